This design comes from an exercise in tuning for small area on the open sky130 flow, not from production work. In this exercise RTL edits were held to simulation tests only and were not proved equivalent to the original. Order is by start time. A run may have started before the one above it ended, and the first run may already hold edits. Not every run is shown, and edits may drop behaviour that the tests do not exercise. Power figures rest on the tool's default switching activity, not on a simulated workload.

**flow/config.mk**
```make
export PLATFORM = sky130hd
export DESIGN_NAME = ubxcodec
export DESIGN_NICKNAME = ubxcodec
export VERILOG_FILES = /design/flow/design.v
export SDC_FILE = /design/flow/constraint.sdc
export NUM_CORES = 4
export LEC_CHECK = 0
export CAP_MARGIN = 20
export CORE_MARGIN = 2
export CORE_UTILIZATION = 40
export SLEW_MARGIN = 20
```
**flow/constraint.sdc**
```tcl
create_clock -name core_clock -period 10.0 [get_ports {clk}]
set_input_delay 2.0000 -clock core_clock [delete_from_list [all_inputs] [get_ports {clk}]]
set_output_delay 2.0000 -clock core_clock [all_outputs]
set_load 0.01 [all_outputs]
```
**flow/design.v**
```verilog
module ubxcodec (
    input  wire        clk,
    input  wire        rst,           
    input  wire        reg_we,
    input  wire [3:0]  reg_waddr,
    input  wire [31:0] reg_wdata,
    input  wire [3:0]  reg_raddr,
    output reg  [31:0] reg_rdata,
    output wire        done_irq,
    output wire        txbuf_re,
    output wire [14:0] txbuf_addr,
    input  wire [7:0]  txbuf_rdata,
    output wire        rxbuf_we,
    output wire [14:0] rxbuf_waddr,
    output wire [7:0]  rxbuf_wdata,
    output wire        rx_req,
    input  wire        rx_valid,
    input  wire        rx_none,
    input  wire [7:0]  rx_data,
    input  wire        tick,
    output reg         tx_valid,
    output reg  [7:0]  tx_data,
    input  wire        tx_ready,
    input  wire        sin_valid,
    input  wire [9:0]  sin_sym,
    output reg         sin_ready,
    output reg         sout_valid,
    output reg  [9:0]  sout_sym,
    input  wire        sout_ready,
    input  wire        din_valid,
    input  wire [7:0]  din_data,
    output reg         din_ready
);
    localparam [14:0] MAX_PAYLOAD        = 15'd32767;
    localparam        CFG_FRAME_DEADLINE = 1'b0;
    localparam [3:0] R_CMD = 4'd0, R_STATUS = 4'd1, R_RESULT = 4'd2, R_ARG_CLSID = 4'd3,
                     R_ARG_LEN = 4'd4, R_ARG_NAME = 4'd5, R_TIMEOUT = 4'd6, R_ELAPSED = 4'd7,
                     R_MSG_CLSID = 4'd8, R_MSG_LEN = 4'd9, R_CKOUT = 4'd10, R_RCKOUT = 4'd11,
                     R_XOUT = 4'd12, R_CONFIG = 4'd13;
    localparam [7:0] RES_IDLE = 8'h00, RES_OK = 8'h01, RES_NO_MESSAGE = 8'h02,
                     ERR_PAYLOAD_TOO_LARGE = 8'h10, ERR_UNKNOWN_MESSAGE_TYPE = 8'h11,
                     ERR_FRAMING = 8'h12, ERR_CHECKSUM_MISMATCH = 8'h13, ERR_TRANSPORT = 8'h14,
                     ERR_TEXT_FORMAT = 8'h15, ERR_BAD_COMMAND = 8'h16;
    localparam [1:0] SYM_CH = 2'b00, SYM_FS = 2'b01, SYM_END = 2'b10;
    localparam [5:0]
        IDLE    = 6'd0,
        E_SYNC1 = 6'd1,  E_SYNC2 = 6'd2,  E_CLS  = 6'd3,  E_ID    = 6'd4,  E_LEN0 = 6'd5,
        E_LEN1  = 6'd6,  E_PAY   = 6'd7,  E_CKA  = 6'd8,  E_CKB   = 6'd9,
        R_SEEK  = 6'd10, R_SYNC2 = 6'd11, R_CLS  = 6'd12, R_ID    = 6'd13, R_LEN0 = 6'd14,
        R_LEN1  = 6'd15, R_PAY   = 6'd16, R_CKA  = 6'd17, R_CKB   = 6'd18,
        T_FIRST = 6'd19, T_BODY  = 6'd20, T_HEXHI = 6'd21, T_HEXLO = 6'd22, T_CR  = 6'd23,
        T_LF    = 6'd24,
        N_START = 6'd25, N_BODY  = 6'd26, N_HEX1 = 6'd27, N_HEX2  = 6'd28, N_CR   = 6'd29,
        N_LF    = 6'd30,
        C_CK2   = 6'd31, C_CKX   = 6'd32;
    reg [5:0]  opstate;
    reg        done, msg_valid, fe_sync2;
    reg [7:0]  result;
    reg [15:0] arg_clsid, arg_len;
    reg [7:0]  arg_name;
    reg [31:0] timeout, elapsed;
    reg [7:0]  ck_a, ck_b, xacc;
    reg [7:0]  cls, id;
    reg [15:0] len, cnt;
    reg [7:0]  rck_a, rck_b, rxck;
    reg [7:0]  msg_cls, msg_id;
    reg [15:0] msg_len;
    wire busy = (opstate != IDLE);
    wire rx_state = (opstate >= R_SEEK) && (opstate <= R_CKB);
    wire expired = (elapsed > timeout);
    wire deadline = CFG_FRAME_DEADLINE && expired;
    function [3:0] hexval;
        input [7:0] b;
        begin
            if (b >= 8'h30 && b <= 8'h39) hexval = b[3:0];
            else                          hexval = b[3:0] + 4'd9;     
        end
    endfunction
    function is_hex;
        input [7:0] b;
        begin
            is_hex = (b >= 8'h30 && b <= 8'h39) || (b >= 8'h41 && b <= 8'h46);
        end
    endfunction
    function [7:0] hexchar;
        input [3:0] n;
        begin
            if (n <= 4'd9) hexchar = 8'h30 + {4'd0, n};
            else           hexchar = 8'h37 + {4'd0, n};
        end
    endfunction
    wire [7:0] ck_in;
    wire [7:0] ck_a_next = ck_a + ck_in;
    wire [7:0] ck_b_next = ck_b + ck_a_next;
    wire [7:0] sin_ch = sin_sym[7:0];
    wire [1:0] sin_kind = sin_sym[9:8];
    always @(*) begin
        tx_valid  = 1'b0;
        tx_data   = 8'h00;
        sin_ready = 1'b0;
        case (opstate)
            E_SYNC1: begin tx_valid = 1'b1; tx_data = 8'hB5; end
            E_SYNC2: begin tx_valid = 1'b1; tx_data = 8'h62; end
            E_CLS:   begin tx_valid = 1'b1; tx_data = cls; end
            E_ID:    begin tx_valid = 1'b1; tx_data = id; end
            E_LEN0:  begin tx_valid = 1'b1; tx_data = len[7:0]; end
            E_LEN1:  begin tx_valid = 1'b1; tx_data = len[15:8]; end
            E_PAY:   begin tx_valid = 1'b1; tx_data = txbuf_rdata; end
            E_CKA:   begin tx_valid = 1'b1; tx_data = ck_a; end
            E_CKB:   begin tx_valid = 1'b1; tx_data = ck_b; end
            T_FIRST: begin
                if (sin_valid && sin_kind == SYM_CH && sin_ch == 8'h24) begin
                    tx_valid  = 1'b1;
                    tx_data   = 8'h24;
                    sin_ready = tx_ready;
                end else begin
                    sin_ready = 1'b1;
                end
            end
            T_BODY: begin
                if (sin_valid && sin_kind == SYM_CH) begin
                    tx_valid = 1'b1; tx_data = sin_ch; sin_ready = tx_ready;
                end else if (sin_valid && sin_kind == SYM_FS) begin
                    tx_valid = 1'b1; tx_data = 8'h2C; sin_ready = tx_ready;
                end else if (sin_valid && sin_kind == SYM_END) begin
                    tx_valid = 1'b1; tx_data = 8'h2A; sin_ready = tx_ready;
                end else begin
                    sin_ready = 1'b1;
                end
            end
            T_HEXHI: begin tx_valid = 1'b1; tx_data = hexchar(xacc[7:4]); end
            T_HEXLO: begin tx_valid = 1'b1; tx_data = hexchar(xacc[3:0]); end
            T_CR:    begin tx_valid = 1'b1; tx_data = 8'h0D; end
            T_LF:    begin tx_valid = 1'b1; tx_data = 8'h0A; end
            default: ;
        endcase
    end
    always @(*) begin
        sout_valid = 1'b0;
        sout_sym   = 10'h000;
        din_ready  = 1'b0;
        case (opstate)
            N_START: begin
                if (din_valid && din_data == 8'h24) begin
                    sout_valid = 1'b1; sout_sym = {SYM_CH, 8'h24}; din_ready = sout_ready;
                end else begin
                    din_ready = 1'b1;
                end
            end
            N_BODY: begin
                if (din_valid && din_data == 8'h2C) begin
                    sout_valid = 1'b1; sout_sym = {SYM_FS, 8'h00}; din_ready = sout_ready;
                end else if (din_valid && din_data != 8'h2A && din_data != 8'h0D &&
                             din_data != 8'h0A && din_data != 8'h24) begin
                    sout_valid = 1'b1; sout_sym = {SYM_CH, din_data}; din_ready = sout_ready;
                end else begin
                    din_ready = 1'b1;
                end
            end
            N_HEX1, N_HEX2, N_CR: din_ready = 1'b1;
            N_LF: begin
                if (din_valid && din_data == 8'h0A && rxck == xacc) begin
                    sout_valid = 1'b1; sout_sym = {SYM_END, 8'h00}; din_ready = sout_ready;
                end else begin
                    din_ready = 1'b1;
                end
            end
            default: ;
        endcase
    end
    wire tx_fire  = tx_valid && tx_ready;
    wire sin_fire = sin_valid && sin_ready;
    wire din_fire = din_valid && din_ready;
    wire rx_fire  = rx_req && rx_valid;
    assign rx_req     = rx_state;
    assign txbuf_re   = (opstate == E_PAY) ||
                        ((opstate == C_CK2 || opstate == C_CKX) && cnt != arg_len);
    assign txbuf_addr = cnt[14:0];
    assign rxbuf_we    = (opstate == R_PAY) && rx_fire && !rx_none && !deadline;
    assign rxbuf_waddr = cnt[14:0];
    assign rxbuf_wdata = rx_data;
    assign ck_in = rx_state ? rx_data : (opstate == E_PAY || opstate == C_CK2) ? txbuf_rdata : tx_data;
    assign done_irq = done;
    always @(*) begin
        case (reg_raddr)
            R_STATUS:    reg_rdata = {28'd0, fe_sync2, msg_valid, done, busy};
            R_RESULT:    reg_rdata = {24'd0, result};
            R_ARG_CLSID: reg_rdata = {16'd0, arg_clsid};
            R_ARG_LEN:   reg_rdata = {16'd0, arg_len};
            R_ARG_NAME:  reg_rdata = {24'd0, arg_name};
            R_TIMEOUT:   reg_rdata = timeout;
            R_ELAPSED:   reg_rdata = elapsed;
            R_MSG_CLSID: reg_rdata = {16'd0, msg_id, msg_cls};
            R_MSG_LEN:   reg_rdata = {16'd0, msg_len};
            R_CKOUT:     reg_rdata = {16'd0, ck_b, ck_a};
            R_RCKOUT:    reg_rdata = {16'd0, rck_b, rck_a};
            R_XOUT:      reg_rdata = {16'd0, rxck, xacc};
            R_CONFIG:    reg_rdata = {16'd0, CFG_FRAME_DEADLINE, MAX_PAYLOAD};
            default:     reg_rdata = 32'd0;
        endcase
    end
    wire        cmd_fire = reg_we && !busy && reg_waddr == R_CMD;
    wire [7:0]  op       = reg_wdata[7:0];
    wire [15:0] rx_len   = {rx_data, len[7:0]};
    task complete;
        input [7:0] code;
        begin
            result  <= code;
            done    <= 1'b1;
            opstate <= IDLE;
        end
    endtask
    always @(posedge clk) begin
        if (rst) begin
            opstate   <= IDLE;
            done      <= 1'b0;
            msg_valid <= 1'b0;
            fe_sync2  <= 1'b0;
            result    <= RES_IDLE;
            arg_clsid <= 16'd0;
            arg_len   <= 16'd0;
            arg_name  <= 8'd0;
            timeout   <= 32'd0;
            elapsed   <= 32'd0;
            ck_a      <= 8'd0;
            ck_b      <= 8'd0;
            xacc      <= 8'd0;
            cls       <= 8'd0;
            id        <= 8'd0;
            len       <= 16'd0;
            cnt       <= 16'd0;
            rck_a     <= 8'd0;
            rck_b     <= 8'd0;
            rxck      <= 8'd0;
            msg_cls   <= 8'd0;
            msg_id    <= 8'd0;
            msg_len   <= 16'd0;
        end else begin
            if (tick && rx_state && elapsed != 32'hFFFFFFFF)
                elapsed <= elapsed + 32'd1;
            if (reg_we && !busy) begin
                case (reg_waddr)
                    R_ARG_CLSID: arg_clsid <= reg_wdata[15:0];
                    R_ARG_LEN:   arg_len   <= reg_wdata[15:0];
                    R_ARG_NAME:  arg_name  <= reg_wdata[7:0];
                    R_TIMEOUT:   timeout   <= reg_wdata;
                    default: ;
                endcase
            end
            case (opstate)
                IDLE: begin
                    if (cmd_fire) begin
                        done <= 1'b0;
                        case (op)
                            8'h01, 8'h02: begin        
                                if (arg_len > 16'd32768) begin
                                    result <= ERR_PAYLOAD_TOO_LARGE;
                                    done   <= 1'b1;
                                end else begin
                                    cnt <= 16'd0;
                                    if (op == 8'h01) begin
                                        ck_a <= 8'd0;
                                        ck_b <= 8'd0;
                                        opstate <= C_CK2;
                                    end else begin
                                        xacc <= 8'd0;
                                        opstate <= C_CKX;
                                    end
                                end
                            end
                            8'h03: begin               
                                done <= 1'b1;
                                result <= RES_OK;
                                case (arg_name)
                                    8'h00: arg_clsid <= 16'h0106;
                                    8'h01: arg_clsid <= 16'h2406;
                                    8'h02: arg_clsid <= 16'h0906;
                                    8'h80: arg_clsid <= 16'h01F0;
                                    8'h81: arg_clsid <= 16'h04F0;
                                    8'h82: arg_clsid <= 16'h03F0;
                                    default: result <= ERR_UNKNOWN_MESSAGE_TYPE;
                                endcase
                            end
                            8'h04: begin               
                                if (arg_len[15]) begin
                                    result <= ERR_PAYLOAD_TOO_LARGE;
                                    done   <= 1'b1;
                                end else begin
                                    cls  <= arg_clsid[7:0];
                                    id   <= arg_clsid[15:8];
                                    len  <= arg_len;
                                    ck_a <= 8'd0;
                                    ck_b <= 8'd0;
                                    cnt  <= 16'd0;
                                    opstate <= E_SYNC1;
                                end
                            end
                            8'h05: begin               
                                elapsed   <= 32'd0;
                                fe_sync2  <= 1'b0;
                                msg_valid <= 1'b0;
                                opstate   <= R_SEEK;
                            end
                            8'h06: begin               
                                xacc <= 8'd0;
                                opstate <= T_FIRST;
                            end
                            8'h07: begin               
                                xacc <= 8'd0;
                                rxck <= 8'd0;
                                opstate <= N_START;
                            end
                            default: begin
                                result <= ERR_BAD_COMMAND;
                                done   <= 1'b1;
                            end
                        endcase
                    end
                end
                C_CK2: begin
                    if (cnt == arg_len) begin
                        complete(RES_OK);
                    end else begin
                        ck_a <= ck_a_next;
                        ck_b <= ck_b_next;
                        cnt  <= cnt + 16'd1;
                    end
                end
                C_CKX: begin
                    if (cnt == arg_len) begin
                        complete(RES_OK);
                    end else begin
                        xacc <= xacc ^ txbuf_rdata;
                        cnt  <= cnt + 16'd1;
                    end
                end
                E_SYNC1: if (tx_fire) opstate <= E_SYNC2;
                E_SYNC2: if (tx_fire) opstate <= E_CLS;
                E_CLS: if (tx_fire) begin
                    ck_a <= ck_a_next; ck_b <= ck_b_next; opstate <= E_ID;
                end
                E_ID: if (tx_fire) begin
                    ck_a <= ck_a_next; ck_b <= ck_b_next; opstate <= E_LEN0;
                end
                E_LEN0: if (tx_fire) begin
                    ck_a <= ck_a_next; ck_b <= ck_b_next; opstate <= E_LEN1;
                end
                E_LEN1: if (tx_fire) begin
                    ck_a <= ck_a_next; ck_b <= ck_b_next;
                    opstate <= (len == 16'd0) ? E_CKA : E_PAY;
                end
                E_PAY: if (tx_fire) begin
                    ck_a <= ck_a_next; ck_b <= ck_b_next;
                    cnt  <= cnt + 16'd1;
                    if (cnt + 16'd1 == len) opstate <= E_CKA;
                end
                E_CKA: if (tx_fire) opstate <= E_CKB;
                E_CKB: if (tx_fire) complete(RES_OK);
                R_SEEK: if (rx_fire) begin
                    if (expired)
                        complete(RES_NO_MESSAGE);
                    else if (!rx_none && rx_data == 8'hB5)
                        opstate <= R_SYNC2;
                end
                R_SYNC2, R_CLS, R_ID, R_LEN0, R_LEN1, R_PAY, R_CKA, R_CKB: if (rx_fire) begin
                    if (deadline) begin
                        complete(RES_NO_MESSAGE);
                    end else if (rx_none) begin
                        complete(ERR_TRANSPORT);
                    end else begin
                        case (opstate)
                            R_SYNC2: begin
                                if (rx_data == 8'h62) begin
                                    ck_a <= 8'd0; ck_b <= 8'd0; opstate <= R_CLS;
                                end else begin
                                    fe_sync2 <= 1'b1; opstate <= R_SEEK;
                                end
                            end
                            R_CLS: begin
                                cls <= rx_data; ck_a <= ck_a_next; ck_b <= ck_b_next;
                                opstate <= R_ID;
                            end
                            R_ID: begin
                                id <= rx_data; ck_a <= ck_a_next; ck_b <= ck_b_next;
                                opstate <= R_LEN0;
                            end
                            R_LEN0: begin
                                len[7:0] <= rx_data; ck_a <= ck_a_next; ck_b <= ck_b_next;
                                opstate <= R_LEN1;
                            end
                            R_LEN1: begin
                                len <= rx_len; ck_a <= ck_a_next; ck_b <= ck_b_next;
                                cnt <= 16'd0;
                                if (rx_len[15] || rx_len[14:0] > MAX_PAYLOAD)
                                    complete(ERR_FRAMING);
                                else if (rx_len == 16'd0)
                                    opstate <= R_CKA;
                                else
                                    opstate <= R_PAY;
                            end
                            R_PAY: begin
                                ck_a <= ck_a_next; ck_b <= ck_b_next;
                                cnt  <= cnt + 16'd1;
                                if (cnt + 16'd1 == len) opstate <= R_CKA;
                            end
                            R_CKA: begin
                                rck_a <= rx_data; opstate <= R_CKB;
                            end
                            default: begin     
                                rck_b <= rx_data;
                                if (rck_a == ck_a && rx_data == ck_b) begin
                                    msg_cls   <= cls;
                                    msg_id    <= id;
                                    msg_len   <= len;
                                    msg_valid <= 1'b1;
                                    complete(RES_OK);
                                end else begin
                                    complete(ERR_CHECKSUM_MISMATCH);
                                end
                            end
                        endcase
                    end
                end
                T_FIRST: if (sin_fire) begin
                    if (sin_kind == SYM_CH && sin_ch == 8'h24) opstate <= T_BODY;
                    else complete(ERR_TEXT_FORMAT);
                end
                T_BODY: if (sin_fire) begin
                    case (sin_kind)
                        SYM_CH:  xacc <= xacc ^ sin_ch;
                        SYM_FS:  xacc <= xacc ^ 8'h2C;
                        SYM_END: opstate <= T_HEXHI;
                        default: complete(ERR_TEXT_FORMAT);
                    endcase
                end
                T_HEXHI: if (tx_fire) opstate <= T_HEXLO;
                T_HEXLO: if (tx_fire) opstate <= T_CR;
                T_CR:    if (tx_fire) opstate <= T_LF;
                T_LF:    if (tx_fire) complete(RES_OK);
                N_START: if (din_fire) begin
                    if (din_data == 8'h24) opstate <= N_BODY;
                    else complete(ERR_TEXT_FORMAT);
                end
                N_BODY: if (din_fire) begin
                    if (din_data == 8'h2A)
                        opstate <= N_HEX1;
                    else if (din_data == 8'h0D || din_data == 8'h0A || din_data == 8'h24)
                        complete(ERR_TEXT_FORMAT);
                    else
                        xacc <= xacc ^ din_data;
                end
                N_HEX1: if (din_fire) begin
                    if (is_hex(din_data)) begin
                        rxck[7:4] <= hexval(din_data); opstate <= N_HEX2;
                    end else begin
                        complete(ERR_TEXT_FORMAT);
                    end
                end
                N_HEX2: if (din_fire) begin
                    if (is_hex(din_data)) begin
                        rxck[3:0] <= hexval(din_data); opstate <= N_CR;
                    end else begin
                        complete(ERR_TEXT_FORMAT);
                    end
                end
                N_CR: if (din_fire) begin
                    if (din_data == 8'h0D) opstate <= N_LF;
                    else complete(ERR_TEXT_FORMAT);
                end
                N_LF: if (din_fire) begin
                    if (din_data != 8'h0A)  complete(ERR_TEXT_FORMAT);
                    else if (rxck == xacc)  complete(RES_OK);
                    else                    complete(ERR_CHECKSUM_MISMATCH);
                end
                default: opstate <= IDLE;
            endcase
        end
    end
endmodule
```
**flow/run.sh**
```bash
#!/bin/bash
# synth_recipe.tcl (not shown) runs the flow's synth.tcl, then flattens the netlist and writes it again
# the make line also repeats each setting of config.mk as NAME=value (left out here)
make -C /OpenROAD-flow-scripts/flow DESIGN_CONFIG=/design/flow/config.mk WORK_HOME=/design/flow/orfs CLKGATE_MAP_FILE= SYNTH_SCRIPT=/design/flow/synth_recipe.tcl finish
```
==> metrics.md, run 1 <==
| Metric | Value |
|---|---|
| Outcome | `finished clean` |
| Setup TNS | `0 ps` |
| Slew Limit Fails | `0` |
| Power Dens Cells | `153 nW/um2` |
| Ys flop type | `dfxtp_1` |
| Final Hold Vio Count | `0` |
| Final setup vio count | `0` |
| First-pass GRT wire length | `between 100,000 and 150,000 um` |
| Clock Sink Count | `~250` |
| Distinct cell type count after synthesis | `between 90 and 100` |
| Syn Nets | `2,393` |
| Starting Density | `40.4%` |
| Row Count | `75` |
| CP Data Required Time | `around 8000 ps` |
| #FFs+latches synth | `245` |
| Via density | `6.25` |
| GPL Wtd Cong | `1.03` |
| Longest Clk Path Bufs | `3` |
| Critical Path End Type | `output port` |
| VDD IR max | `89.9 uV` |
| Vias in the first global route | `16,500` |
| Top cells by area, synth | `dfxtp_1, a21oi_1, nand2_1` |
| Post-DP HPWL | `55,800 um` |
| Drt first-iter violations | `2,197` |
| Reg clk slew, reported paths | `50 ps` |
| Hold slack final | `476 ps` |
| Area Overhead vs Synth | `16.5%` |
| Core footprint | `41,800 um2` |
| Die footprint | `43,800 um2` |
| Sequential fraction of the synthesis area | `approximately 29%` |
| Fmax | `141 MHz` |
| Largest family of logic cells by synthesized area | `simple AND/OR/NAND/NOR gates` |
| Crit path cell chain | `clkdlybuf4s50_1 > nand2b_1 > nor2_1 > buf_4 > a22o_1 > a221oi_1 > o21ai_0 > or4_1 > clkdlybuf4s50_1` |
| Crit-path max cell delay | `790 ps` |
| H-tree levels | `1` |
| XOR/XNOR Fraction of Synth Area | `5.85%` |
| Synth warn | `1` |
| Clk Latency, worst-skew pair | `around 580 ps` |
| Final worst setup slack | `2890 ps` |
| CTS tree | `done` |
| CTS root buffer | `clkbuf_16` |
| Arr. time, crit path | `5110 ps` |
| Post-synth EDFFs | `0` |
| Post-synthesis simple-gate area fraction | `26.4%` |
| Fin crit period | `7110 ps` |
| Syn_area_per_cell | `~7.5 um2` |
| Rel. slew slack | `24.6%` |
| Worst R2R Path Depth | `20` |
| Vias after detailed routing | `17,900` |
| First drt pass iteration count | `5` |
| Pre-CTS WS | `between 2000 and 3000 ps` |
| Crit start category | `input port` |
| DRC | `0` |
| Slowest stage cell, crit path | `clkdlybuf4s50_1` |
| Most used cell, CP | `clkdlybuf4s50_1` |
| Port Buffers | `179` |
| Post-CTS Setup Inserts | `0` |
| Adder-cell share of the synthesized area | `approximately 4.5%` |
| Largest net degree at the start of global routing | `109` |
| Post-route ant nets | `0` |
| Min-Delay Path Depth | `2` |
| Max-cap violations | `0` |
| Top cell type's share of synthesized area | `29.1%` |
| GRT overflow | `0` |
| Post-Route WL | `about 74,000 um` |
| Worst slew pin tran | `1130 ps` |
| Initial antenna violation count | `1` |
| Total track usage | `32.8%` |
| Share of synthesized area spent on multiplexers | `3.83%` |
| Clock Skew | `17.0 ps` |
| Post-cts resize count | `0` |
| CTS Hold Bufs | `0` |
| Die height | `about 210 um` |
| Hold Path Sink | `timeout[20]$_SDFFE_PP0P_` |
| Yosys top cell by area | `dfxtp_1` |
| Static leakage | `7.12 nW` |
| Mapped cell area | `between 15,000 and 20,000 um2` |
| Num CTS Buffers | `29` |
| Final #Nets | `2,444` |
| Worst Path Max Fanout | `15` |
| RR Endpoint | `ck_b[7]$_SDFFE_PP0P_` |
| Hold Startpoint | `timeout[20]$_SDFFE_PP0P_` |
| RSZ-0062 raised after global routing | `false` |
| Top Ports | `180` |
| WL/cell | `~26 um` |
| R2r setup slk | `4310 ps` |
| Share of layout cells above drive strength 1 | `under 10%` |
| Hold WC Path Type | `register to register` |
| Critical Setup Path Class | `input port to output port` |
| Compound-Gate Fraction of Synth Area | `23.5%` |
| Post-Synthesis Cells | `2,250` |
| Async SR Flop Fraction | `0%` |
| Period utilisation layout | `71.1%` |
| RR Startpoint | `opstate[1]$_SDFFE_PP0P_` |
| Finished Core Util | `47.1%` |
| Die Span X | `209 um` |
cell families after synthesis:
logic type               after synthesis
XOR/XNOR                             111
flip-flops                           245
adder cells (fa/ha/maj)               59
AO/OA/AOI/OAI                        596
buffers and inverters                260
AND/OR/NAND/NOR                      916
multiplexers                          63
cells in the final DEF, fill, tap and decap left out, types with 57 or more instances in the layout:
cell | synthesis | final
mux2i_1 | 60 | 60
inv_1 | 63 | 63
o21ai_0 | 66 | 66
nand2_1 | 288 | 288
nor2_1 | 241 | 235
clkdlybuf4s50_1 | 0 | 178
ha_1 | 57 | 57
dfxtp_1 | 245 | 245
a21oi_1 | 221 | 218
xor2_1 | 62 | 62
nand3_1 | 80 | 80
cell usage after synthesis, types with 48 or more instances:
library cell	count
xor2_1	62
a22o_1	52
xnor2_1	48
nand3_1	80
mux2i_1	60
inv_1	63
dfxtp_1	245
a21oi_1	221
nor2_1	241
ha_1	57
clkbuf_1	128
o21ai_0	66
nand2_1	288
a211oi_1	50
critical path: cells and delay by family:
| family | cells | cell delay (ps) |
|---|---|---|
| compound gates | 3 | 580 |
| buf+inv | 3 | 1540 |
| simple gates | 3 | 970 |
where the power goes:
part           leakage (nW)  internal, mW  switching (mW)
Combinational          4.70         0.313           0.615
Clock                 0.444         0.609           0.441
Sequential             1.97         0.997          0.0266
Total                  7.12          1.92            1.08
per-layer routing:
layer | share of wire (%) | global-route usage, % | wire length [um]
met3 | 8.7 | 5.52 | 6470
met1 | 42 | 44.3 | 31300
met5 | 0 | 0 | 0
met2 | 44 | 51.4 | 32300
met4 | 5.3 | 14.9 | 3890
worst max path at each step:
stage | to | start
2_1_floorplan | ck_b[7]$_SDFFE_PP0P_ | sin_sym[9]
3_3_place_gp | reg_rdata[0] | reg_raddr[0]
3_5_place_dp | reg_rdata[0] | reg_raddr[0]
4_1_cts | reg_rdata[0] | reg_raddr[0]
5_1_grt | reg_rdata[2] | reg_raddr[0]
6_report | reg_rdata[2] | reg_raddr[0]
final cells by class:
| type | count | area (um2) |
|---|---|---|
| fill | 4143 | 22100 |
| multi-input combinational | 1745 | 10800 |
| sequential | 245 | 4900 |
| timing repair buffer | 215 | 2080 |
| clock buffer | 41 | 811 |
| tap | 539 | 674 |
| inverter | 65 | 244 |
| clock inverter | 8 | 96.3 |
| antenna | 1 | 2.50 |
registers in the layout, summed over array words and instances, names as in the netlist, 16 cells and up:
name       cells
arg_clsid     16
cnt           16
len           16
timeout       32
arg_len       16
elapsed       32
msg_len       16
per-stage QoR:
step | std cells | power, mW | area, um2
4_1_cts | 2857 | 2.98 | 19600
2_1_floorplan | 2250 | 1.59 | 16900
5_1_grt | 2858 | 3.11 | 19700
6_report | 2859 | 3.00 | 19700
3_3_place_gp | 2807 | 1.94 | 18700
3_5_place_dp | 2808 | 1.94 | 18700
==> inputs of run 2 (changes only) <==
==> flow/design.v (replaced) <==
module ubxcodec (
    input  wire        clk,
    input  wire        rst,           
    input  wire        reg_we,
    input  wire [3:0]  reg_waddr,
    input  wire [31:0] reg_wdata,
    input  wire [3:0]  reg_raddr,
    output reg  [31:0] reg_rdata,
    output wire        done_irq,
    output wire        txbuf_re,
    output wire [14:0] txbuf_addr,
    input  wire [7:0]  txbuf_rdata,
    output wire        rxbuf_we,
    output wire [14:0] rxbuf_waddr,
    output wire [7:0]  rxbuf_wdata,
    output wire        rx_req,
    input  wire        rx_valid,
    input  wire        rx_none,
    input  wire [7:0]  rx_data,
    input  wire        tick,
    output reg         tx_valid,
    output reg  [7:0]  tx_data,
    input  wire        tx_ready,
    input  wire        sin_valid,
    input  wire [9:0]  sin_sym,
    output reg         sin_ready,
    output reg         sout_valid,
    output reg  [9:0]  sout_sym,
    input  wire        sout_ready,
    input  wire        din_valid,
    input  wire [7:0]  din_data,
    output reg         din_ready
);
    localparam [3:0] R_CMD = 4'd0, R_STATUS = 4'd1, R_RESULT = 4'd2, R_ARG_CLSID = 4'd3,
                     R_ARG_LEN = 4'd4, R_ARG_NAME = 4'd5, R_TIMEOUT = 4'd6, R_ELAPSED = 4'd7,
                     R_MSG_CLSID = 4'd8, R_MSG_LEN = 4'd9, R_CKOUT = 4'd10, R_RCKOUT = 4'd11,
                     R_XOUT = 4'd12, R_CONFIG = 4'd13;
    localparam [3:0] RES_OK = 4'b0001, RES_NO_MESSAGE = 4'b0010,
                     ERR_PAYLOAD_TOO_LARGE = 4'b1000, ERR_UNKNOWN_MESSAGE_TYPE = 4'b1001,
                     ERR_FRAMING = 4'b1010, ERR_CHECKSUM_MISMATCH = 4'b1011,
                     ERR_TRANSPORT = 4'b1100, ERR_TEXT_FORMAT = 4'b1101,
                     ERR_BAD_COMMAND = 4'b1110;
    localparam [1:0] G_IDLE = 2'd0, G_UBX = 2'd1, G_NMEA = 2'd2, G_CK = 2'd3;
    reg [1:0]  grp;
    reg        dir;           
    reg [3:0]  ph;
    reg        done, msg_valid, fe_sync2;
    reg [3:0]  res;
    reg [15:0] arg_clsid, arg_len;
    reg [7:0]  arg_name;
    reg [31:0] timeout, elapsed;
    reg [7:0]  ck_a, ck_b, xacc;
    reg [7:0]  rck_a, rck_b, rxck;
    reg [7:0]  msg_cls, msg_id;
    reg [14:0] msg_len;
    reg [7:0]  cls, id;
    reg [14:0] len;
    reg [14:0] cnt;
    reg        lst;           
    reg        expd;          
    wire busy = (grp != G_IDLE);
    wire ubx  = (grp == G_UBX);
    wire nmea = (grp == G_NMEA);
    wire ckg  = (grp == G_CK);
    wire uenc = ubx & ~dir;
    wire urcv = ubx & dir;
    wire nenc = nmea & ~dir;
    wire ndec = nmea & dir;
    wire p0 = (ph == 4'd0), p1 = (ph == 4'd1), p2 = (ph == 4'd2), p3 = (ph == 4'd3);
    wire p4 = (ph == 4'd4), p5 = (ph == 4'd5), p6 = (ph == 4'd6), p7 = (ph == 4'd7);
    wire p8 = (ph == 4'd8);
    function [32:0] inc32;
        input [31:0] a;
        integer i;
        reg c;
        begin
            c = 1'b1;
            for (i = 0; i < 32; i = i + 1) begin
                inc32[i] = a[i] ^ c;
                c = c & a[i];
            end
            inc32[32] = c;
        end
    endfunction
    function [15:0] inc15;
        input [14:0] a;
        integer i;
        reg c;
        begin
            c = 1'b1;
            for (i = 0; i < 15; i = i + 1) begin
                inc15[i] = a[i] ^ c;
                c = c & a[i];
            end
            inc15[15] = c;
        end
    endfunction
    function [7:0] add8;
        input [7:0] a, b;
        integer i;
        reg c;
        begin
            c = 1'b0;
            for (i = 0; i < 8; i = i + 1) begin
                add8[i] = a[i] ^ b[i] ^ c;
                c = (a[i] & b[i]) | (c & (a[i] ^ b[i]));
            end
        end
    endfunction
    wire [7:0] sin_ch   = sin_sym[7:0];
    wire [1:0] sin_kind = sin_sym[9:8];
    wire [3:0] nib      = p2 ? xacc[7:4] : xacc[3:0];
    wire [7:0] hexc     = (nib <= 4'd9) ? {4'h3, nib} : {4'h3, nib} + 8'h07;
    wire t_txb = ckg | (uenc & p6);
    wire [7:0] symb = (sin_kind == 2'b00) ? sin_ch : (sin_kind == 2'b01) ? 8'h2C : 8'h2A;
    wire [7:0] tbyte = ({8{t_txb}} & txbuf_rdata) |
                       ({8{urcv}} & rx_data) | ({8{ndec}} & din_data) |
                       ({8{uenc & p0}} & 8'hB5) | ({8{uenc & p1}} & 8'h62) |
                       ({8{uenc & p2}} & arg_clsid[7:0]) | ({8{uenc & p3}} & arg_clsid[15:8]) |
                       ({8{uenc & p4}} & arg_len[7:0]) | ({8{uenc & p5}} & arg_len[15:8]) |
                       ({8{uenc & p7}} & ck_a) | ({8{uenc & p8}} & ck_b) |
                       ({8{nenc & (p0 | p1)}} & symb) | ({8{nenc & (p2 | p3)}} & hexc) |
                       ({8{nenc & p4}} & 8'h0D) | ({8{nenc & p5}} & 8'h0A);
    wire sin_pass = sin_valid & (p0 ? (sin_kind == 2'b00 && sin_ch == 8'h24) : (sin_kind != 2'b11));
    wire nfb      = p0 | p1;
    always @(*) begin
        tx_data   = tbyte;
        tx_valid  = uenc | (nenc & (nfb ? sin_pass : 1'b1));
        sin_ready = nenc & nfb & (~sin_pass | tx_ready);
    end
    wire d_24 = (din_data == 8'h24);
    wire d_2c = (din_data == 8'h2C);
    wire d_2a = (din_data == 8'h2A);
    wire d_0d = (din_data == 8'h0D);
    wire d_0a = (din_data == 8'h0A);
    wire d_hex = (din_data[7:4] == 4'h3 && din_data[3:0] <= 4'd9) ||
                 (din_data[7:4] == 4'h4 && din_data[3:0] >= 4'd1 && din_data[3:0] <= 4'd6);
    wire [3:0] d_hexval = din_data[6] ? din_data[3:0] + 4'd9 : din_data[3:0];
    wire ck_match = (rxck == xacc);
    always @(*) begin
        sout_valid = ndec & din_valid & (p0 ? d_24 :
                                         p1 ? ~(d_2a | d_0d | d_0a | d_24) :
                                         p5 ? (d_0a & ck_match) : 1'b0);
        sout_sym   = {d_0a, d_2c, din_data & {8{~(d_2c | d_0a)}}};
        din_ready  = ndec & (~sout_valid | sout_ready);
    end
    wire tx_fire  = tx_valid && tx_ready;
    wire sin_fire = sin_valid && sin_ready;
    wire din_fire = din_valid && din_ready;
    wire rx_fire  = rx_req && rx_valid;
    wire rx_byte  = rx_fire & ~rx_none;
    wire [7:0] byte_in = tbyte;
    wire [7:0] ck_a_next = add8(ck_a, byte_in);
    wire [7:0] ck_b_next = add8(ck_b, ck_a_next);
    wire [15:0] cnt_inc = inc15(cnt);
    wire [15:0] lim     = urcv ? {1'b0, len} : arg_len;
    wire        at_end  = (cnt_inc == lim);
    assign rx_req     = urcv;
    assign txbuf_re   = (uenc & p6) | (ckg & ~lst);
    assign txbuf_addr = cnt;
    assign rxbuf_we    = urcv & p6 & rx_byte;
    assign rxbuf_waddr = cnt;
    assign rxbuf_wdata = rx_data;
    assign done_irq = done;
    always @(*) begin
        case (reg_raddr)
            R_STATUS:    reg_rdata = {28'd0, fe_sync2, msg_valid, done, busy};
            R_RESULT:    reg_rdata = {27'd0, res[3], 1'b0, res[2:0]};
            R_ARG_CLSID: reg_rdata = {16'd0, arg_clsid};
            R_ARG_LEN:   reg_rdata = {16'd0, arg_len};
            R_ARG_NAME:  reg_rdata = {24'd0, arg_name};
            R_TIMEOUT:   reg_rdata = timeout;
            R_ELAPSED:   reg_rdata = elapsed;
            R_MSG_CLSID: reg_rdata = {16'd0, msg_id, msg_cls};
            R_MSG_LEN:   reg_rdata = {17'd0, msg_len};
            R_CKOUT:     reg_rdata = {16'd0, ck_b, ck_a};
            R_RCKOUT:    reg_rdata = {16'd0, rck_b, rck_a};
            R_XOUT:      reg_rdata = {16'd0, rxck, xacc};
            R_CONFIG:    reg_rdata = 32'h00007FFF;
            default:     reg_rdata = 32'd0;
        endcase
    end
    wire        cmd_fire = reg_we && !busy && reg_waddr == R_CMD;
    wire [7:0]  op       = reg_wdata[7:0];
    wire        len_zero = (arg_len == 16'd0);
    wire [32:0] el_pre;
    assign el_pre[0] = 1'b1;
    genvar gk;
    generate
        for (gk = 0; gk < 32; gk = gk + 1) begin : g_elp
            assign el_pre[gk + 1] = el_pre[gk] & elapsed[gk];
        end
    endgenerate
    wire [31:0] el_inc_p = el_pre[31:0];
    wire [32:0] el_inc   = {el_pre[32], 32'd0};
    wire        host_wr  = reg_we && !busy;
    wire        ck_len_ok  = !(arg_len > 16'd32768);
    wire        enc_len_ok = !arg_len[15];
    reg        lk_hit;
    reg [15:0] lk_val;
    always @(*) begin
        lk_hit = 1'b1;
        case (arg_name)
            8'h00:   lk_val = 16'h0106;
            8'h01:   lk_val = 16'h2406;
            8'h02:   lk_val = 16'h0906;
            8'h80:   lk_val = 16'h01F0;
            8'h81:   lk_val = 16'h04F0;
            8'h82:   lk_val = 16'h03F0;
            default: begin lk_val = 16'h0000; lk_hit = 1'b0; end
        endcase
    end
    wire nrst = ~rst;
    wire w_clsid = nrst & host_wr & (reg_waddr == R_ARG_CLSID);
    wire l_clsid = nrst & cmd_fire & (op == 8'h03) & lk_hit;
    wire h_clsid = nrst & ~(host_wr & (reg_waddr == R_ARG_CLSID)) & ~(cmd_fire & (op == 8'h03) & lk_hit);
    wire w_len   = nrst & host_wr & (reg_waddr == R_ARG_LEN);
    wire h_len   = nrst & ~(host_wr & (reg_waddr == R_ARG_LEN));
    wire w_name  = nrst & host_wr & (reg_waddr == R_ARG_NAME);
    wire h_name  = nrst & ~(host_wr & (reg_waddr == R_ARG_NAME));
    wire w_to    = nrst & host_wr & (reg_waddr == R_TIMEOUT);
    wire h_to    = nrst & ~(host_wr & (reg_waddr == R_TIMEOUT));
    wire el_clr  = cmd_fire & (op == 8'h05);
    wire el_step = tick & urcv & ~el_inc[32];
    wire s_el_inc  = nrst & el_step;
    wire s_el_hold = nrst & ~el_step & ~el_clr;
    wire in_ubx_fold = (ph >= 4'd2) && (ph <= 4'd6);
    wire ck_fold = (ckg & ~lst & ~ph[0]) | (uenc & tx_fire & in_ubx_fold) |
                   (urcv & rx_byte & in_ubx_fold);
    wire ck_clr  = (cmd_fire & (((op == 8'h01) & ck_len_ok) | ((op == 8'h04) & enc_len_ok))) |
                   (urcv & rx_byte & p1 & (rx_data == 8'h62));
    wire s_ck_f  = nrst & ck_fold;
    wire s_ck_h  = nrst & ~ck_fold & ~ck_clr;
    wire x_fold = (ckg & ~lst & ph[0]) | (nenc & p1 & sin_fire & ~sin_kind[1]) |
                  (ndec & p1 & din_fire & ~(d_2a | d_0d | d_0a | d_24));
    wire x_clr  = cmd_fire & (((op == 8'h02) & ck_len_ok) | (op == 8'h06) | (op == 8'h07));
    wire s_x_f  = nrst & x_fold;
    wire s_x_h  = nrst & ~x_fold & ~x_clr;
    wire rx_clr = cmd_fire & (op == 8'h07);
    wire rx_hi  = ndec & p2 & din_fire & d_hex;
    wire rx_lo  = ndec & p3 & din_fire & d_hex;
    wire s_rxh_w = nrst & rx_hi;
    wire s_rxh_h = nrst & ~rx_hi & ~rx_clr;
    wire s_rxl_w = nrst & rx_lo;
    wire s_rxl_h = nrst & ~rx_lo & ~rx_clr;
    wire rck_a_w = urcv & rx_byte & p7;
    wire rck_b_w = urcv & rx_byte & p8;
    wire frame_ok = (rck_a == ck_a) && (rx_data == ck_b);
    wire msg_w   = rck_b_w & frame_ok;
    always @(posedge clk) begin
        arg_clsid <= ({16{w_clsid}} & reg_wdata[15:0]) | ({16{l_clsid}} & lk_val) |
                     ({16{h_clsid}} & arg_clsid);
        arg_len   <= ({16{w_len}} & reg_wdata[15:0]) | ({16{h_len}} & arg_len);
        arg_name  <= ({8{w_name}} & reg_wdata[7:0]) | ({8{h_name}} & arg_name);
        timeout   <= ({32{w_to}} & reg_wdata) | ({32{h_to}} & timeout);
        elapsed   <= {32{nrst & ~el_clr}} & (elapsed ^ ({32{el_step}} & el_inc_p));
        ck_a      <= ({8{s_ck_f}} & ck_a_next) | ({8{s_ck_h}} & ck_a);
        ck_b      <= ({8{s_ck_f}} & ck_b_next) | ({8{s_ck_h}} & ck_b);
        xacc      <= ({8{s_x_f}} & (xacc ^ byte_in)) | ({8{s_x_h}} & xacc);
        rxck[7:4] <= ({4{s_rxh_w}} & d_hexval) | ({4{s_rxh_h}} & rxck[7:4]);
        rxck[3:0] <= ({4{s_rxl_w}} & d_hexval) | ({4{s_rxl_h}} & rxck[3:0]);
        rck_a     <= ({8{nrst & rck_a_w}} & rx_data) | ({8{nrst & ~rck_a_w}} & rck_a);
        rck_b     <= ({8{nrst & rck_b_w}} & rx_data) | ({8{nrst & ~rck_b_w}} & rck_b);
        msg_cls   <= ({8{nrst & msg_w}} & cls) | ({8{nrst & ~msg_w}} & msg_cls);
        msg_id    <= ({8{nrst & msg_w}} & id)  | ({8{nrst & ~msg_w}} & msg_id);
        msg_len   <= ({15{nrst & msg_w}} & len) | ({15{nrst & ~msg_w}} & msg_len);
    end
    wire cnt_step = (ckg & ~lst) | (uenc & p6 & tx_fire) | (urcv & p6 & rx_byte);
    always @(posedge clk) begin
        cnt <= ({15{cnt_step}} & cnt_inc[14:0]) | ({15{busy & ~cnt_step}} & cnt);
        if (!busy)
            lst <= len_zero;
        else if (ckg)
            lst <= at_end;
        if (!busy)
            expd <= 1'b0;
        else if (tick && urcv && !el_inc[32] && elapsed == timeout)
            expd <= 1'b1;
        if (urcv & rx_byte) begin
            if (p2) cls <= rx_data;
            if (p3) id  <= rx_data;
            if (p4) len[7:0]  <= rx_data;
            if (p5) len[14:8] <= rx_data[6:0];
        end
    end
    reg       adv, adv2, resync, fin;
    reg [3:0] code;
    always @(*) begin
        adv = 1'b0; adv2 = 1'b0; resync = 1'b0; fin = 1'b0; code = RES_OK;
        case (grp)
            G_CK: fin = lst;
            G_UBX: begin
                if (!dir) begin
                    if (tx_ready) begin
                        fin  = p8;
                        adv  = ~p8 & (~p6 | at_end);
                        adv2 = p5 & len_zero;
                    end
                end else if (rx_valid) begin
                    if (p0) begin
                        fin  = expd;
                        code = RES_NO_MESSAGE;
                        adv  = ~expd & ~rx_none & (rx_data == 8'hB5);
                    end else if (rx_none) begin
                        fin  = 1'b1;
                        code = ERR_TRANSPORT;
                    end else begin
                        if (p1) begin
                            adv    = (rx_data == 8'h62);
                            resync = ~(rx_data == 8'h62);
                        end
                        if (p2 | p3 | p4 | p7) adv = 1'b1;
                        if (p5) begin
                            fin  = rx_data[7];
                            code = ERR_FRAMING;
                            adv  = ~rx_data[7];
                            adv2 = ({rx_data, len[7:0]} == 16'd0);
                        end
                        if (p6) adv = at_end;
                        if (p8) begin
                            fin  = 1'b1;
                            code = frame_ok ? RES_OK : ERR_CHECKSUM_MISMATCH;
                        end
                    end
                end
            end
            G_NMEA: begin
                if (!dir) begin
                    if (nfb) begin
                        if (sin_fire) begin
                            code = ERR_TEXT_FORMAT;
                            if (p0) begin
                                adv = sin_pass;
                                fin = ~sin_pass;
                            end else begin
                                adv = (sin_kind == 2'b10);
                                fin = (sin_kind == 2'b11);
                            end
                        end
                    end else if (tx_ready) begin
                        fin = p5;
                        adv = ~p5;
                    end
                end else if (din_fire) begin
                    code = ERR_TEXT_FORMAT;
                    if (p0) begin adv = d_24; fin = ~d_24; end
                    if (p1) begin adv = d_2a; fin = d_0d | d_0a | d_24; end
                    if (p2 | p3) begin adv = d_hex; fin = ~d_hex; end
                    if (p4) begin adv = d_0d; fin = ~d_0d; end
                    if (p5) begin
                        fin = 1'b1;
                        code = !d_0a ? ERR_TEXT_FORMAT : ck_match ? RES_OK : ERR_CHECKSUM_MISMATCH;
                    end
                end
            end
            default: ;
        endcase
    end
    reg        c_busy;
    reg [1:0]  c_grp;
    reg        c_dir;
    reg [3:0]  c_code;
    always @(*) begin
        c_busy = 1'b1; c_grp = G_UBX; c_dir = 1'b0; c_code = RES_OK;
        case (op)
            8'h01, 8'h02: begin c_busy = ck_len_ok; c_grp = G_CK; c_code = ERR_PAYLOAD_TOO_LARGE; end
            8'h03: begin c_busy = 1'b0; c_code = lk_hit ? RES_OK : ERR_UNKNOWN_MESSAGE_TYPE; end
            8'h04: begin c_busy = enc_len_ok; c_grp = G_UBX; c_code = ERR_PAYLOAD_TOO_LARGE; end
            8'h05: begin c_grp = G_UBX; c_dir = 1'b1; end
            8'h06: begin c_grp = G_NMEA; end
            8'h07: begin c_grp = G_NMEA; c_dir = 1'b1; end
            default: begin c_busy = 1'b0; c_code = ERR_BAD_COMMAND; end
        endcase
    end
    always @(posedge clk) begin
        if (rst) begin
            grp       <= G_IDLE;
            dir       <= 1'b0;
            ph        <= 4'd0;
            done      <= 1'b0;
            msg_valid <= 1'b0;
            fe_sync2  <= 1'b0;
            res       <= 4'd0;
        end else if (!busy) begin
            ph <= 4'd0;
            if (cmd_fire) begin
                done <= ~c_busy;
                if (c_busy) begin
                    grp <= c_grp;
                    dir <= c_dir;
                    ph  <= {3'b000, (c_grp == G_CK) & op[1]};
                end else begin
                    res <= c_code;
                end
                if (op == 8'h05) begin
                    fe_sync2  <= 1'b0;
                    msg_valid <= 1'b0;
                end
            end
        end else begin
            if (fin) begin
                res  <= code;
                done <= 1'b1;
                grp  <= G_IDLE;
            end
            if (resync) begin
                ph       <= 4'd0;
                fe_sync2 <= 1'b1;
            end else begin
                ph <= ph + {2'b00, adv & adv2, adv & ~adv2};
            end
            if (urcv & rx_valid & p8 & ~rx_none & frame_ok)
                msg_valid <= 1'b1;
        end
    end
endmodule
==> flow/flow/run.sh (new file) <==
#!/bin/bash
# Layout flow: the standard flow (standard.sh), with two changes.
#  1. Synthesis runs the standard flow's own synthesis script unchanged, but ABC maps the logic with an
#     area-oriented script (flow/abc_area.script) in place of ORFS's speed script.
#  2. Port buffers are sky130_fd_sc_hd__buf_1 cells, and CTS uses the flow's CTS_ARGS.
# Each step's full output goes to a log file in the work folder.
set -euo pipefail
W=$(pwd)
rm -rf "$W/scripts_area"
cp -r "$FLOW_HOME/scripts" "$W/scripts_area"
cp "$W/flow/abc_area.script" "$W/scripts_area/abc_speed.script"
bash "$W/standard.sh" SCRIPTS_DIR="$W/scripts_area" synth > "$W/synth.log" 2>&1
CTS="-sink_clustering_enable -repair_clock_nets"
if [[ -f "$W/flow/cts_args" ]]; then CTS=$(cat "$W/flow/cts_args"); fi
bash "$W/standard.sh" "BUFFER_PORTS_ARGS=-buffer_cell sky130_fd_sc_hd__buf_1" "CTS_ARGS=$CTS" finish > "$W/layout.log" 2>&1
==> flow/flow/abc_area.script (new file) <==
strash
dc2
&get -n
&deepsyn -I 10 -J 3
&dch
&nf -R 1000 -F 8 -A 4 -C 32 -p
&put
strash
dc2
&get -n
&dch
&nf -R 1000 -F 8 -A 4 -C 32 -p
&put
==> flow/flow/cts_args (new file) <==
-sink_clustering_enable -repair_clock_nets -dont_use_dummy_load -buf_list sky130_fd_sc_hd__clkbuf_8 -sink_clustering_size 12 -sink_clustering_max_diameter 80
==> flow/standard.sh (new file) <==
#!/bin/bash
# synth_recipe.tcl (not shown) runs the flow's synth.tcl, then flattens the netlist and writes it again
# the make line also repeats each setting of config.mk as NAME=value (left out here)
make -C /OpenROAD-flow-scripts/flow DESIGN_CONFIG=/design/flow/config.mk WORK_HOME=/design/flow/orfs CLKGATE_MAP_FILE= SYNTH_SCRIPT=/design/flow/synth_recipe.tcl "${@:-finish}"
removed: flow/run.sh
==> run 2 against run 1 <==
Utilization decreased by 0.91 points; power decreased by 44%; via count decreased by 32%; hold slack got worse by 8.6 ps.
==> metrics.md, run 2 <==
| Metric | Value |
|---|---|
| Outcome | `finished clean` |
| Final Hold Vio Count | `0 (unchanged)` |
| Period utilisation layout | `71.4% (+0.33 points)` |
| Area Overhead vs Synth | `13.2%` |
| Port Buffers | `179 (unchanged)` |
| Final #Nets | `1,594 (-35%)` |
| Post-CTS Setup Inserts | `0 (unchanged)` |
| Core footprint | `29,800 um2 (-29%)` |
| Slowest stage cell, crit path | `clkinv_1` |
| DP Cell Count | `1,832 (-35%)` |
| Cell with the most instances after synthesis | `dfxtp_1` |
| CP Data Required Time | `10,440 ps (+2440 ps)` |
| Reg clk slew, reported paths | `90 ps (+40 ps)` |
| CTS root buffer | `clkbuf_8` |
| Via density | `6.59 (+5.4%)` |
| Starting Density | `40.8% (+0.40 points)` |
| H-tree levels | `1 (unchanged)` |
| Die height | `178 um (-15%)` |
| Arr. time, crit path | `7570 ps (+2460 ps)` |
| Longest Clk Path Bufs | `3 (unchanged)` |
| DRC | `0 (unchanged)` |
| Fmax | `140 MHz (-0.46%)` |
| First-pass GRT wire length | `75,600 um (-31%)` |
| Row Count | `63 (-16%)` |
| Yosys top cell by area | `dfxtp_1` |
| Sw Ratio | `25.3% (-11 points)` |
| Most frequent cells in the layout | `dfxtp_1, buf_1, a22o_1` |
| GR Util met2 | `48.5% (-2.9 points)` |
| Static leakage | `4.96 nW (-30%)` |
| RSZ-0062 raised after global routing | `false` |
| Mapped cell area | `12,200 um2 (-28%)` |
| Hold Startpoint | `cls[4]$_DFFE_PP_` |
| Largest registers | `elapsed x32, timeout x32` |
| Die Span X | `178 um (-15%)` |
| Most common cell after layout, fill and taps aside | `dfxtp_1` |
| Busiest grt layer | `met2` |
| Share of layout cells above drive strength 1 | `4.71% (-0.30 points)` |
| Top cell type's share of synthesized area | `35.1% (+6.0 points)` |
| Hold WC Path Type | `register to register` |
| Setup TNS | `0 ps (unchanged)` |
| Slew Limit Fails | `0 (unchanged)` |
| Rel. slew slack | `25.1% (+0.57 points)` |
| WL/cell | `27.8 um (+7.3%)` |
| Vias in the first global route | `11,600 (-30%)` |
| Clk pwr share | `32.6% (-2.4 points)` |
| Global-route track usage on met1 | `43.5% (-0.71 points)` |
| Num CTS Buffers | `24 (-17%)` |
| CTS Hold Bufs | `0 (unchanged)` |
| Crit path from | `grp[1]$_SDFFE_PP0P_` |
| WP buf/inv | `4 (+1)` |
| Clock Sink Count | `245 (unchanged)` |
| Syn Nets | `1,383 (-42%)` |
| Critical Setup Path Class | `register to register` |
| VDD IR max | `115 uV (+28%)` |
| First drt pass iteration count | `9 (+4)` |
| Ys flop type | `dfxtp_1` |
| Post-Synthesis Cells | `1,257 (-44%)` |
| Post-DP HPWL | `38,900 um (-30%)` |
| Most common library cells after synthesis | `dfxtp_1, a22o_1, nor2_1` |
| Vias after detailed routing | `12,200 (-32%)` |
| Fin crit period | `7140 ps (+33.1 ps)` |
| Crit start category | `register` |
| Critical Path End Type | `register` |
| Distinct cell type count after synthesis | `57 (-41%)` |
| GR Util met3 | `6.20% (+0.68 points)` |
| Post-synth EDFFs | `32 (+32)` |
| Layout Cells excl Fill | `1,856 (-35%)` |
| Post-cts resize count | `0 (unchanged)` |
| Sequential fraction of the synthesis area | `43.0% (+14 points)` |
| Syn_area_per_cell | `9.67 um2 (+29%)` |
| Largest net degree at the start of global routing | `34 (-69%)` |
| Fill count | `2,906 (-30%)` |
| Power Dens Cells | `121 nW/um2 (-21%)` |
| Post-Route WL | `51,600 um (-30%)` |
| Synth warn | `1 (unchanged)` |
| Top Ports | `180 (unchanged)` |
| Drt first-iter violations | `1,531 (-30%)` |
| #FFs+latches synth | `245 (unchanged)` |
| Initial antenna violation count | `0 (-1)` |
| Combinational power share | `7.0% (-24 points)` |
| Most used cell, CP | `fa_1` |
| Min-Delay Path Depth | `1 (-1)` |
| Worst R2R Path Depth | `22 (+10%)` |
| Design internal power | `1.25 mW (-35%)` |
| P_sw | `0.422 mW (-61%)` |
| Max-cap violations | `0 (unchanged)` |
| Crit path cell chain | `clkinv_1 > ha_1 > nand2_1 > clkinv_1 > a221oi_1 > o221ai_1 > a221oi_1 > nand4_1 > a21oi_1 > o21ai_0 > fa_1 > fa_1 > fa_1 > fa_1 > fa_1 > clkinv_1 > fa_1 > clkinv_1 > fa_1 > xnor2_1 > xnor2_1 > o21ai_0` |
| R2r setup slk | `2860 ps (-1450 ps)` |
| Post-route ant nets | `0 (unchanged)` |
| Async SR Flop Fraction | `0% (unchanged)` |
| Final setup vio count | `0 (unchanged)` |
| RR Startpoint | `grp[1]$_SDFFE_PP0P_` |
| Worst Path Max Fanout | `16 (+1)` |
| Worst slew pin tran | `1110 ps (-14.7 ps)` |
| CTS tree | `done` |
| GPL Wtd Cong | `1.01 (-2.0%)` |
| Clk Latency, worst-skew pair | `560 ps (-20 ps)` |
| Cell count along the critical path | `22 (+13)` |
| Sequential Power Share | `60.4% (+26 points)` |
| # diodes | `0 (-1)` |
| Crit-path max cell delay | `910 ps (+120 ps)` |
| GRT overflow | `0 (unchanged)` |
| Total track usage | `32.2% (-0.58 points)` |
| Die footprint | `31,800 um2 (-27%)` |
| Clock Skew | `35.4 ps (+18.3 ps)` |
| Top cells by area, synth | `dfxtp_1, a22o_1, edfxtp_1` |
| CP top delay family | `adder cells` |
## run 2: changes by cell type in the layout (fill, tap and decap cells not counted), moves of 49 or more
cell / previous run / this run
a21oi_1: 218 / 52
a222oi_1: 6 / 60
a22o_1: 52 / 165
buf_1: 0 / 179
clkdlybuf4s50_1: 178 / 0
clkinv_1: 1 / 68
inv_1: 63 / 0
nand2_1: 288 / 75
nand3_1: 80 / 29
nor2_1: 235 / 77
xor2_1: 62 / 13
## run 2: cell families (layout without fill, tap and decap cells)
kind of cell    after synthesis  in the layout  synth area share [%]
buf+inv                      96            305                  3.74
simple gates                365            365                  15.0
xor+xnor                     34             34                  2.45
mux                          21             21                  1.77
fa+ha+maj                    42             42                  5.13
flops                       245            245                  43.0
compound gates              454            454                  28.9
## run 2: stage by stage
step           util, %  cell area (um2)  setup slack (ps)  power [mW]  hold slack [ps]
2_1_floorplan        -            12200              3610        1.07              431
3_3_place_gp      45.0            13400              3210        1.14              446
3_5_place_dp      45.0            13400              3030        1.14              452
4_1_cts           46.1            13700              2990        1.68              468
5_1_grt           46.2            13800              2640        1.72              478
6_report          46.2            13800              2860        1.67              468
## run 2: worst paths after layout
| check | endpoint |
|---|---|
| max | ck_b[7]$_DFF_P_ |
| min | msg_cls[4]$_DFF_P_ |
| max reg2reg | ck_b[7]$_DFF_P_ |
| min reg2reg | msg_cls[4]$_DFF_P_ |
## run 2: power groups by stage
| stage | clock network (mW) | registers, mW | logic, mW |
|---|---|---|---|
| after floorplan | 0 | 1.03 | 0.0478 |
| after global placement | 0 | 1.03 | 0.113 |
| after detailed placement | 0 | 1.03 | 0.114 |
| after CTS | 0.555 | 1.01 | 0.114 |
| after global routing | 0.587 | 1.01 | 0.124 |
| final | 0.544 | 1.01 | 0.117 |
## run 2: layout make-up
cell class                      count  area, um2  area share, %
Multi-Input combinational cell    916       6530           47.5
Sequential cell                   245       5230           38.0
Timing Repair Buffer              213        927           6.74
Tap cell                          390        488           3.55
Clock buffer                       24        330           2.40
Inverter                           68        255           1.86
## run 2: per-layer routing
metal  part of all wire, %  vias to the layer above  routed length, um
li1                      -                     5409                  -
met1                    41                     5895              21200
met2                    43                      786              21900
met3                    10                      146               5310
met4                   5.8                        2               2990
met5                  0.20                        -                101
==> inputs of run 3 (changes only) <==
==> flow/run.sh (new file) <==
#!/bin/bash
# synth_recipe.tcl (not shown) runs the flow's synth.tcl, then flattens the netlist and writes it again
# the make line also repeats each setting of config.mk as NAME=value (left out here)
make -C /OpenROAD-flow-scripts/flow DESIGN_CONFIG=/design/flow/config.mk WORK_HOME=/design/flow/orfs CLKGATE_MAP_FILE= SYNTH_SCRIPT=/design/flow/synth_recipe.tcl finish
--- a/flow/config.mk
+++ b/flow/config.mk
@@ -10,2 +10,5 @@
 export CORE_UTILIZATION = 40
+export CTS_BUF_LIST = sky130_fd_sc_hd__clkbuf_8
+export CTS_CLUSTER_DIAMETER = 80
+export CTS_CLUSTER_SIZE = 12
 export SLEW_MARGIN = 20
removed: flow/flow/run.sh
removed: flow/flow/abc_area.script
removed: flow/flow/cts_args
removed: flow/standard.sh
==> run 3 against run 2 <==
Critical path depth down 14; wire length up 12%; non-clock buffer count up 3; utilization up 1.7 points; clock power up 12%; via count up 10%; critical endpoint is now reg_rdata[10]; largest cell class unchanged; highest routed layer is now met4.
==> metrics.md, run 3 <==
| Metric | Value |
|---|---|
| Total track usage | `31.0% (-1.3 points)` |
| Die height | `192 um (+7.6%)` |
| Share of layout cells above drive strength 1 | `5.75% (+1.0 points)` |
| Clock Sink Count | `245 (unchanged)` |
| Post-route ant nets | `0 (unchanged)` |
| Outcome | `finished clean` |
| H-tree levels | `1 (unchanged)` |
| Most common library cells after synthesis | `dfxtp_1, nand2_1, nor2_1` |
| Arr. time, crit path | `5160 ps (-2410 ps)` |
| Rel. slew slack | `27.8% (+2.6 points)` |
| Most common cell after layout, fill and taps aside | `dfxtp_1` |
| Design area | `16,600 um2 (+20%)` |
| Largest registers | `elapsed x32, timeout x32` |
| Num CTS Buffers | `25 (+4.2%)` |
| Fill count | `3,335 (+15%)` |
| Syn_area_per_cell | `8.70 um2 (-10%)` |
| Adder-cell share of the synthesized area | `4.41% (-0.71 points)` |
| Static leakage | `6.20 nW (+25%)` |
| Vias after detailed routing | `13,500 (+10%)` |
| Row Count | `68 (+7.9%)` |
| Starting Density | `40.8% (about the same)` |
| First-pass GRT wire length | `84,300 um (+11%)` |
| Synth warn | `1 (unchanged)` |
| Longest Clk Path Bufs | `3 (unchanged)` |
| Sequential fraction of the synthesis area | `37.0% (-6.0 points)` |
| Yosys top cell by area | `dfxtp_1` |
| Clock Skew | `51.8 ps (+16.4 ps)` |
| Setup TNS | `0 ps (unchanged)` |
| Syn Nets | `1,749 (+26%)` |
| Post-Route WL | `57,800 um (+12%)` |
| Post-synthesis simple-gate area fraction | `21.1% (+6.1 points)` |
| Cell with the most instances after synthesis | `dfxtp_1` |
| Top Ports | `180 (unchanged)` |
| Reg clk slew, reported paths | `90 ps (about the same)` |
| DRC | `0 (unchanged)` |
| Critical Path End Type | `output port` |
| Final setup vio count | `0 (unchanged)` |
| Via density | `6.16 (-6.5%)` |
| Area Overhead vs Synth | `17.3%` |
| Drt first-iter violations | `1,692 (+11%)` |
| Largest net degree at the start of global routing | `71 (+110%)` |
| Hold WC Path Type | `register to register` |
| Finished Core Util | `47.9% (+1.7 points)` |
| Largest family of logic cells by synthesized area | `simple AND/OR/NAND/NOR gates` |
| CTS Hold Bufs | `0 (unchanged)` |
| Placed cell areas | `16,100 um2 (+20%)` |
| Clk Latency, worst-skew pair | `600 ps (+40 ps)` |
| RR Startpoint | `ph[1]$_SDFF_PP0_` |
| Mapped cell area | `14,100 um2 (+16%)` |
| Fmax | `140 MHz (-0.33%)` |
| Post-synth EDFFs | `32 (unchanged)` |
| RSZ-0062 raised after global routing | `false` |
| Compound-Gate Fraction of Synth Area | `20.6% (-8.3 points)` |
| Distinct cell type count after synthesis | `91 (+60%)` |
| Initial antenna violation count | `2 (+2)` |
| Post-cts resize count | `0 (unchanged)` |
| Hold slack final | `468 ps (+0.800 ps)` |
| #FFs+latches synth | `245 (unchanged)` |
| CTS root buffer | `clkbuf_8` |
| Max-cap violations | `0 (unchanged)` |
| Power Dens Cells | `108 nW/um2 (-11%)` |
| Ys flop type | `dfxtp_1` |
| Worst Path Max Fanout | `14 (-2)` |
| # diodes | `0 (unchanged)` |
| Top cells by area, synth | `dfxtp_1, edfxtp_1, a22o_1` |
| XOR/XNOR Fraction of Synth Area | `6.86% (+4.4 points)` |
| Final #Nets | `1,853 (+16%)` |
| Die Span X | `192 um (+7.6%)` |
| CP Data Required Time | `8000 ps (-2440 ps)` |
| Period utilisation layout | `71.6% (+0.24 points)` |
| Share of synthesized area spent on multiplexers | `4.38% (+2.6 points)` |
| Async SR Flop Fraction | `0% (unchanged)` |
| Worst slew pin tran | `1080 ps (-33.4 ps)` |
| Hold Startpoint | `rck_b[6]$_DFF_P_` |
| WL/cell | `26.4 um (-5.1%)` |
| Slew Limit Fails | `0 (unchanged)` |
| Core footprint | `34,600 um2 (+16%)` |
| Top cell type's share of synthesized area | `30.2% (-4.9 points)` |
| Vias in the first global route | `12,900 (+11%)` |
| Crit start category | `input port` |
| Crit path from | `reg_raddr[2]` |
| Die footprint | `36,800 um2 (+16%)` |
| Fin crit period | `7160 ps (+24.0 ps)` |
| Post-Synthesis Cells | `1,623 (+29%)` |
| Port Buffers | `179 (unchanged)` |
| GRT overflow | `0 (unchanged)` |
| Post-DP HPWL | `43,700 um (+12%)` |
| CTS tree | `done` |
| Post-CTS Setup Inserts | `0 (unchanged)` |
| Final Hold Vio Count | `0 (unchanged)` |
| VDD IR max | `85.3 uV (-26%)` |
| First drt pass iteration count | `7 (-2)` |
| Critical Setup Path Class | `input port to output port` |
| Most frequent cells in the layout | `dfxtp_1, nand2_1, clkdlybuf4s50_1` |
| GPL Wtd Cong | `0.986 (-2.7%)` |
[run 3: worst max-delay path, stage by stage]
cell,delay [ps]
clkdlybuf4s50_1,680
nand2b_1,350
nor3_1,750
buf_4,320
a22o_1,210
a221oi_1,60
nand4_1,210
clkdlybuf4s50_1,580
[run 3: power breakdown]
group / switching, mW / internal [mW] / total, mW
logic: 0.0973 / 0.0680 / 0.165
clock network: 0.361 / 0.250 / 0.611
registers: 0.0126 / 1.00 / 1.01
[run 3: metrics by stage]
| step | instances | total power, mW | setup WS, ps |
|---|---|---|---|
| 2_1_floorplan | 1623 | 1.10 | 3120 |
| 3_3_place_gp | 2155 | 1.20 | 2330 |
| 3_5_place_dp | 2155 | 1.20 | 2190 |
| 4_1_cts | 2193 | 1.80 | 2810 |
| 5_1_grt | 2193 | 1.85 | 2430 |
| 6_report | 2193 | 1.79 | 2840 |
[run 3: path summary, 6_finish.rpt]
| kind | end | slack [ps] | cells after the start |
|---|---|---|---|
| hold reg to reg | rck_b[6]$_DFF_P_ | 470 | 2 |
| hold / removal | rck_b[6]$_DFF_P_ | 470 | 2 |
| setup reg to reg | ck_b[7]$_DFF_P_ | 2940 | 23 |
| setup / recovery | reg_rdata[10] | 2840 | 8 |
[run 3: kinds of logic after synthesis]
| family | count (synthesis) |
|---|---|
| XOR/XNOR | 109 |
| AND/OR/NAND/NOR | 597 |
| flip-flops | 245 |
| buffers and inverters | 179 |
| multiplexers | 61 |
| adder cells (fa/ha/maj) | 42 |
| AO/OA/AOI/OAI | 390 |
[run 3: per-layer routing]
| layer | up-vias | part of all wire (%) | global-route usage (%) |
|---|---|---|---|
| met5 | - | 0 | 0 |
| met4 | 0 | 5.2 | 14.7 |
| met3 | 157 | 8.7 | 4.97 |
| met2 | 679 | 43 | 47.2 |
| met1 | 6561 | 43 | 42.7 |
| li1 | 6122 | - | - |
[run 3: cell type report]
class	instances	area, um2	area share [%]
Multi-Input combinational cell	1199	8130	49.1
Sequential cell	245	5230	31.5
Timing Repair Buffer	216	2070	12.5
Tap cell	455	569	3.44
Clock buffer	27	372	2.24
Inverter	40	150	0.906
Clock inverter	11	58.8	0.355
==> inputs of run 4 (changes only) <==
--- a/flow/design.v
+++ b/flow/design.v
@@ -59,4 +59,4 @@
     reg        lst;           
-    reg        expd;          
     wire busy = (grp != G_IDLE);
+    wire expd = lst;
     wire ubx  = (grp == G_UBX);
@@ -271,9 +271,7 @@
         if (!busy)
-            lst <= len_zero;
+            lst <= len_zero & (op != 8'h05);
         else if (ckg)
             lst <= at_end;
-        if (!busy)
-            expd <= 1'b0;
         else if (tick && urcv && !el_inc[32] && elapsed == timeout)
-            expd <= 1'b1;
+            lst <= 1'b1;
         if (urcv & rx_byte) begin
==> flow/flow/run.sh (new file) <==
#!/bin/bash
# Layout flow: the standard flow (standard.sh), with two changes.
#  1. Synthesis runs the standard flow's own synthesis script unchanged, but ABC maps the logic with an
#     area-oriented script (flow/abc_area.script) in place of ORFS's speed script.
#  2. Port buffers are sky130_fd_sc_hd__buf_1 cells, and CTS uses the flow's CTS_ARGS.
# Each step's full output goes to a log file in the work folder.
set -euo pipefail
W=$(pwd)
rm -rf "$W/scripts_area"
cp -r "$FLOW_HOME/scripts" "$W/scripts_area"
cp "$W/flow/abc_area.script" "$W/scripts_area/abc_speed.script"
bash "$W/standard.sh" SCRIPTS_DIR="$W/scripts_area" synth > "$W/synth.log" 2>&1
CTS="-sink_clustering_enable -repair_clock_nets"
if [[ -f "$W/flow/cts_args" ]]; then CTS=$(cat "$W/flow/cts_args"); fi
bash "$W/standard.sh" "BUFFER_PORTS_ARGS=-buffer_cell sky130_fd_sc_hd__buf_1" "CTS_ARGS=$CTS" finish > "$W/layout.log" 2>&1
==> flow/flow/abc_area.script (new file) <==
strash
dc2
&get -n
&deepsyn -I 10 -J 3
&dch
&nf -R 1000 -F 8 -A 4 -C 32 -p
&put
strash
dc2
&get -n
&dch
&nf -R 1000 -F 8 -A 4 -C 32 -p
&put
==> flow/flow/cts_args (new file) <==
-sink_clustering_enable -repair_clock_nets -dont_use_dummy_load -buf_list sky130_fd_sc_hd__clkbuf_8 -sink_clustering_size 12 -sink_clustering_max_diameter 80
==> flow/standard.sh (new file) <==
#!/bin/bash
# synth_recipe.tcl (not shown) runs the flow's synth.tcl, then flattens the netlist and writes it again
# the make line also repeats each setting of config.mk as NAME=value (left out here)
make -C /OpenROAD-flow-scripts/flow DESIGN_CONFIG=/design/flow/config.mk WORK_HOME=/design/flow/orfs CLKGATE_MAP_FILE= SYNTH_SCRIPT=/design/flow/synth_recipe.tcl "${@:-finish}"
--- a/flow/config.mk
+++ b/flow/config.mk
@@ -10,5 +10,2 @@
 export CORE_UTILIZATION = 40
-export CTS_BUF_LIST = sky130_fd_sc_hd__clkbuf_8
-export CTS_CLUSTER_DIAMETER = 80
-export CTS_CLUSTER_SIZE = 12
 export SLEW_MARGIN = 20
removed: flow/run.sh
==> run 4 against run 3 <==
Cell count is 15% lower; clock skew is 25 ps lower; highest routed layer unchanged; utilization is 1.8 points lower; non-clock buffer count is 8 lower; largest cell class unchanged.
==> metrics.md, run 4 <==
| Metric | Value |
|---|---|
| CTS tree | `done` |
| Top cell type's share of synthesized area | `34.9% (+4.7 points)` |
| Slew Limit Fails | `0 (unchanged)` |
| Cell with the most instances after synthesis | `dfxtp_1` |
| Most common cell after layout, fill and taps aside | `dfxtp_1` |
| Vias in the first global route | `11,400 (-11%)` |
| Total track usage | `31.1% (+0.13 points)` |
| Final Hold Vio Count | `0 (unchanged)` |
| H-tree levels | `1 (unchanged)` |
| Rel. slew slack | `24.3% (-3.5 points)` |
| Top Ports | `180 (unchanged)` |
| Row Count | `63 (-7.4%)` |
| Outcome | `finished clean` |
| Worst Path Max Fanout | `10 (-4)` |
| Vias after detailed routing | `12,300 (-9.0%)` |
| Hold slack final | `458 ps (-10.1 ps)` |
| Die Span X | `178 um (-7.1%)` |
| Post-Synthesis Cells | `1,272 (-22%)` |
| Finished Core Util | `46.1% (-1.8 points)` |
| DRC | `0 (unchanged)` |
| GPL Wtd Cong | `1.02 (+2.9%)` |
| Most common library cells after synthesis | `dfxtp_1, a22o_1, nand2_1` |
| Arr. time, crit path | `4590 ps (-570 ps)` |
| Syn Nets | `1,398 (-20%)` |
| CTS root buffer | `clkbuf_8` |
| Multi-input logic area | `6510 um2 (-20%)` |
| Fill count | `2,975 (-11%)` |
| Yosys top cell by area | `dfxtp_1` |
| Critical Setup Path Class | `input port to output port` |
| Fmax | `152 MHz (+8.7%)` |
| Period utilisation layout | `65.9% (-5.7 points)` |
| Port Buffers | `179 (unchanged)` |
| Via density | `6.59 (+6.9%)` |
| RSZ-0062 raised after global routing | `false` |
| Max-cap violations | `0 (unchanged)` |
| Worst slew pin tran | `1130 ps (+46.5 ps)` |
| Area Overhead vs Synth | `13.0%` |
| Post-route ant nets | `0 (unchanged)` |
| Sequential fraction of the synthesis area | `42.8% (+5.8 points)` |
| Synth warn | `1 (unchanged)` |
| Post-synth EDFFs | `32 (unchanged)` |
| Fin crit period | `6590 ps (-575 ps)` |
| Largest net degree at the start of global routing | `34 (-52%)` |
| Post-CTS Setup Inserts | `0 (unchanged)` |
| First-pass GRT wire length | `73,800 um (-12%)` |
| Syn_area_per_cell | `9.56 um2 (+9.8%)` |
| R2r setup slk | `3460 ps (+520 ps)` |
| FF+latch area | `5200 um2 (-0.38%)` |
| Share of layout cells above drive strength 1 | `4.54% (-1.2 points)` |
| VDD IR max | `77.4 uV (-9.2%)` |
| Clk Latency, worst-skew pair | `550 ps (-50 ps)` |
| Async SR Flop Fraction | `0% (unchanged)` |
| Static leakage | `5.03 nW (-19%)` |
| Post-Route WL | `50,300 um (-13%)` |
| First drt pass iteration count | `10 (+3)` |
| Clock Sink Count | `244 (-0.41%)` |
| Post-DP HPWL | `37,600 um (-14%)` |
| Hold WC Path Type | `register to register` |
| Critical Path End Type | `output port` |
| Num CTS Buffers | `24 (-4.0%)` |
| Clock Skew | `27.2 ps (-24.5 ps)` |
| Largest registers | `elapsed x32, timeout x32` |
| Die footprint | `31,800 um2 (-14%)` |
| Crit start category | `input port` |
| Power Dens Cells | `122 nW/um2 (+13%)` |
| CP Data Required Time | `8000 ps (about the same)` |
| Initial antenna violation count | `1 (-1)` |
| Longest Clk Path Bufs | `3 (unchanged)` |
| #FFs+latches synth | `244 (-0.41%)` |
| CTS Hold Bufs | `0 (unchanged)` |
| Core footprint | `29,800 um2 (-14%)` |
| Drt first-iter violations | `1,945 (+15%)` |
| Top cells by area, synth | `dfxtp_1, a22o_1, edfxtp_1` |
| Most frequent cells in the layout | `dfxtp_1, buf_1, a22o_1` |
| Post-cts resize count | `0 (unchanged)` |
| Mapped cell area | `12,200 um2 (-14%)` |
| Reg clk slew, reported paths | `80 ps (about the same)` |
| Distinct cell type count after synthesis | `59 (-35%)` |
| Final setup vio count | `0 (unchanged)` |
| GRT overflow | `0 (unchanged)` |
| Starting Density | `40.8% (about the same)` |
| Die height | `178 um (-7.1%)` |
| Setup TNS | `0 ps (unchanged)` |
| Ys flop type | `dfxtp_1` |
| WL/cell | `26.9 um (+2.3%)` |
| Final #Nets | `1,604 (-13%)` |
## run 4: changes by cell type after synthesis, sizes merged, moves of 26 or more
cell | previous run | this run
a21oi | 77 | 49
a222oi | 10 | 58
a22o | 93 | 157
clkbuf | 98 | 0
clkinv | 0 | 82
inv | 40 | 0
mux2i | 58 | 16
nand2 | 205 | 95
nor2 | 136 | 83
xnor2 | 68 | 14
xor2 | 40 | 14
## run 4: routing by layer
metal | vias to the layer above | global-route usage (%) | wire (um)
met5 | - | 0 | 0
met4 | 0 | 12.9 | 2130
met3 | 133 | 6.31 | 5510
met2 | 810 | 48.2 | 22100
met1 | 5933 | 42.2 | 20600
li1 | 5430 | - | -
## run 4: cell type report
class | count | area share (%)
repair buffers | 208 | 6.48
well taps | 390 | 3.55
inverters | 82 | 2.24
clock buffers | 24 | 2.40
multi-input cells | 918 | 47.4
flip-flops and latches | 244 | 37.9
diodes | 1 | 0.0182
## run 4: cell families (layout without fill, tap and decap cells)
logic type,Yosys count,count (layout),synth area share [%]
AOI/OAI and AO/OA,458,458,29.4
and+or+nand+nor,373,373,15.0
DFF,244,244,42.8
buffers and inverters,110,314,4.17
adders and majority gates,42,42,5.13
xor gates and xnor gates,28,28,2.02
muxes,17,17,1.41
other,0,1,0
## run 4: worst paths after layout
check,start,end,cells past startpoint
worst max-delay path,din_data[6],din_ready,9
worst min-delay path,cls[4]$_DFFE_PP_,msg_cls[4]$_DFF_P_,1
worst max register to register,ph[0]$_SDFF_PP0_,ck_b[7]$_DFF_P_,23
worst min register to register,cls[4]$_DFFE_PP_,msg_cls[4]$_DFF_P_,1
## run 4: through the flow
step	instance area, um2	worst slack [ps]	total power, mW	std cells
5_1_grt	13700	2990	1.72	1866
3_3_place_gp	13400	3390	1.14	1842
2_1_floorplan	12200	3720	1.07	1272
6_report	13700	3410	1.67	1867
3_5_place_dp	13400	3240	1.14	1842
4_1_cts	13700	3500	1.67	1866
## run 4: critical path, cell delays in order
cell,delay (ps)
buf_1,230
nor3_1,340
nand2_1,110
or4_1,500
nor4_1,570
nor3_1,110
a211oi_1,340
a21boi_0,220
buf_1,170
## run 4: power breakdown
| part | switching, mW | leakage (nW) | internal, mW | total (mW) |
|---|---|---|---|---|
| sequential | 0.00898 | 2.00 | 0.996 | 1.00 |
| clock | 0.337 | 0.173 | 0.214 | 0.552 |
| combinational | 0.0812 | 2.86 | 0.0330 | 0.114 |
| total | 0.428 | 5.03 | 1.24 | 1.67 |
==> inputs of run 5 (changes only) <==
==> flow/flow/cts_args (replaced) <==
-sink_clustering_enable -repair_clock_nets -dont_use_dummy_load -buf_list sky130_fd_sc_hd__clkbuf_8 -sink_clustering_size 14 -sink_clustering_max_diameter 100
==> run 5 against run 4 <==
Still clean; hold slack improved by 8.3 ps; synthesized area unchanged; sequential power about the same; wire length decreased by 0.70%; global-route usage decreased by 0.13 points; critical path type unchanged.
==> metrics.md, run 5 <==
| Metric | Value |
|---|---|
| Outcome | `finished clean` |
| Hold WC Path Type | `register to register` |
| Starting Density | `40.8% (unchanged)` |
| Post-cts resize count | `0 (unchanged)` |
| DRC | `0 (unchanged)` |
| Distinct cell type count after synthesis | `59 (unchanged)` |
| Fmax | `150 MHz (-1.4%)` |
| Row Count | `63 (unchanged)` |
| Most common cell after layout, fill and taps aside | `dfxtp_1` |
| Pre-CTS WS | `3240 ps (unchanged)` |
| Port Buffers | `179 (unchanged)` |
| Die height | `178 um (unchanged)` |
| Initial antenna violation count | `0 (-1)` |
| Final #Nets | `1,601 (-0.19%)` |
| VDD IR max | `62.9 uV (-19%)` |
| Worst Path Max Fanout | `16 (+6)` |
| Most common library cells after synthesis | `dfxtp_1, a22o_1, nand2_1` |
| Core footprint | `29,800 um2 (unchanged)` |
| Crit start category | `input port` |
| Worst slew pin tran | `1170 ps (+40.9 ps)` |
| Combinational power share | `7.0% (+0.2 points)` |
| Longest Clk Path Bufs | `3 (unchanged)` |
| Sw Ratio | `25.5% (-0.065 points)` |
| # diodes | `0 (-1)` |
| Vias after detailed routing | `12,200 (-0.59%)` |
| Most frequent cells in the layout | `dfxtp_1, buf_1, a22o_1` |
| Num CTS Buffers | `21 (-13%)` |
| Period utilisation layout | `66.9% (+0.97 points)` |
| RSZ-0062 raised after global routing | `false` |
| Reg clk slew, reported paths | `90 ps (about the same)` |
| H-tree levels | `1 (unchanged)` |
| Largest registers | `elapsed x32, timeout x32` |
| Total power | `1.63 mW (-2.1%)` |
| GRT overflow | `0 (unchanged)` |
| Async SR Flop Fraction | `0% (unchanged)` |
| Syn_area_per_cell | `9.56 um2 (unchanged)` |
| GPL Wtd Cong | `1.02 (unchanged)` |
| Rel. slew slack | `21.5% (-2.7 points)` |
| CTS Hold Bufs | `0 (unchanged)` |
| Total track usage | `31.0% (-0.13 points)` |
| Synth warn | `1 (unchanged)` |
| Drt first-iter violations | `1,949 (+0.21%)` |
| CP Data Required Time | `8000 ps (about the same)` |
| Power Dens Cells | `119 nW/um2 (-1.8%)` |
| Clock Sink Count | `244 (unchanged)` |
| Critical Setup Path Class | `input port to output port` |
| Post-route ant nets | `0 (unchanged)` |
| Vias in the first global route | `11,400 (-0.35%)` |
| Fin crit period | `6690 ps (+96.6 ps)` |
| Yosys top cell by area | `dfxtp_1` |
| Top Ports | `180 (unchanged)` |
| Top cell type's share of synthesized area | `34.9% (unchanged)` |
| Final worst setup slack | `3310 ps (-96.6 ps)` |
| Ys flop type | `dfxtp_1` |
| #FFs+latches synth | `244 (unchanged)` |
| CTS root buffer | `clkbuf_8` |
| Final setup vio count | `0 (unchanged)` |
| Static leakage | `5.01 nW (-0.43%)` |
| Area Overhead vs Synth | `12.7%` |
| First-pass GRT wire length | `73,600 um (-0.32%)` |
| Clk pwr share | `31.6% (-1.4 points)` |
| Final Hold Vio Count | `0 (unchanged)` |
| Largest net degree at the start of global routing | `34 (unchanged)` |
| Finished Core Util | `46.0% (-0.15 points)` |
| Mapped cell area | `12,200 um2 (unchanged)` |
| Max-cap violations | `0 (unchanged)` |
| Fill count | `2,963 (-0.40%)` |
| Post-synth EDFFs | `32 (unchanged)` |
| Post-CTS Setup Inserts | `0 (unchanged)` |
| Sequential fraction of the synthesis area | `42.8% (unchanged)` |
| Critical Path End Type | `output port` |
| Setup TNS | `0 ps (unchanged)` |
| Cell with the most instances after synthesis | `dfxtp_1` |
| Die Span X | `178 um (unchanged)` |
| Sequential Power Share | `61.5% (+1.4 points)` |
| Slew Limit Fails | `0 (unchanged)` |
| CTS tree | `done` |
| Die footprint | `31,800 um2 (unchanged)` |
| Post-Synthesis Cells | `1,272 (unchanged)` |
| P_sw | `0.417 mW (-2.4%)` |
| Post-Route WL | `50,000 um (-0.70%)` |
| First drt pass iteration count | `12 (+2)` |
| Syn Nets | `1,398 (unchanged)` |
| Top cells by area, synth | `dfxtp_1, a22o_1, edfxtp_1` |
| Via density | `6.57 (-0.37%)` |
| Post-DP HPWL | `37,600 um (unchanged)` |
| Clk Latency, worst-skew pair | `550 ps (about the same)` |
| Design internal power | `1.22 mW (-2.1%)` |
| WL/cell | `26.8 um (-0.48%)` |
| Arr. time, crit path | `4690 ps (+100 ps)` |
| Share of layout cells above drive strength 1 | `4.34% (-0.19 points)` |
| Clock Skew | `23.4 ps (-3.78 ps)` |
## run 5: cells by family after synthesis
family          after synthesis  synth area share [%]
flops                       244                  42.8
mux                          17                  1.41
fa+ha+maj                    42                  5.13
compound gates              458                  29.4
simple gates                373                  15.0
buf+inv                     110                  4.17
xor+xnor                     28                  2.02
## run 5: cell type report
class | instances | area (um2) | area share (%)
multi-input combinational | 918 | 6510 | 47.6
inverter | 82 | 308 | 2.25
clock buffer | 21 | 289 | 2.11
sequential | 244 | 5200 | 38.0
timing repair buffer | 208 | 890 | 6.50
tap | 390 | 488 | 3.56
## run 5: metal layers
metal | wire length (um) | track usage [%] | up-vias
li1 | - | - | 5428
met3 | 5330 | 5.82 | 155
met5 | 0 | 0 | -
met2 | 21600 | 48.3 | 813
met1 | 20600 | 42.1 | 5838
met4 | 2370 | 12.8 | 0
## run 5: metrics by stage
| step | hold slack, ps | instances | instance area, um2 |
|---|---|---|---|
| 4_1_cts | 470 | 1863 | 13700 |
| 6_report | 467 | 1863 | 13700 |
| 5_1_grt | 480 | 1863 | 13700 |
| 3_3_place_gp | 444 | 1842 | 13400 |
| 2_1_floorplan | 425 | 1272 | 12200 |
| 3_5_place_dp | 451 | 1842 | 13400 |
## run 5: worst paths after layout
check                                 startpoint                  to  slack, ps  depth (start not counted)
worst min-delay path            cls[0]$_DFFE_PP_  msg_cls[0]$_DFF_P_        470                          1
worst max-delay path                reg_raddr[3]        reg_rdata[0]       3310                          7
worst max register to register  ph[0]$_SDFF_PP0_     ck_b[7]$_DFF_P_       3470                         23
worst min register to register  cls[0]$_DFFE_PP_  msg_cls[0]$_DFF_P_        470                          1
## run 5: power groups by stage
stage | Clock (mW) | Sequential, mW | Combinational [mW]
after floorplan | 0 | 1.02 | 0.0479
after global placement | 0 | 1.03 | 0.110
after detailed placement | 0 | 1.03 | 0.111
after CTS | 0.521 | 1.00 | 0.111
after global routing | 0.554 | 1.00 | 0.121
final | 0.516 | 1.00 | 0.114
## run 5: critical path: stages
cell	delay [ps]
buf_1	560
nand2b_1	340
nor2_1	200
buf_4	230
a222oi_1	780
nand4_1	350
buf_1	220
==> inputs of run 6 (changes only) <==
--- a/flow/config.mk
+++ b/flow/config.mk
@@ -9,3 +9,3 @@
 export CORE_MARGIN = 2
-export CORE_UTILIZATION = 40
+export CORE_UTILIZATION = 55
 export SLEW_MARGIN = 20
==> run 6 against run 5 <==
Still clean; utilization grew 16 points; first-iteration DRC count shrank 10%; synthesized cell count is the same; largest power group unchanged.
==> metrics.md, run 6 <==
| Metric | Value |
|---|---|
| Die height | `153 um (-14%)` |
| Hold WC Path Type | `register to register` |
| Clock Skew | `70.5 ps (+47.0 ps)` |
| First drt pass iteration count | `14 (+2)` |
| DRC | `0 (unchanged)` |
| Post-Route WL | `48,300 um (-3.4%)` |
| Static leakage | `4.98 nW (-0.60%)` |
| Top cell type's share of synthesized area | `34.9% (unchanged)` |
| Vias after detailed routing | `12,400 (+1.1%)` |
| Max-cap violations | `0 (unchanged)` |
| Via density | `7.07 (+7.7%)` |
| Syn_area_per_cell | `9.56 um2 (unchanged)` |
| Total track usage | `40.0% (+9.0 points)` |
| Final worst setup slack | `2870 ps (-440 ps)` |
| Initial antenna violation count | `1 (+1)` |
| Largest registers | `elapsed x32, timeout x32` |
| Reg clk slew, reported paths | `100 ps (about the same)` |
| Cell with the most instances after synthesis | `dfxtp_1` |
| #FFs+latches synth | `244 (unchanged)` |
| Total power | `1.63 mW (-0.12%)` |
| Largest net degree at the start of global routing | `34 (unchanged)` |
| Row Count | `54 (-14%)` |
| Largest family of logic cells by synthesized area | `compound AO/OA/AOI/OAI gates` |
| Most common cell after layout, fill and taps aside | `dfxtp_1` |
| Min-Delay Path Depth | `1 (unchanged)` |
| Drt first-iter violations | `1,746 (-10%)` |
| Longest Clk Path Bufs | `3 (unchanged)` |
| Post-cts resize count | `0 (unchanged)` |
| XOR/XNOR Fraction of Synth Area | `2.02% (unchanged)` |
| Compound-Gate Fraction of Synth Area | `29.4% (unchanged)` |
| Power Dens Cells | `121 nW/um2 (+1.2%)` |
| Critical Setup Path Class | `register to register` |
| Pre-CTS WS | `3090 ps (-148 ps)` |
| CTS Hold Bufs | `0 (unchanged)` |
| Crit start category | `register` |
| Distinct cell type count after synthesis | `59 (unchanged)` |
| CTS tree | `done` |
| Post-synthesis simple-gate area fraction | `15.0% (unchanged)` |
| Die Span X | `153 um (-14%)` |
| Synth warn | `1 (unchanged)` |
| Port Buffers | `179 (unchanged)` |
| Async SR Flop Fraction | `0% (unchanged)` |
| Starting Density | `55.9% (+15 points)` |
| Post-CTS Setup Inserts | `0 (unchanged)` |
| Share of synthesized area spent on multiplexers | `1.41% (unchanged)` |
| Worst Path Max Fanout | `17 (+1)` |
| Area Overhead vs Synth | `11.2%` |
| Post-DP HPWL | `36,100 um (-4.0%)` |
| Design area | `13,500 um2 (-1.3%)` |
| Clock Sink Count | `244 (unchanged)` |
| First-pass GRT wire length | `72,200 um (-1.8%)` |
| Critical Path End Type | `register` |
| GPL Wtd Cong | `1.04 (+2.2%)` |
| Fin crit period | `7130 ps (+440 ps)` |
| RSZ-0062 raised after global routing | `false` |
| Num CTS Buffers | `21 (unchanged)` |
| Rel. slew slack | `19.4% (-2.1 points)` |
| Worst slew pin tran | `1200 ps (+33.0 ps)` |
| Fmax | `140 MHz (-6.2%)` |
| Post-route ant nets | `0 (unchanged)` |
| Mapped cell area | `12,200 um2 (unchanged)` |
| Period utilisation layout | `71.3% (+4.4 points)` |
| VDD IR max | `84.5 uV (+34%)` |
| Core footprint | `21,800 um2 (-27%)` |
| Clk Latency, worst-skew pair | `570 ps (+20 ps)` |
| Post-Synthesis Cells | `1,272 (unchanged)` |
| Outcome | `finished clean` |
| Vias in the first global route | `11,600 (+2.5%)` |
| Syn Nets | `1,398 (unchanged)` |
| Ys flop type | `dfxtp_1` |
| Adder-cell share of the synthesized area | `5.13% (unchanged)` |
| Sequential fraction of the synthesis area | `42.8% (unchanged)` |
| Share of layout cells above drive strength 1 | `3.95% (-0.39 points)` |
| Most frequent cells in the layout | `dfxtp_1, buf_1, a22o_1` |
| Setup TNS | `0 ps (unchanged)` |
| Final Hold Vio Count | `0 (unchanged)` |
| Yosys top cell by area | `dfxtp_1` |
| Most common library cells after synthesis | `dfxtp_1, a22o_1, nand2_1` |
| Top cells by area, synth | `dfxtp_1, a22o_1, edfxtp_1` |
| Arr. time, crit path | `7510 ps (+2820 ps)` |
| CP Data Required Time | `10,390 ps (+2390 ps)` |
| Final #Nets | `1,595 (-0.37%)` |
| Worst R2R Path Depth | `21 (-8.7%)` |
| WL/cell | `27.6 um (+3.0%)` |
| Top Ports | `180 (unchanged)` |
| H-tree levels | `1 (unchanged)` |
| Final setup vio count | `0 (unchanged)` |
| Slew Limit Fails | `0 (unchanged)` |
| GRT overflow | `0 (unchanged)` |
| Post-synth EDFFs | `32 (unchanged)` |
| Placed cell areas | `13,200 um2 (-1.3%)` |
| Die footprint | `23,300 um2 (-27%)` |
| CTS root buffer | `clkbuf_8` |
-- run 6: cell counts after synthesis --
Identical to the previous run, type by type.
-- run 6: worst max-delay path, stage by stage (launching register included) --
cell,delay (ps)
dfxtp_1,410
clkinv_1,120
ha_1,240
nand2_1,800
clkinv_1,840
a22oi_1,360
nand2_1,120
a221oi_1,240
nand4_1,220
ha_1,270
fa_1,420
fa_1,430
fa_1,430
fa_1,510
fa_1,380
clkinv_1,70
fa_1,170
clkinv_1,80
fa_1,400
xnor2_1,200
xnor2_1,140
o21ai_0,90
-- run 6: area by class of cell --
| class | count | area (um2) |
|---|---|---|
| diodes | 1 | 2.50 |
| repair buffers | 202 | 845 |
| flip-flops and latches | 244 | 5200 |
| inverters | 82 | 308 |
| multi-input cells | 918 | 6510 |
| well taps | 280 | 350 |
| clock buffers | 21 | 289 |
| fillers | 1956 | 8240 |
-- run 6: layer usage --
layer | part of all wire (%) | wire (um) | GRT usage (%) | vias to the layer above
met2 | 44 | 21300 | 62.1 | 918
met4 | 6.4 | 3080 | 21.6 | 2
met1 | 38 | 18200 | 52.8 | 5826
li1 | - | - | - | 5421
met5 | 0.023 | 11 | 0 | -
met3 | 12 | 5770 | 7.82 | 198
-- run 6: path summary, 6_finish.rpt --
| path | start | end | slack [ps] |
|---|---|---|---|
| max | grp[1]$_SDFFE_PP0P_ | ck_b[7]$_DFF_P_ | 2870 |
| min | cls[2]$_DFFE_PP_ | msg_cls[2]$_DFF_P_ | 440 |
| max reg2reg | grp[1]$_SDFFE_PP0P_ | ck_b[7]$_DFF_P_ | 2870 |
| min reg2reg | cls[2]$_DFFE_PP_ | msg_cls[2]$_DFF_P_ | 440 |
-- run 6: per-stage QoR --
step	hold slack [ps]	std cells	utilization, %
floorplan	425	1272	-
CTS	429	1747	62.1
global placement	438	1726	60.7
detailed placement	454	1726	60.7
global route	454	1747	62.1
finish	438	1748	62.1
-- run 6: kinds of logic after synthesis --
family / count (synthesis)
adder cells (fa/ha/maj): 42
AND/OR/NAND/NOR: 373
buffers and inverters: 110
AO/OA/AOI/OAI: 458
multiplexers: 17
flip-flops: 244
XOR/XNOR: 28
-- run 6: where the power goes --
part	total, mW	internal, mW	switching [mW]
Combinational	0.111	0.0322	0.0792
Clock	0.517	0.188	0.328
Sequential	1.00	0.996	0.00900

## separate check: timing with driven ports
No port has a modelled driver above. Below, the same layouts with a new extraction and two added sets of constraints.
Step 1 sets driving cells, clkbuf_16 on the clock port and buf_2 on the other inputs (assumed; they add their load-dependent delay and slew).
Step 2 adds t to the input delays and takes it off the output delays; t is the mean of the earliest and latest rising clock arrival at the registers after step 1. Input paths then give back, and output paths get back, about the clock's delay inside the block.
Three values: no drivers, after step 1, after step 2; two values: the first two.
| run | shift t [ns] | setup WS [ns] | clock arrival spread, ns | slew at the worst register clock pin (ns) | pins driven straight from the clock port |
|---|---|---|---|---|---|
| run 1 | 0.631 | 2.893 / 2.835 / 2.835 | 0.019 / 0.019 | 0.07 / 0.07 | 1 |
| run 2 | 0.591 | 2.860 / 2.860 / 2.860 | 0.036 / 0.035 | 0.09 / 0.09 | 1 |
| run 3 | 0.625 | 2.836 / 2.777 / 2.242 | 0.053 / 0.053 | 0.09 / 0.09 | 1 |
| run 4 | 0.593 | 3.411 / 3.391 / 3.180 | 0.028 / 0.027 | 0.10 / 0.10 | 1 |
| run 5 | 0.588 | 3.315 / 3.282 / 3.189 | 0.024 / 0.024 | 0.10 / 0.10 | 1 |
| run 6 | 0.585 | 2.874 / 2.874 / 2.874 | 0.071 / 0.070 | 0.10 / 0.10 | 1 |
After both steps setup and hold are still met in every run listed. For run 3, which loses most, drivers alone change the setup slack by -0.059 ns; drivers and shift together by -0.594 ns.
